From an optimization exercise on the open Yosys and OpenROAD flow, aimed at small area, a short achievable clock period and few clock cycles; shortcuts taken in it are not production practice.
At most, simulation tests tie the RTL to the original design; equivalence was not proved.
Runs are listed by start time; runs that overlapped did not see each other's results, and the first one shown may already differ from the original design.
Some runs may be left out. An edit can pass the tests and still lose a function that they never use.
For run 2, only the layout was checked, not whether the RTL still works.
No activity file was given, so power comes from the tool's default toggle rates.

==> design.v <==
`default_nettype none
module dash_vm (
    input  wire        clk,
    input  wire        rst,           
    input  wire        start,
    input  wire [15:0] prog_len,
    output wire [15:0] prog_addr,
    input  wire [31:0] prog_data,
    input  wire [15:0] pool_len,
    output wire [15:0] pool_addr,
    input  wire [31:0] pool_data,
    output reg  [1:0]  status,
    output wire [2:0]  result_tag,
    output wire [23:0] result_data,
    output reg  [3:0]  fault_kind,
    output reg  [23:0] fault_pc
);
    localparam FRAMES = 4;           
    localparam HEAP   = 16;
    localparam ST_IDLE = 2'd0, ST_RUN = 2'd1, ST_HALT = 2'd2, ST_FAULT = 2'd3;
    localparam [2:0] T_NUM = 3'd0, T_SYM = 3'd1, T_DSYM = 3'd2, T_COMP = 3'd3, T_CLO = 3'd4;
    localparam [3:0] K_NUM = 4'd0, K_SYM = 4'd1, K_DSYM = 4'd2,
                     K_MHDR = 4'd3, K_DHDR = 4'd4, K_MVAR = 4'd5;
    localparam [3:0] F_ENC = 4'd1, F_TYPE = 4'd2, F_TAG = 4'd3, F_SOVF = 4'd4,
                     F_SUNF = 4'd5, F_NOMATCH = 4'd6, F_IOR = 4'd7, F_UNDEF = 4'd8,
                     F_AOVF = 4'd9, F_HEAP = 4'd10;
    localparam [3:0] OP_LOADI = 4'd0, OP_LOADS = 4'd1, OP_LOADSD = 4'd2, OP_LOADC = 4'd3,
                     OP_ADD = 4'd4, OP_SUB = 4'd5, OP_MOVE = 4'd6, OP_JMP = 4'd7,
                     OP_HALT = 4'd8, OP_CALL = 4'd9, OP_CALLCL = 4'd10, OP_RET = 4'd11,
                     OP_MAKECL = 4'd12, OP_MATCH = 4'd13;
    localparam [4:0] S_FETCH  = 5'd0,  S_DEC    = 5'd1,  S_LC_G   = 5'd2,  S_LC_D   = 5'd3,
                     S_LSD_G  = 5'd4,  S_LSD_HD = 5'd5,  S_LSD_D  = 5'd6,  S_RB     = 5'd7,
                     S_RC     = 5'd8,  S_ARG    = 5'd9,  S_CFIN   = 5'd10, S_CAP    = 5'd11,
                     S_RET    = 5'd12, S_MA     = 5'd13, S_MB     = 5'd14, S_MH_G   = 5'd15,
                     S_MH_D   = 5'd16, S_MV_D   = 5'd17, S_MC_G   = 5'd18, S_MC_D   = 5'd19,
                     S_MS_G   = 5'd20, S_MS_D   = 5'd21, S_MP_D   = 5'd22, S_SK_P   = 5'd23,
                     S_SK_D   = 5'd24, S_SC_D   = 5'd25;
    reg [26:0] rf   [0:FRAMES*32-1];     
    reg [FRAMES*32-1:0] vld;             
    reg [26:0] heap [0:HEAP-1];          
    reg [23:0] ret_pc  [0:FRAMES-1];
    reg [4:0]  ret_reg [0:FRAMES-1];
    reg [4:0]  state;
    reg [23:0] pc;
    reg [15:0] pa;                       
    reg        oob;                      
    reg [15:0] plen, klen;               
    reg [1:0]  fp;                       
    reg [4:0]  hp;                       
    reg [31:0] ir;
    reg [4:0]  ri;                       
    reg [26:0] u;                        
    reg [26:0] result;
    reg [4:0]  cnt;
    reg [15:0] ka;                       
    reg [15:0] q;                        
    reg [15:0] s;                        
    reg [15:0] cs;                       
    reg [23:0] need;                     
    reg [23:0] sneed;                    
    reg [23:0] ncases;
    reg [23:0] ci;                       
    reg        root;
    reg        bad_bind;
    reg        wpass;                    
    reg [26:0] subj;
    reg [31:0] pe;                       
    reg [31:0] tried, case_vars, bm, bmu;
    reg        wq_en;
    reg [6:0]  wq_addr;
    reg [26:0] wq_data;
    reg        hq_en;
    reg [3:0]  hq_addr;
    reg [26:0] hq_data;
    always @(posedge clk) begin
        if (wq_en) rf[wq_addr] <= wq_data;
        if (hq_en) heap[hq_addr] <= hq_data;
    end
    wire [31:0] iw  = (state == S_DEC) ? prog_data : ir;
    wire [3:0]  op  = iw[31:28];
    wire [4:0]  fa  = iw[27:23];
    wire [4:0]  fb  = iw[22:18];
    wire [4:0]  fc  = iw[17:13];
    wire [22:0] imm = iw[22:0];
    reg enc_bad;
    always @(*) begin
        case (op)
            OP_LOADI, OP_LOADS, OP_LOADSD, OP_LOADC: enc_bad = 1'b0;
            OP_ADD, OP_SUB, OP_CALL, OP_CALLCL, OP_MAKECL, OP_MATCH:
                enc_bad = (iw[12:0] != 13'd0);
            OP_MOVE:          enc_bad = (iw[17:0] != 18'd0);
            OP_JMP:           enc_bad = (iw[27:23] != 5'd0);
            OP_HALT, OP_RET:  enc_bad = (iw[27:0] != 28'd0);
            default:          enc_bad = 1'b1;
        endcase
    end
    wire [6:0]  ridx = {fp, ri};
    wire [26:0] rv   = rf[ridx];
    wire        rok  = vld[ridx];
    wire [2:0]  rtag = rv[26:24];
    wire [23:0] rpay = rv[23:0];
    wire        w0   = wq_en && (wq_addr == 7'd0);
    wire        vld0 = vld[0] | w0;
    wire [26:0] rf0  = w0 ? wq_data : rf[0];
    wire [3:0]  pk   = pool_data[31:28];
    wire [3:0]  par  = pool_data[27:24];
    wire [23:0] ppay = pool_data[23:0];
    wire        pscalar = (pk == K_NUM) || (pk == K_SYM) || (pk == K_DSYM);
    wire        pdhdr   = (pk == K_DHDR);
    wire [4:0]  clo_k    = u[23:19];
    wire [3:0]  clo_base = u[3:0];
    wire [23:0] clo_pc   = heap[clo_base][23:0];
    wire [26:0] cap_val  = heap[clo_base + 4'd1 + cnt[3:0]];
    wire [24:0] sum  = {u[23], u[23:0]} + {rpay[23], rpay};
    wire [24:0] diff = {u[23], u[23:0]} - {rpay[23], rpay};
    wire [24:0] ares = (op == OP_ADD) ? sum : diff;
    wire        aovf = ares[24] != ares[23];
    wire [5:0]  heap_need = {1'b0, hp} + 6'd1 + {1'b0, fc};
    wire        heap_ok   = heap_need <= HEAP;
    wire        top_frame = (fp == 2'd3);
    wire [1:0]  fpn       = fp + 2'd1;
    wire [23:0] pc1      = pc + 24'd1;
    wire [23:0] pc_case  = pc + 24'd1 + ci;
    wire        last_case = (ci + 24'd1 == ncases);
    wire [4:0]  bind_reg  = fc + pe[4:0];
    wire [26:0] se_val    = pdhdr ? {T_COMP, 8'd0, s} : {pk[2:0], ppay};
    assign prog_addr   = pa;
    assign pool_addr   = ka;
    assign result_tag  = result[26:24];
    assign result_data = result[23:0];
    wire        need1     = (need == 24'd1);
    wire [23:0] need_item = pdhdr ? need + {20'd0, par} - 24'd1 : need - 24'd1;
    wire        item_last = need1 && (!pdhdr || par == 4'd0);
    wire        pe_dhdr   = (pe[31:28] == K_DHDR);
    wire [23:0] need_pe   = pe_dhdr ? need + {20'd0, pe[27:24]} - 24'd1 : need - 24'd1;
    wire        pe_last   = need1 && (!pe_dhdr || pe[27:24] == 4'd0);
    wire        sk_last   = (sneed == 24'd1) && (!pdhdr || par == 4'd0);
    wire [23:0] sneed_item = pdhdr ? sneed + {20'd0, par} - 24'd1 : sneed - 24'd1;
    reg [FRAMES*32-1:0] vclr;
    reg [FRAMES*32-1:0] vset;
    always @(*) begin
        vset = {FRAMES*32{1'b0}};
        if (wq_en) vset[wq_addr] = 1'b1;
    end
    task fault(input [3:0] k);
        begin
            status     <= ST_FAULT;
            fault_kind <= k;
            fault_pc   <= pc;
            pa         <= 16'd0;
            state      <= S_DEC;
        end
    endtask
    task wr(input [1:0] f, input [4:0] r, input [26:0] v);
        begin
            wq_en   <= 1'b1;
            wq_addr <= {f, r};
            wq_data <= v;
        end
    endtask
    task next_pc;
        begin
            pc    <= pc1;
            pa    <= pc[15:0] + 16'd2;
            oob   <= (pc1 >= {8'd0, plen});
            state <= S_DEC;
        end
    endtask
    task jump(input [23:0] t);
        begin
            pc    <= t;
            pa    <= t[15:0];
            state <= S_FETCH;
        end
    endtask
    task finish(input [31:0] m);
        begin
            vclr[{fp, 5'd0} +: 32] = m;
            jump(pc_case);
        end
    endtask
    task next_case;
        begin
            if (last_case) begin
                fault(F_NOMATCH);
            end else begin
                ci    <= ci + 24'd1;
                cs    <= q + 16'd1;
                state <= S_MC_D;
            end
        end
    endtask
    always @(posedge clk) begin
        vclr = {FRAMES*32{1'b0}};
        wq_en <= 1'b0;
        hq_en <= 1'b0;
        if (rst) begin
            status     <= ST_IDLE;
            fault_kind <= 4'd0;
            fault_pc   <= 24'd0;
            result     <= 27'd0;
            pc         <= 24'd0;
            pa         <= 16'd0;
            ka         <= 16'd0;
            q          <= 16'd0;
            s          <= 16'd0;
            state      <= S_DEC;
        end else if (status != ST_RUN) begin
            if (start) begin
                status        <= ST_RUN;
                fault_kind    <= 4'd0;
                pc            <= 24'd0;
                pa            <= 16'd1;      
                oob           <= (prog_len == 16'd0);
                plen          <= prog_len;
                klen          <= pool_len;
                fp            <= 2'd0;
                hp            <= 5'd0;
                vclr[31:0]    = 32'hffffffff;
                state         <= S_DEC;
            end
        end else begin
            case (state)
            S_FETCH: begin
                pa    <= pc[15:0] + 16'd1;
                oob   <= (pc >= {8'd0, plen});
                state <= S_DEC;
            end
            S_DEC: begin
                ir <= prog_data;
                ri <= (op == OP_MATCH) ? fa : (op == OP_RET) ? 5'd0 : fb;
                q  <= imm[15:0];
                ka <= imm[15:0];
                if (oob) fault(F_IOR);
                else if (enc_bad) fault(F_ENC);
                else begin
                    case (op)
                    OP_LOADI: begin wr(fp, fa, {T_NUM, 1'b0, imm}); next_pc; end
                    OP_LOADS: begin wr(fp, fa, {T_SYM, 1'b0, imm}); next_pc; end
                    OP_LOADC:  state <= S_LC_G;
                    OP_LOADSD: state <= S_LSD_G;
                    OP_JMP:    jump(pc1 + {1'b0, imm});
                    OP_HALT: begin
                        if (!vld0) fault(F_UNDEF);
                        else begin
                            result <= rf0;
                            status <= ST_HALT;
                            pa     <= 16'd0;
                        end
                    end
                    OP_RET: begin
                        if (fp == 2'd0) fault(F_SUNF);
                        else state <= S_RET;
                    end
                    OP_MATCH: state <= S_MA;
                    default:  state <= S_RB;    
                    endcase
                end
            end
            S_LC_G: begin
                if ({1'b0, imm} >= {8'd0, klen}) fault(F_IOR);
                else state <= S_LC_D;
            end
            S_LC_D: begin
                if (pscalar) begin wr(fp, fa, {pk[2:0], ppay}); next_pc; end
                else fault(F_TYPE);
            end
            S_LSD_G: begin
                if ({1'b0, imm} >= {8'd0, klen}) fault(F_IOR);
                else begin
                    ka    <= q + 16'd1;
                    state <= S_LSD_HD;
                end
            end
            S_LSD_HD: begin
                if (!pdhdr) fault(F_TYPE);
                else begin
                    need <= {20'd0, par};
                    q    <= q + 16'd1;
                    ka   <= q + 16'd2;
                    if (par == 4'd0) begin
                        wr(fp, fa, {T_COMP, 1'b0, imm});
                        next_pc;
                    end else begin
                        state <= S_LSD_D;
                    end
                end
            end
            S_LSD_D: begin
                if (q >= klen) fault(F_IOR);
                else if (!(pscalar || pdhdr)) fault(F_TYPE);
                else begin
                    need <= need_item;
                    q    <= q + 16'd1;
                    ka   <= q + 16'd2;
                    if (item_last) begin
                        wr(fp, fa, {T_COMP, 1'b0, imm});
                        next_pc;
                    end
                end
            end
            S_RB: begin
                if (!rok) fault(F_UNDEF);
                else begin
                    u   <= rv;
                    cnt <= 5'd1;
                    ri  <= fb + 5'd1;
                    case (op)
                    OP_ADD, OP_SUB: begin ri <= fc; state <= S_RC; end
                    OP_MOVE: begin wr(fp, fa, rv); next_pc; end
                    OP_CALL, OP_MAKECL: begin
                        if (rtag != T_NUM) fault(F_TAG);
                        else if (rpay[23]) fault(F_IOR);
                        else if ({1'b0, fb} + {1'b0, fc} > 6'd31) fault(F_IOR);
                        else begin
                            if (op == OP_CALL && !top_frame) vclr[{fpn, 5'd0} +: 32] = 32'hffffffff;
                            state <= (fc == 5'd0) ? S_CFIN : S_ARG;
                        end
                    end
                    default: begin  
                        if (rtag != T_CLO) fault(F_TYPE);
                        else if ({1'b0, fb} + {1'b0, fc} > 6'd31) fault(F_IOR);
                        else if ({1'b0, fc} + {1'b0, rpay[23:19]} > 6'd31) fault(F_IOR);
                        else begin
                            if (!top_frame) vclr[{fpn, 5'd0} +: 32] = 32'hffffffff;
                            state <= (fc == 5'd0) ? S_CFIN : S_ARG;
                        end
                    end
                    endcase
                end
            end
            S_RC: begin
                if (!rok) fault(F_UNDEF);
                else if (u[26:24] != T_NUM) fault(F_TYPE);
                else if (rtag != T_NUM) fault(F_TYPE);
                else if (aovf) fault(F_AOVF);
                else begin
                    wr(fp, fa, {T_NUM, ares[23:0]});
                    next_pc;
                end
            end
            S_ARG: begin
                if (!rok) fault(F_UNDEF);
                else begin
                    if (op == OP_MAKECL) begin
                        if (heap_ok) begin
                            hq_en   <= 1'b1;
                            hq_addr <= hp[3:0] + cnt[3:0];
                            hq_data <= rv;
                        end
                    end else if (!top_frame) begin
                        wr(fpn, cnt, rv);
                    end
                    cnt <= cnt + 5'd1;
                    ri  <= ri + 5'd1;
                    if (cnt == fc) state <= S_CFIN;
                end
            end
            S_CFIN: begin
                cnt <= 5'd0;
                if (op == OP_MAKECL) begin
                    if (!heap_ok) fault(F_HEAP);
                    else begin
                        hq_en   <= 1'b1;
                        hq_addr <= hp[3:0];
                        hq_data <= {T_NUM, u[23:0]};
                        wr(fp, fa, {T_CLO, fc, 15'd0, hp[3:0]});
                        hp <= heap_need[4:0];
                        next_pc;
                    end
                end else if (top_frame) begin
                    fault(F_SOVF);
                end else if (op == OP_CALLCL && clo_k != 5'd0) begin
                    state <= S_CAP;
                end else begin
                    fp           <= fpn;
                    ret_pc[fpn]  <= pc1;
                    ret_reg[fpn] <= fa;
                    jump((op == OP_CALL) ? u[23:0] : clo_pc);
                end
            end
            S_CAP: begin
                wr(fpn, fc + 5'd1 + cnt, cap_val);
                cnt <= cnt + 5'd1;
                if (cnt + 5'd1 == clo_k) begin
                    fp           <= fpn;
                    ret_pc[fpn]  <= pc1;
                    ret_reg[fpn] <= fa;
                    jump(clo_pc);
                end
            end
            S_RET: begin
                if (!rok) fault(F_UNDEF);
                else begin
                    wr(fp - 2'd1, ret_reg[fp], rv);
                    fp <= fp - 2'd1;
                    jump(ret_pc[fp]);
                end
            end
            S_MA: begin
                if (!rok) fault(F_UNDEF);
                else begin
                    subj  <= rv;
                    ri    <= fb;
                    state <= S_MB;
                end
            end
            S_MB: begin
                if (!rok) fault(F_UNDEF);
                else if (rtag != T_NUM) fault(F_TAG);
                else if (rpay[23]) fault(F_IOR);
                else if (rpay >= {8'd0, klen}) fault(F_IOR);
                else begin
                    q     <= rpay[15:0];
                    ka    <= rpay[15:0];
                    state <= S_MH_G;
                end
            end
            S_MH_G: begin
                ka    <= q + 16'd1;
                state <= S_MH_D;
            end
            S_MH_D: begin
                if (pk != K_MHDR) fault(F_TYPE);
                else if (ppay == 24'd0) fault(F_NOMATCH);
                else begin
                    ncases   <= ppay;
                    cs       <= q + 16'd1;
                    q        <= q + 16'd1;
                    ka       <= q + 16'd2;
                    ci       <= 24'd0;
                    need     <= 24'd1;
                    root     <= 1'b1;
                    bad_bind <= 1'b0;
                    state    <= S_MV_D;
                end
            end
            S_MV_D: begin
                if (q >= klen) fault(F_IOR);
                else if (pk == K_MHDR || (pk == K_MVAR && root) ||
                         !(pscalar || pdhdr || pk == K_MVAR)) begin
                    fault(F_TYPE);
                end else begin
                    root <= 1'b0;
                    q    <= q + 16'd1;
                    ka   <= q + 16'd2;
                    if (pk == K_MVAR && ({19'd0, fc} + {1'b0, ppay} > 25'd31)) bad_bind <= 1'b1;
                    if (!item_last) begin
                        need <= need_item;
                    end else if (!last_case) begin
                        ci   <= ci + 24'd1;
                        need <= 24'd1;
                        root <= 1'b1;
                    end else if (bad_bind || (pk == K_MVAR && ({19'd0, fc} + {1'b0, ppay} > 25'd31))) begin
                        fault(F_IOR);
                    end else begin
                        q     <= cs;
                        ka    <= cs;
                        ci    <= 24'd0;
                        tried <= 32'd0;
                        wpass <= 1'b0;
                        state <= S_MC_G;
                    end
                end
            end
            S_MC_G: begin
                cs    <= q;
                ka    <= q + 16'd1;
                state <= S_MC_D;
            end
            S_MC_D: begin
                if (pscalar) begin
                    if (subj[26:24] == pk[2:0] && subj[23:0] == ppay) begin
                        finish(tried);
                    end else begin
                        q  <= q + 16'd1;
                        ka <= q + 16'd2;
                        next_case;
                    end
                end else if (subj[26:24] == T_COMP) begin
                    pe   <= pool_data;
                    s    <= subj[15:0];
                    ka   <= subj[15:0];
                    need <= 24'd1;
                    if (!wpass) begin
                        case_vars <= 32'd0;
                        bm        <= 32'd0;
                        bmu       <= 32'd0;
                    end
                    state <= S_MS_G;
                end else begin
                    case_vars <= 32'd0;
                    need      <= {20'd0, par};
                    q         <= q + 16'd1;
                    ka        <= q + 16'd2;
                    if (par == 4'd0) next_case;
                    else state <= S_SC_D;
                end
            end
            S_MS_G: begin
                ka    <= q + 16'd1;
                state <= S_MS_D;
            end
            S_MP_D: begin
                pe    <= pool_data;
                ka    <= q + 16'd1;
                state <= S_MS_D;
            end
            S_MS_D: begin
                if (pe[31:28] == K_MVAR) begin
                    if (!wpass) begin
                        if (bm[bind_reg]) bmu[bind_reg] <= 1'b1;
                        bm[bind_reg]        <= 1'b1;
                        case_vars[bind_reg] <= 1'b1;
                    end else if (!bmu[bind_reg]) begin
                        wr(fp, bind_reg, se_val);
                    end
                    q    <= q + 16'd1;
                    s    <= s + 16'd1;
                    need <= need - 24'd1;
                    if (need1) begin
                        if (wpass) begin
                            finish((tried & ~bm) | bmu);
                        end else begin
                            wpass <= 1'b1;
                            q     <= cs;
                            ka    <= cs;
                            state <= S_MC_G;
                        end
                    end else if (pdhdr && par != 4'd0) begin
                        sneed <= {20'd0, par};
                        ka    <= s + 16'd1;
                        state <= S_SK_P;
                    end else begin
                        ka    <= s + 16'd1;
                        state <= S_MP_D;
                    end
                end else if (pk == pe[31:28] && ppay == pe[23:0] &&
                             (!pdhdr || par == pe[27:24])) begin
                    q    <= q + 16'd1;
                    s    <= s + 16'd1;
                    need <= need_item;
                    if (item_last) begin
                        if (wpass) begin
                            finish((tried & ~bm) | bmu);
                        end else begin
                            wpass <= 1'b1;
                            q     <= cs;
                            ka    <= cs;
                            state <= S_MC_G;
                        end
                    end else begin
                        ka    <= s + 16'd1;
                        state <= S_MP_D;
                    end
                end else begin
                    q    <= q + 16'd1;
                    ka   <= q + 16'd2;
                    need <= need_pe;
                    if (pe_last) begin
                        tried <= tried | case_vars;
                        next_case;
                    end else begin
                        state <= S_SC_D;
                    end
                end
            end
            S_SK_P: begin
                pe    <= pool_data;
                ka    <= s + 16'd1;
                state <= S_SK_D;
            end
            S_SK_D: begin
                s     <= s + 16'd1;
                sneed <= sneed_item;
                if (sk_last) begin
                    ka    <= q + 16'd1;
                    state <= S_MS_D;
                end else begin
                    ka    <= s + 16'd2;
                end
            end
            S_SC_D: begin
                q    <= q + 16'd1;
                ka   <= q + 16'd2;
                if (pk == K_MVAR) case_vars[fc + ppay[4:0]] <= 1'b1;
                need <= need_item;
                if (item_last) begin
                    tried <= tried | case_vars | ((pk == K_MVAR) ? (32'd1 << (fc + ppay[4:0])) : 32'd0);
                    next_case;
                end
            end
            default: state <= S_DEC;
            endcase
        end
        vld <= (vld | vset) & ~vclr;
    end
endmodule
`default_nettype wire
==> run.sh <==
#!/bin/bash
# synth_recipe.tcl (not shown) runs the flow's synth.tcl, then flattens the netlist and writes it again
# the make line also repeats each setting of config.mk as NAME=value (left out here)
make -C /OpenROAD-flow-scripts/flow DESIGN_CONFIG=/design/flow/config.mk WORK_HOME=/design/flow/orfs CLKGATE_MAP_FILE= SYNTH_SCRIPT=/design/flow/synth_recipe.tcl finish
==> config.mk <==
export PLATFORM = sky130hd
export DESIGN_NAME = dash_vm
export DESIGN_NICKNAME = dash_vm
export VERILOG_FILES = /design/flow/design.v
export SDC_FILE = /design/flow/constraint.sdc
export NUM_CORES = 4
export LEC_CHECK = 0
export CAP_MARGIN = 20
export CELL_PAD_IN_SITES_DETAIL_PLACEMENT = 1
export CORE_MARGIN = 2
export CORE_UTILIZATION = 25
export GPL_ROUTABILITY_DRIVEN = 1
export PLACE_DENSITY = 0.4
export SLEW_MARGIN = 20
==> constraint.sdc <==
create_clock -name core_clock -period 12.0 [get_ports {clk}]
set_input_delay 2.4000 -clock core_clock [delete_from_list [all_inputs] [get_ports {clk}]]
set_output_delay 2.4000 -clock core_clock [all_outputs]
set_load 0.01 [all_outputs]
==> results by group, run 1 <==
Run status
  – Outcome: timing/DRC/antenna clean

Logic synthesis
  – Mapped Nets: 14,000
  – Synth Area per Inst: 15.7 µm²
  – Yosys warnings: 1
  – EDFF count, synth: 4,480
  – Syn Inst Count: 13,500
  – Post-synthesis register bit count: 4,766
  – Commonest cells post-synth: 4,480 x edfxtp_1, 1,164 x mux4_2, 980 x nor2_1
  – Share of the synthesized area in the top cell type: 63.2%
  – Post-Syn Area: 0.213 mm²
  – Main area contributors after synthesis: edfxtp_1 63%, mux4_2 12%, dfxtp_1 2.7%
  – Netlist cell types: 98
  – Sequential area share after synthesis: 65.9%
  – Primary FF master, synth: edfxtp_1
  – Post-synth top area cell: edfxtp_1
  – Post-synthesis async set-or-reset flop share: 0%
  – Top-count cell post-synth: edfxtp_1

STA
  – Crit share post-route: 85.2%
  – Final setup margin: 1.78 ns
  – WHS: 0.474 ns
  – RSZ-0062 raised after global routing: no
  – Final Max Tran Viols: 0
  – Final clock skew: 0.0713 ns
  – Final Setup Violations: 0
  – Relative slew slack: 13.7%
  – Fin Setup TNS: 0 ns
  – Measured slew at the worst slew-check pin: 1.29 ns
  – Crit path time final: 10.22 ns
  – Hold Fails Final Rpt: 0
  – Fmax: 97.8 MHz

Clock tree
  – Post-CTS Setup Bufs: 0
  – Worst skew pair latency: 1.12 ns
  – Hold buffer count at cts: 0
  – Clock tree sinks: 4,766
  – Clock buffer count from CTS: 534
  – Root Buffer: clkbuf_16
  – TritonCTS clock tree: built
  – Post-CTS sizing: 0
  – Clock transition at path regs: 0.06 ns
  – Max Buffers Root-to-Sink: 4
  – CTS H-tree lvls: 6

GRT
  – Total grt overflow: 0
  – GR Layer Usage met2: 31.5%
  – Met1 Usage GRT: 27.9%
  – Vias in the first global route: 137,000
  – Largest net degree at the start of global routing: 130
  – All-Layer GR Usage: 19.7%
  – M3 GR Usage: 3.31%
  – Initial antenna violation count: 70
  – First-pass GRT wire length: 1200 mm
  – Most used routing layer: met2

Drt
  – Final wirelength: 879 mm
  – Pre-antenna DRT Iters: 9
  – Drt via density: 5.24
  – Routed length per placed instance: 34.1 µm
  – DRC: 0
  – Via count: 135,000
  – Antenna viol nets, final: 0
  – Iteration-0 DRC count of the detailed router: 15,400

Floorplan
  – Row count: 339
  – Die area: 0.859 mm²
  – I/O Pins: 188
  – Die width: 927 µm
  – Die H: 927 µm
  – Initial Util: 25.0%
  – Core region area: 0.850 mm²

Critical path
  – Setup Crit Path Kind: flip-flop to flip-flop
  – R2R Path End: pc[2]
  – Worst EP required: 13.01 ns
  – Crit path capture: pc[2]
  – Crit path launch: ri[0]
  – Worst R2R Setup Slack: 1.78 ns
  – Worst r2r path cells: 27
  – Crit path DAT: 11.23 ns
  – Crit. End Element: flip-flop
  – RR Startpoint: ri[0]
  – Type of origin of the critical path: flip-flop
  – Worst Path Max Fanout: 45

Placement
  – HPWL Detailed: 562 mm
  – GP Congestion: 0.943
  – Port bufs: 187
  – Placed Area: 0.232 mm²
  – Pre-CTS setup slack: 1.88 ns

Layout
  – Largest register FFs: 3,456
  – Share of cells above drive strength 1: 19.6%
  – Biggest regs: rf x3456, heap x432, vld x128
  – Finished Cell Area: 0.249 mm²
  – Biggest register: rf
  – Area Overhead vs Synth: 16.8%
  – # nets final: 14,500

Power and ir drop
  – Leak Pwr: 79.8 nW
  – Maximum VDD drop: 0.151 mV
  – P per Cell Area: 151 mW/mm²

Job
  – Max-cap viol count: 0

Min path
  – Hold Crit Class: flip-flop to flip-flop
## cell usage in the layout (no fill, tap or decap), drive strengths merged, types with 42 or more instances in the layout
| cell type | netlist | final |
|---|---|---|
| a221o | 123 | 123 |
| a211oi | 103 | 103 |
| nor4 | 70 | 70 |
| o31ai | 46 | 46 |
| a22oi | 125 | 125 |
| a21o | 81 | 81 |
| clkdlybuf4s50 | 0 | 186 |
| nor2 | 981 | 981 |
| o221ai | 87 | 87 |
| diode | 0 | 44 |
| nand4 | 77 | 77 |
| nor3 | 133 | 133 |
| mux2i | 405 | 405 |
| buf | 279 | 602 |
| xnor2 | 272 | 272 |
| nand2 | 821 | 821 |
| o22ai | 96 | 96 |
| nor2b | 67 | 67 |
| nand3b | 42 | 42 |
| inv | 280 | 306 |
| dfxtp | 286 | 286 |
| clkbuf | 549 | 684 |
| ha | 323 | 323 |
| a31oi | 58 | 58 |
| o211ai | 65 | 65 |
| mux4 | 1164 | 1164 |
| a21oi | 704 | 704 |
| and3 | 49 | 49 |
| nand3 | 223 | 223 |
| xor2 | 166 | 166 |
| o21ai | 614 | 614 |
| clkinv | 0 | 217 |
| nand2b | 64 | 64 |
| a221oi | 127 | 127 |
| edfxtp | 4480 | 4480 |
| and2 | 56 | 56 |
## cell families (layout without fill, tap and decap cells)
family          count (synthesis)  after routing  share of synthesized area, %
flops                        4766           4766                          65.9
simple gates                 2710           2710                          5.74
compound gates               2552           2552                          7.83
mux                          1608           1608                          14.4
buf+inv                      1108           2028                          2.24
xor+xnor                      445            445                          1.88
fa+ha+maj                     335            335                          2.01
other cells                     0             44                             0
## metal layers
| metal | part of all wire (%) | vias up |
|---|---|---|
| met5 | 0.0090 | - |
| met4 | 3.1 | 12 |
| met3 | 6.9 | 1142 |
| met2 | 46 | 5275 |
| met1 | 44 | 73200 |
| li1 | - | 55200 |
## metrics by stage
step,std cells,util [%],total power (W)
finish,25700,29.2,0.0377
global route,25700,29.2,0.0388
CTS,25700,29.2,0.0380
detailed placement,24700,27.3,0.0218
global placement,24700,27.3,0.0218
floorplan,13500,-,0.0203
## power breakdown
| group | switching [W] | total, W | internal, W |
|---|---|---|---|
| logic | 0.00230 | 0.00343 | 0.00114 |
| clock network | 0.00716 | 0.0161 | 0.00898 |
| registers | 0.0000814 | 0.0181 | 0.0180 |
| total | 0.00953 | 0.0377 | 0.0281 |
## cell type report
type                    instances  area [µm²]
repair buffers                788        6920
clock inverters               276        2380
diodes                         44         110
multi-input cells            7650       69600
fillers                     88700      602000
clock buffers                 684       14300
flip-flops and latches       4766      140000
inverters                     280        1060
well taps                   11300       14100
## worst min path at each step
stage | depth (start not counted) | slack, ns | startpoint | end
global placement | 1 | 0.45 | vld[32] | vld[32]
CTS | 2 | 0.48 | ka[11] | ka[11]
floorplan | 1 | 0.43 | vld[32] | vld[32]
finish | 2 | 0.47 | ka[11] | ka[11]
detailed placement | 2 | 0.47 | ka[13] | ka[13]
global route | 1 | 0.51 | vld[32] | vld[32]
## critical path, stage by stage (launching register included)
cell,delay (ns)
edfxtp_1,0.88
buf_12,0.33
buf_12,0.33
mux4_2,0.55
mux4_2,0.50
mux4_2,0.62
nand2_1,0.31
nand2_2,0.33
inv_1,0.20
ha_1,0.25
o21ai_0,0.14
a311oi_2,0.40
nand4_1,0.39
o31ai_1,0.40
xnor2_1,0.11
ha_1,0.36
nand2_1,0.11
o311ai_0,0.80
a311oi_1,0.30
o21ai_0,0.43
a31o_2,0.27
nor2_1,0.06
o221a_2,0.25
nor3_2,0.62
nor2_4,0.06
buf_4,0.30
or4_1,0.55
a21oi_1,0.14
Testbench counts, summed over its fixed seeds: cycles 50,367.
==> inputs of run 2 (changes only) <==
==> design.v (replaced) <==
`default_nettype none
module dash_vm (
    input  wire        clk,
    input  wire        rst,           
    input  wire        start,
    input  wire [15:0] prog_len,
    output wire [15:0] prog_addr,
    input  wire [31:0] prog_data,
    input  wire [15:0] pool_len,
    output wire [15:0] pool_addr,
    input  wire [31:0] pool_data,
    output reg  [1:0]  status,
    output wire [2:0]  result_tag,
    output wire [23:0] result_data,
    output reg  [3:0]  fault_kind,
    output reg  [23:0] fault_pc
);
    localparam FRAMES = 4;           
    localparam HEAP   = 16;
    localparam ST_IDLE = 2'd0, ST_RUN = 2'd1, ST_HALT = 2'd2, ST_FAULT = 2'd3;
    localparam [2:0] T_NUM = 3'd0, T_SYM = 3'd1, T_DSYM = 3'd2, T_COMP = 3'd3, T_CLO = 3'd4;
    localparam [3:0] K_NUM = 4'd0, K_SYM = 4'd1, K_DSYM = 4'd2,
                     K_MHDR = 4'd3, K_DHDR = 4'd4, K_MVAR = 4'd5;
    localparam [3:0] F_ENC = 4'd1, F_TYPE = 4'd2, F_TAG = 4'd3, F_SOVF = 4'd4,
                     F_SUNF = 4'd5, F_NOMATCH = 4'd6, F_IOR = 4'd7, F_UNDEF = 4'd8,
                     F_AOVF = 4'd9, F_HEAP = 4'd10;
    localparam [3:0] OP_LOADI = 4'd0, OP_LOADS = 4'd1, OP_LOADSD = 4'd2, OP_LOADC = 4'd3,
                     OP_ADD = 4'd4, OP_SUB = 4'd5, OP_MOVE = 4'd6, OP_JMP = 4'd7,
                     OP_HALT = 4'd8, OP_CALL = 4'd9, OP_CALLCL = 4'd10, OP_RET = 4'd11,
                     OP_MAKECL = 4'd12, OP_MATCH = 4'd13;
    localparam [4:0] S_F1     = 5'd0,  S_DEC    = 5'd1,  S_F2     = 5'd2,  S_LC_D   = 5'd3,
                     S_LSD_HD = 5'd5,  S_LSD_D  = 5'd6,
                     S_RC     = 5'd8,  S_ARG    = 5'd9,  S_CFIN   = 5'd10, S_CAP    = 5'd11,
                     S_EX     = 5'd12, S_MB     = 5'd14, S_MH_G   = 5'd15,
                     S_MH_D   = 5'd16, S_MV_D   = 5'd17, S_MC_D   = 5'd19,
                     S_MS_D   = 5'd21, S_MP_D   = 5'd22, S_SK_P   = 5'd23,
                     S_SK_D   = 5'd24, S_SC_D   = 5'd25;
    reg [26:0] rf   [0:FRAMES*32-1];     
    reg [FRAMES*32-1:0] vld;             
    reg [26:0] heap [0:HEAP-1];          
    reg [23:0] ret_pc  [0:FRAMES-1];
    reg [4:0]  ret_reg [0:FRAMES-1];
    reg [4:0]  state;
    reg [23:0] pc;
    reg [15:0] pa;                       
    reg        oob;                      
    reg [15:0] plen, klen;               
    reg [1:0]  fp;                       
    reg [4:0]  hp;                       
    reg [31:0] ir;                       
    reg        ir_bad;                   
    reg [31:0] nx;                       
    reg [4:0]  ri;                       
    reg [26:0] u, v;                     
    reg [26:0] result;
    reg [4:0]  cnt;
    reg [15:0] ka;                       
    reg [15:0] q;                        
    reg [15:0] s;                        
    reg [15:0] cs;                       
    reg [23:0] need;                     
    reg [23:0] sneed;                    
    reg [23:0] ncases;
    reg [23:0] ci;                       
    reg        root;
    reg        bad_bind;
    reg        wpass;                    
    reg [26:0] subj;
    reg [31:0] sroot;                    
    reg [31:0] croot;                    
    reg        usec;                     
    reg [31:0] pe;                       
    reg [31:0] tried, case_vars, bm, bmu;
    reg        wq_en;
    reg [6:0]  wq_addr;
    reg [26:0] wq_data;
    reg        hq_en;
    reg [3:0]  hq_addr;
    reg [26:0] hq_data;
    always @(posedge clk) begin
        if (wq_en) rf[wq_addr] <= wq_data;
        if (hq_en) heap[hq_addr] <= hq_data;
    end
    wire [3:0]  op  = ir[31:28];
    wire [4:0]  fa  = ir[27:23];
    wire [4:0]  fb  = ir[22:18];
    wire [4:0]  fc  = ir[17:13];
    wire [22:0] imm = ir[22:0];
    function enc_bad(input [31:0] w);
        begin
            case (w[31:28])
                OP_LOADI, OP_LOADS, OP_LOADSD, OP_LOADC: enc_bad = 1'b0;
                OP_ADD, OP_SUB, OP_CALL, OP_CALLCL, OP_MAKECL, OP_MATCH:
                    enc_bad = (w[12:0] != 13'd0);
                OP_MOVE:          enc_bad = (w[17:0] != 18'd0);
                OP_JMP:           enc_bad = (w[27:23] != 5'd0);
                OP_HALT, OP_RET:  enc_bad = (w[27:0] != 28'd0);
                default:          enc_bad = 1'b1;
            endcase
        end
    endfunction
    wire [31:0] nxw = (state == S_DEC) ? prog_data : nx;
    wire [6:0]  ridx = {fp, ri};
    wire        fwd  = wq_en && (wq_addr == ridx);
    wire [26:0] rv   = fwd ? wq_data : rf[ridx];
    wire        rok  = fwd | vld[ridx];
    wire [2:0]  rtag = rv[26:24];
    wire [23:0] rpay = rv[23:0];
    wire        w0   = wq_en && (wq_addr == 7'd0);
    wire        vld0 = vld[0] | w0;
    wire [26:0] rf0  = w0 ? wq_data : rf[0];
    wire [3:0]  pk   = pool_data[31:28];
    wire [3:0]  par  = pool_data[27:24];
    wire [23:0] ppay = pool_data[23:0];
    wire        pscalar = (pk == K_NUM) || (pk == K_SYM) || (pk == K_DSYM);
    wire        pdhdr   = (pk == K_DHDR);
    wire [4:0]  clo_k    = u[23:19];
    wire [3:0]  clo_base = u[3:0];
    wire [23:0] clo_pc   = heap[clo_base][23:0];
    wire [26:0] cap_val  = heap[clo_base + 4'd1 + cnt[3:0]];
    wire [24:0] sum  = {u[23], u[23:0]} + {v[23], v[23:0]};
    wire [24:0] diff = {u[23], u[23:0]} - {v[23], v[23:0]};
    wire [24:0] ares = (op == OP_ADD) ? sum : diff;
    wire        aovf = ares[24] != ares[23];
    wire [5:0]  heap_need = {1'b0, hp} + 6'd1 + {1'b0, fc};
    wire        heap_ok   = heap_need <= HEAP;
    wire        top_frame = (fp == 2'd3);
    wire [1:0]  fpn       = fp + 2'd1;
    wire [23:0] pc1      = pc + 24'd1;
    wire [23:0] pc_case  = pc + 24'd1 + ci;
    wire        last_case = (ci + 24'd1 == ncases);
    wire [4:0]  bind_reg  = fc + pe[4:0];
    wire [26:0] se_val    = pdhdr ? {T_COMP, 8'd0, s} : {pk[2:0], ppay};
    assign prog_addr   = (status == ST_RUN) ? pa : 16'd0;
    assign pool_addr   = ka;
    assign result_tag  = result[26:24];
    assign result_data = result[23:0];
    wire        need1     = (need == 24'd1);
    wire [23:0] need_item = pdhdr ? need + {20'd0, par} - 24'd1 : need - 24'd1;
    wire        item_last = need1 && (!pdhdr || par == 4'd0);
    wire        pe_dhdr   = (pe[31:28] == K_DHDR);
    wire [23:0] need_pe   = pe_dhdr ? need + {20'd0, pe[27:24]} - 24'd1 : need - 24'd1;
    wire        pe_last   = need1 && (!pe_dhdr || pe[27:24] == 4'd0);
    wire        sk_last   = (sneed == 24'd1) && (!pdhdr || par == 4'd0);
    wire [23:0] sneed_item = pdhdr ? sneed + {20'd0, par} - 24'd1 : sneed - 24'd1;
    wire [31:0] rent  = usec ? croot : pool_data;
    wire [3:0]  rk    = rent[31:28];
    wire [3:0]  rpar  = rent[27:24];
    wire        rscalar = (rk == K_NUM) || (rk == K_SYM) || (rk == K_DSYM);
    wire        smatch = (subj[26:24] == rk[2:0]) && (subj[23:0] == rent[23:0]);
    wire        rmatch = (subj[26:24] == T_COMP) && (sroot[23:0] == rent[23:0]) &&
                         (sroot[27:24] == rpar);
    reg [FRAMES*32-1:0] vclr;
    reg [FRAMES*32-1:0] vset;
    always @(*) begin
        vset = {FRAMES*32{1'b0}};
        if (wq_en) vset[wq_addr] = 1'b1;
    end
    wire        jmp_nx  = (nxw[31:28] == OP_JMP) && (nxw[22:0] != 23'd0);
    wire [15:0] jt_nx   = pc[15:0] + 16'd2 + nxw[15:0];
    wire        jmp_pd  = (prog_data[31:28] == OP_JMP) && (prog_data[22:0] != 23'd0);
    wire [15:0] jt_pd   = pc[15:0] + 16'd1 + prog_data[15:0];
    wire [23:0] jt      = pc1 + {1'b0, imm};
    reg        flt;
    reg [3:0]  fk;
    task fault(input [3:0] k);
        begin
            flt = 1'b1;
            fk  = k;
        end
    endtask
    task wr(input [1:0] f, input [4:0] r, input [26:0] val);
        begin
            wq_en   <= 1'b1;
            wq_addr <= {f, r};
            wq_data <= val;
        end
    endtask
    task load_ir(input [31:0] w);
        begin
            ir     <= w;
            ir_bad <= enc_bad(w);
            ka     <= w[15:0];
            q      <= w[15:0];
            ri     <= (w[31:28] == OP_MATCH) ? w[27:23] :
                      (w[31:28] == OP_RET)   ? 5'd0 : w[22:18];
        end
    endtask
    task next_pc;
        begin
            pc    <= pc1;
            pa    <= jmp_nx ? jt_nx : pc[15:0] + 16'd3;
            oob   <= (pc1 >= {8'd0, plen});
            load_ir(nxw);
            state <= S_DEC;
        end
    endtask
    task jump(input [23:0] t);
        begin
            pc    <= t;
            pa    <= t[15:0];
            state <= S_F1;
        end
    endtask
    task finish(input [31:0] m);
        begin
            vclr[{fp, 5'd0} +: 32] = m;
            if (ci == 24'd0) next_pc;
            else jump(pc_case);
        end
    endtask
    task rewalk;
        begin
            wpass <= 1'b1;
            usec  <= 1'b1;
            q     <= cs;
            ka    <= cs + 16'd1;
            state <= S_MC_D;
        end
    endtask
    task next_case;
        begin
            ci    <= ci + 24'd1;
            cs    <= q + 16'd1;
            state <= S_MC_D;
            if (last_case) fault(F_NOMATCH);
        end
    endtask
    task call_upd;
        begin
            if (op == OP_MAKECL) begin
                wr(fp, fa, {T_CLO, fc, 15'd0, hp[3:0]});
                hp <= heap_need[4:0];
                next_pc;
            end else if (op == OP_CALLCL && clo_k != 5'd0) begin
                cnt   <= 5'd0;
                state <= S_CAP;
            end else begin
                fp           <= fpn;
                ret_pc[fpn]  <= pc1;
                ret_reg[fpn] <= fa;
                jump((op == OP_CALL) ? u[23:0] : clo_pc);
            end
        end
    endtask
    task call_chk;
        begin
            if (op == OP_MAKECL) begin
                if (!heap_ok) fault(F_HEAP);
            end else if (top_frame) begin
                fault(F_SOVF);
            end
        end
    endtask
    always @(posedge clk) begin
        vclr = {FRAMES*32{1'b0}};
        flt  = 1'b0;
        fk   = 4'd0;
        wq_en <= 1'b0;
        hq_en <= 1'b0;
        if (rst) begin
            status     <= ST_IDLE;
            fault_kind <= 4'd0;
            fault_pc   <= 24'd0;
            result     <= 27'd0;
        end else if (status != ST_RUN) begin
            if (start) begin
                status        <= ST_RUN;
                fault_kind    <= 4'd0;
                pc            <= 24'd0;
                pa            <= 16'd1;      
                plen          <= prog_len;
                klen          <= pool_len;
                fp            <= 2'd0;
                hp            <= 5'd0;
                vclr[31:0]    = 32'hffffffff;
                state         <= S_F2;
            end
        end else begin
            case (state)
            S_F1: begin
                pa    <= pc[15:0] + 16'd1;
                state <= S_F2;
            end
            S_F2: begin
                pa    <= jmp_pd ? jt_pd : pc[15:0] + 16'd2;
                oob   <= (pc >= {8'd0, plen});
                load_ir(prog_data);
                state <= S_DEC;
            end
            S_DEC: begin
                nx  <= prog_data;
                u   <= rv;
                cnt <= 5'd1;
                case (op)
                OP_LOADI: begin wr(fp, fa, {T_NUM, 1'b0, imm}); next_pc; end
                OP_LOADS: begin wr(fp, fa, {T_SYM, 1'b0, imm}); next_pc; end
                OP_LOADC:  state <= S_LC_D;
                OP_LOADSD: begin
                    ka    <= q + 16'd1;
                    state <= S_LSD_HD;
                end
                OP_JMP: begin
                    if (imm == 23'd0) next_pc;
                    else begin
                        pc    <= jt;
                        pa    <= jt[15:0] + 16'd1;
                        state <= S_F2;
                    end
                end
                OP_HALT: begin
                    result <= rf0;
                    status <= ST_HALT;
                end
                OP_RET: begin
                    wr(fp - 2'd1, ret_reg[fp], rv);
                    fp <= fp - 2'd1;
                    jump(ret_pc[fp]);
                end
                OP_MATCH: begin
                    subj  <= rv;
                    ri    <= fb;
                    ka    <= rpay[15:0];
                    state <= S_MB;
                end
                OP_ADD, OP_SUB: begin
                    ri    <= fc;
                    state <= S_RC;
                end
                OP_MOVE: begin wr(fp, fa, rv); next_pc; end
                default: begin  
                    ri      <= fb + 5'd1;
                    hq_addr <= hp[3:0];
                    hq_data <= {T_NUM, rpay};
                    if (op != OP_MAKECL && !top_frame) vclr[{fpn, 5'd0} +: 32] = 32'hffffffff;
                    if (op == OP_MAKECL && heap_ok) hq_en <= 1'b1;
                    state <= (fc == 5'd0) ? S_CFIN : S_ARG;
                end
                endcase
                if (oob) fault(F_IOR);
                else if (ir_bad) fault(F_ENC);
                else begin
                    case (op)
                    OP_LOADC, OP_LOADSD: if ({1'b0, imm} >= {8'd0, klen}) fault(F_IOR);
                    OP_HALT: if (!vld0) fault(F_UNDEF);
                    OP_RET: begin
                        if (fp == 2'd0) fault(F_SUNF);
                        else if (!rok) fault(F_UNDEF);
                    end
                    OP_MATCH, OP_ADD, OP_SUB, OP_MOVE: if (!rok) fault(F_UNDEF);
                    OP_CALL, OP_MAKECL: begin
                        if (!rok) fault(F_UNDEF);
                        else if (rtag != T_NUM) fault(F_TAG);
                        else if (rpay[23]) fault(F_IOR);
                        else if ({1'b0, fb} + {1'b0, fc} > 6'd31) fault(F_IOR);
                    end
                    OP_CALLCL: begin
                        if (!rok) fault(F_UNDEF);
                        else if (rtag != T_CLO) fault(F_TYPE);
                        else if ({1'b0, fb} + {1'b0, fc} > 6'd31) fault(F_IOR);
                        else if ({1'b0, fc} + {1'b0, rpay[23:19]} > 6'd31) fault(F_IOR);
                    end
                    default: ;
                    endcase
                end
            end
            S_LC_D: begin
                wr(fp, fa, {pk[2:0], ppay});
                next_pc;
                if (!pscalar) fault(F_TYPE);
            end
            S_LSD_HD: begin
                need <= {20'd0, par};
                q    <= q + 16'd1;
                ka   <= q + 16'd2;
                wr(fp, fa, {T_COMP, 1'b0, imm});
                if (par == 4'd0) next_pc;
                else state <= S_LSD_D;
                if (!pdhdr) fault(F_TYPE);
            end
            S_LSD_D: begin
                need <= need_item;
                q    <= q + 16'd1;
                ka   <= q + 16'd2;
                wr(fp, fa, {T_COMP, 1'b0, imm});
                if (item_last) next_pc;
                if (q >= klen) fault(F_IOR);
                else if (!(pscalar || pdhdr)) fault(F_TYPE);
            end
            S_RC: begin
                v     <= rv;
                state <= S_EX;
                if (!rok) fault(F_UNDEF);
            end
            S_EX: begin
                wr(fp, fa, {T_NUM, ares[23:0]});
                next_pc;
                if (u[26:24] != T_NUM) fault(F_TYPE);
                else if (v[26:24] != T_NUM) fault(F_TYPE);
                else if (aovf) fault(F_AOVF);
            end
            S_ARG: begin
                cnt     <= cnt + 5'd1;
                ri      <= ri + 5'd1;
                hq_addr <= hp[3:0] + cnt[3:0];
                hq_data <= rv;
                if (op == OP_MAKECL) begin
                    if (heap_ok) hq_en <= 1'b1;
                end else if (!top_frame) begin
                    wr(fpn, cnt, rv);
                end
                if (cnt == fc) call_upd;
                if (!rok) fault(F_UNDEF);
                else if (cnt == fc) call_chk;
            end
            S_CFIN: begin
                call_upd;
                call_chk;
            end
            S_CAP: begin
                wr(fpn, fc + 5'd1 + cnt, cap_val);
                cnt <= cnt + 5'd1;
                if (cnt + 5'd1 == clo_k) begin
                    fp           <= fpn;
                    ret_pc[fpn]  <= pc1;
                    ret_reg[fpn] <= fa;
                    jump(clo_pc);
                end
            end
            S_MB: begin
                q     <= rpay[15:0];
                ka    <= rpay[15:0];
                state <= S_MH_G;
                if (!rok) fault(F_UNDEF);
                else if (rtag != T_NUM) fault(F_TAG);
                else if (rpay[23]) fault(F_IOR);
                else if (rpay >= {8'd0, klen}) fault(F_IOR);
            end
            S_MH_G: begin
                sroot <= pool_data;
                ka    <= q + 16'd1;
                state <= S_MH_D;
            end
            S_MH_D: begin
                ncases   <= ppay;
                cs       <= q + 16'd1;
                q        <= q + 16'd1;
                ka       <= q + 16'd2;
                ci       <= 24'd0;
                need     <= 24'd1;
                root     <= 1'b1;
                bad_bind <= 1'b0;
                state    <= S_MV_D;
                if (pk != K_MHDR) fault(F_TYPE);
                else if (ppay == 24'd0) fault(F_NOMATCH);
            end
            S_MV_D: begin
                if (root && ci == 24'd0) croot <= pool_data;
                root <= 1'b0;
                q    <= q + 16'd1;
                ka   <= q + 16'd2;
                if (pk == K_MVAR && ({19'd0, fc} + {1'b0, ppay} > 25'd31)) bad_bind <= 1'b1;
                if (!item_last) begin
                    need <= need_item;
                end else if (!last_case) begin
                    ci   <= ci + 24'd1;
                    need <= 24'd1;
                    root <= 1'b1;
                end else begin
                    q     <= cs;
                    ka    <= cs + 16'd1;
                    ci    <= 24'd0;
                    tried <= 32'd0;
                    wpass <= 1'b0;
                    usec  <= 1'b1;
                    state <= S_MC_D;
                end
                if (q >= klen) fault(F_IOR);
                else if (pk == K_MHDR || (pk == K_MVAR && root) ||
                         !(pscalar || pdhdr || pk == K_MVAR)) fault(F_TYPE);
                else if (item_last && last_case &&
                         (bad_bind || (pk == K_MVAR && ({19'd0, fc} + {1'b0, ppay} > 25'd31))))
                    fault(F_IOR);
            end
            S_MC_D: begin
                croot <= rent;
                usec  <= 1'b0;
                if (rscalar) begin
                    if (smatch) begin
                        finish(tried);
                    end else begin
                        q  <= q + 16'd1;
                        ka <= q + 16'd2;
                        next_case;
                    end
                end else begin
                    if (!wpass) begin
                        case_vars <= 32'd0;
                        bm        <= 32'd0;
                        bmu       <= 32'd0;
                    end
                    need <= {20'd0, rpar};
                    q    <= q + 16'd1;
                    if (rmatch) begin
                        s  <= subj[15:0] + 16'd1;
                        ka <= subj[15:0] + 16'd1;
                        if (rpar == 4'd0) begin
                            if (wpass) finish((tried & ~bm) | bmu);
                            else rewalk;
                        end else begin
                            state <= S_MP_D;
                        end
                    end else begin
                        ka <= q + 16'd2;
                        if (rpar == 4'd0) next_case;
                        else state <= S_SC_D;
                    end
                end
            end
            S_MP_D: begin
                pe    <= pool_data;
                ka    <= q + 16'd1;
                state <= S_MS_D;
            end
            S_MS_D: begin
                if (pe[31:28] == K_MVAR) begin
                    if (!wpass) begin
                        if (bm[bind_reg]) bmu[bind_reg] <= 1'b1;
                        bm[bind_reg]        <= 1'b1;
                        case_vars[bind_reg] <= 1'b1;
                    end else if (!bmu[bind_reg]) begin
                        wr(fp, bind_reg, se_val);
                    end
                    q    <= q + 16'd1;
                    s    <= s + 16'd1;
                    need <= need - 24'd1;
                    if (need1) begin
                        if (wpass) finish((tried & ~bm) | bmu);
                        else rewalk;
                    end else if (pdhdr && par != 4'd0) begin
                        sneed <= {20'd0, par};
                        ka    <= s + 16'd1;
                        state <= S_SK_P;
                    end else begin
                        ka    <= s + 16'd1;
                        state <= S_MP_D;
                    end
                end else if (pk == pe[31:28] && ppay == pe[23:0] &&
                             (!pdhdr || par == pe[27:24])) begin
                    q    <= q + 16'd1;
                    s    <= s + 16'd1;
                    need <= need_item;
                    if (item_last) begin
                        if (wpass) finish((tried & ~bm) | bmu);
                        else rewalk;
                    end else begin
                        ka    <= s + 16'd1;
                        state <= S_MP_D;
                    end
                end else begin
                    q    <= q + 16'd1;
                    ka   <= q + 16'd2;
                    need <= need_pe;
                    if (pe_last) begin
                        tried <= tried | case_vars;
                        next_case;
                    end else begin
                        state <= S_SC_D;
                    end
                end
            end
            S_SK_P: begin
                pe    <= pool_data;
                ka    <= s + 16'd1;
                state <= S_SK_D;
            end
            S_SK_D: begin
                s     <= s + 16'd1;
                sneed <= sneed_item;
                if (sk_last) begin
                    ka    <= q + 16'd1;
                    state <= S_MS_D;
                end else begin
                    ka    <= s + 16'd2;
                end
            end
            S_SC_D: begin
                q    <= q + 16'd1;
                ka   <= q + 16'd2;
                if (pk == K_MVAR) case_vars[fc + ppay[4:0]] <= 1'b1;
                need <= need_item;
                if (item_last) begin
                    tried <= tried | case_vars | ((pk == K_MVAR) ? (32'd1 << (fc + ppay[4:0])) : 32'd0);
                    next_case;
                end
            end
            default: state <= S_DEC;
            endcase
            if (flt) begin
                status     <= ST_FAULT;
                fault_kind <= fk;
                fault_pc   <= pc;
            end
        end
        vld <= (vld | vset) & ~vclr;
    end
endmodule
`default_nettype wire
--- a/config.mk
+++ b/config.mk
@@ -10,5 +10,7 @@
 export CORE_MARGIN = 2
 export CORE_UTILIZATION = 25
 export GPL_ROUTABILITY_DRIVEN = 1
+export GPL_TIMING_DRIVEN = 1
 export PLACE_DENSITY = 0.4
+export SETUP_SLACK_MARGIN = 5
 export SLEW_MARGIN = 20
==> run 2 against run 1 <==
Effect of this change: cell count up 5.8%; sequential cell count is 121 higher; clock power rose by 4%; synthesized cell count increased by 5.3%; still clean; routed wire length up 8.9%; non-clock buffer count increased by 191; final area is 6.2% higher; synthesized area rose by 4.7%; critical endpoint is now fault_pc[9]; core utilization increased by 0.49 points.
==> results by group, run 2 <==
STA
  – Measured slew at the worst slew-check pin: 1.26 ns
  – Fmax: 145 MHz
  – RSZ-0062 raised after global routing: yes
  – Crit share post-route: 57.5%
  – Final clock skew: 0.0695 ns
  – Relative slew slack: 15.6%
  – Final Max Tran Viols: 0
  – Final Setup Violations: 0
  – Hold Fails Final Rpt: 0
  – Fin Setup TNS: 0 ns
  – Crit path time final: 6.90 ns

Power and ir drop
  – Psw: 0.00929 W
  – Int Pwr: 0.0289 W
  – P per Cell Area: 145 mW/mm²
  – Leak Pwr: 83.7 nW
  – Sw Share: 24.3%
  – Maximum VDD drop: 0.162 mV
  – Sequential Power Share: 49.0%
  – Combinational share of power: 7.2%
  – Clk pwr share: 43.8%

Drt
  – Routed length per placed instance: 35.1 µm
  – Met2 WL: 447 mm
  – Antenna viol nets, final: 0
  – Met1 WL: 401 mm
  – Iteration-0 DRC count of the detailed router: 17,400
  – Met3 WL post-DR: 67.7 mm
  – Drt via density: 5.32
  – Via count: 145,000
  – Pre-antenna DRT Iters: 7
  – DRC: 0
  – Top routing layer in use: met5
  – Final wirelength: 957 mm

Logic synthesis
  – EDFF count, synth: 4,694
  – Main area contributors after synthesis: edfxtp_1 63%, mux4_2 13%, a21oi_1 2.0%
  – Top-count cell post-synth: edfxtp_1
  – Commonest cells post-synth: 4,694 x edfxtp_1, 1,304 x mux4_2, 999 x nor2_1
  – Mapped Nets: 14,700
  – Post-synth top area cell: edfxtp_1
  – Share of the synthesized area in the top cell type: 63.2%
  – Netlist cell types: 96
  – Primary FF master, synth: edfxtp_1
  – Yosys warnings: 1
  – Post-Syn Area: 0.223 mm²
  – Syn Inst Count: 14,200
  – Post-synthesis async set-or-reset flop share: 0%
  – Post-synthesis register bit count: 4,887
  – Synth Area per Inst: 15.6 µm²
  – Sequential area share after synthesis: 65.0%

Clock tree
  – Hold buffer count at cts: 0
  – Max Buffers Root-to-Sink: 4
  – Clock transition at path regs: 0.06 ns
  – Clock buffer count from CTS: 559
  – Root Buffer: clkbuf_16
  – Clock tree sinks: 4,887
  – Worst skew pair latency: 1.13 ns
  – TritonCTS clock tree: built
  – CTS H-tree lvls: 6

Min path
  – Hold Crit Class: flip-flop to flip-flop
  – Hold Crit Start: fault_pc[3]
  – Worst hold path cell count: 2

Layout
  – # nets final: 15,400
  – Finished Core Util: 29.7%
  – Area Overhead vs Synth: 18.5%
  – Biggest register: rf
  – Largest register FFs: 3,456
  – Most frequent cells in the layout: 4,694 x edfxtp_1, 1,304 x mux4_2, 892 x a21oi_1
  – Commonest non-fill, non-tap cell in the layout: edfxtp_1
  – Biggest regs: rf x3456, heap x432, vld x128
  – Share of cells above drive strength 1: 21.6%
  – FILL cells: 92,700

Critical path
  – Crit path DAT: 7.87 ns
  – Type of origin of the critical path: flip-flop
  – RR Startpoint: ri[0]
  – Worst path slowest cell: mux4_2
  – Crit path launch: ri[0]
  – CP peak stage delay: 0.67 ns
  – Worst R2R Setup Slack: 5.10 ns
  – Crit. End Element: flip-flop
  – Cell chain of the critical path: buf_12, buf_16, buf_16, mux4_2, mux4_2, mux4_2, nand2_4, nand3_4, o21ai_4, inv_4, ha_1, a21o_1, a21o_1, a221oi_2, o211ai_1, or4_4, or4b_4, a2111oi_4, and3_4, nor2_4, buf_12, mux2i_1
  – Worst Path Max Fanout: 9
  – Worst r2r path cells: 22
  – Setup Crit Path Kind: flip-flop to flip-flop
  – Worst EP required: 12.97 ns
  – CP most frequent cell: mux4_2

Run status
  – Outcome: timing/DRC/antenna clean

Placement
  – HPWL Detailed: 610 mm
  – Port bufs: 187
  – GP Congestion: 0.974

GRT
  – Total grt overflow: 0
  – Largest net degree at the start of global routing: 132
  – Initial antenna violation count: 68
  – All-Layer GR Usage: 20.6%
  – First-pass GRT wire length: 1300 mm
  – Vias in the first global route: 147,000

Job
  – Max-cap viol count: 0

Floorplan
  – I/O Pins: 188
  – Die width: 948 µm
  – Core region area: 0.888 mm²
  – Initial Util: 25.1%
  – Row count: 346
  – Die H: 948 µm
  – Die area: 0.899 mm²
run 2: cell types whose count changed after synthesis, moves of 34 or more:
cell,delta
edfxtp_1,+214
a21oi_1,+197
mux4_2,+140
mux2i_1,-105
clkbuf_1,+93
dfxtp_1,-93
xnor2_1,+81
a211oi_1,+61
o21ai_0,+54
inv_1,+51
nand2_1,-51
ha_1,+34
run 2: what timing repair did:
item / 4_1_cts / 5_1_grt
endpoints found under the setup margin: 33 / 150
resized for setup: 201 / 47
setup buffers: 87 / 13
pin swaps: 21 / 13
endpoints found under the hold margin: 0 / 0
cloned: 49 / 6
run 2: power groups by stage:
| stage | clock, W | sequential (W) | combinational (W) |
|---|---|---|---|
| 2_1_floorplan | 0 | 0.0191 | 0.00135 |
| 3_3_place_gp | 0 | 0.0191 | 0.00256 |
| 3_5_place_dp | 0 | 0.0191 | 0.00257 |
| 4_1_cts | 0.0171 | 0.0187 | 0.00270 |
| 5_1_grt | 0.0177 | 0.0187 | 0.00287 |
| 6_report | 0.0167 | 0.0187 | 0.00275 |
run 2: cell type report:
type                    count  area, µm²  area share [%]
diodes                     49        123          0.0464
repair inverters            2       17.5         0.00663
well taps               11800      14800            5.60
clock inverters           277       2300           0.871
repair buffers            979      10100            3.83
multi-input cells        8164      75700            28.6
flip-flops and latches   4887     145000            54.8
inverters                 331       1290           0.490
clock buffers             718      15000            5.69
run 2: per-stage QoR:
stage          area, µm²  hold WS (ns)  setup WS [ns]  total power [W]  cells
2_1_floorplan     223000         0.460           5.00           0.0204  14200
3_3_place_gp      243000         0.450           3.16           0.0216  26000
3_5_place_dp      243000         0.454           3.47           0.0216  26000
4_1_cts           264000         0.464           4.99           0.0385  27200
5_1_grt           264000         0.483           4.96           0.0393  27200
6_report          264000         0.462           5.10           0.0382  27200
run 2: kinds of logic after synthesis:
| group | Yosys count | share of synthesized area, % |
|---|---|---|
| and+or+nand+nor | 2723 | 5.53 |
| AOI/OAI and AO/OA | 2886 | 8.33 |
| adders and majority gates | 371 | 2.13 |
| buffers and inverters | 1198 | 2.17 |
| DFF | 4887 | 65.0 |
| muxes | 1668 | 14.8 |
| xor gates and xnor gates | 512 | 2.02 |
run 2: critical path: cells and delay by family (launching register included):
family,cells,cell delay (ns)
AO/OA/AOI/OAI,6,1.34
adder cells (fa/ha/maj),1,0.30
buffers and inverters,5,0.88
flip-flops,1,0.37
multiplexers,4,1.95
AND/OR/NAND/NOR,6,1.80
run 2: per-layer routing:
metal  vias to the layer above  track usage [%]
li1                      58800                -
met5                         -                0
met1                     78700             27.5
met4                         6             7.52
met2                      6015             33.4
met3                      1496             3.93
run 2: final timing paths:
kind	to
setup / recovery	fault_pc[9]
hold / removal	fault_pc[3]
setup reg to reg	fault_pc[9]
hold reg to reg	fault_pc[3]
==> inputs of run 3 (changes only) <==
--- a/design.v
+++ b/design.v
@@ -71,6 +71,8 @@
     reg        usec;                     
     reg [31:0] pe;                       
     reg [31:0] tried, case_vars, bm, bmu;
+    reg        pclr_en;                  
+    reg [31:0] pclr;
     reg        wq_en;
     reg [6:0]  wq_addr;
     reg [26:0] wq_data;
@@ -103,11 +105,11 @@
     wire [6:0]  ridx = {fp, ri};
     wire        fwd  = wq_en && (wq_addr == ridx);
     wire [26:0] rv   = fwd ? wq_data : rf[ridx];
-    wire        rok  = fwd | vld[ridx];
+    wire        rok  = (fwd | vld[ridx]) & ~(pclr_en & pclr[ri]);
     wire [2:0]  rtag = rv[26:24];
     wire [23:0] rpay = rv[23:0];
     wire        w0   = wq_en && (wq_addr == 7'd0);
-    wire        vld0 = vld[0] | w0;
+    wire        vld0 = (vld[0] | w0) & ~(pclr_en && fp == 2'd0 && pclr[0]);
     wire [26:0] rf0  = w0 ? wq_data : rf[0];
     wire [3:0]  pk   = pool_data[31:28];
     wire [3:0]  par  = pool_data[27:24];
@@ -136,13 +138,22 @@
     assign result_tag  = result[26:24];
     assign result_data = result[23:0];
     wire        need1     = (need == 24'd1);
-    wire [23:0] need_item = pdhdr ? need + {20'd0, par} - 24'd1 : need - 24'd1;
+    function [23:0] cnt_item(input [23:0] n, input dh, input [3:0] pa_);
+        reg [5:0] lo;
+        begin
+            lo = {2'b00, n[3:0]} + {2'b00, dh ? pa_ : 4'd0} - 6'd1;
+            if (lo[5])      cnt_item = {n[23:4] - 20'd1, lo[3:0]};
+            else if (lo[4]) cnt_item = {n[23:4] + 20'd1, lo[3:0]};
+            else            cnt_item = {n[23:4], lo[3:0]};
+        end
+    endfunction
+    wire [23:0] need_item = cnt_item(need, pdhdr, par);
     wire        item_last = need1 && (!pdhdr || par == 4'd0);
     wire        pe_dhdr   = (pe[31:28] == K_DHDR);
     wire [23:0] need_pe   = pe_dhdr ? need + {20'd0, pe[27:24]} - 24'd1 : need - 24'd1;
     wire        pe_last   = need1 && (!pe_dhdr || pe[27:24] == 4'd0);
     wire        sk_last   = (sneed == 24'd1) && (!pdhdr || par == 4'd0);
-    wire [23:0] sneed_item = pdhdr ? sneed + {20'd0, par} - 24'd1 : sneed - 24'd1;
+    wire [23:0] sneed_item = cnt_item(sneed, pdhdr, par);
     wire [31:0] rent  = usec ? croot : pool_data;
     wire [3:0]  rk    = rent[31:28];
     wire [3:0]  rpar  = rent[27:24];
@@ -202,9 +213,9 @@
             state <= S_F1;
         end
     endtask
-    task finish(input [31:0] m);
+    task finish;
         begin
-            vclr[{fp, 5'd0} +: 32] = m;
+            pclr_en <= 1'b1;
             if (ci == 24'd0) next_pc;
             else jump(pc_case);
         end
@@ -220,6 +231,9 @@
     endtask
     task next_case;
         begin
+            case_vars <= 32'd0;
+            bm        <= 32'd0;
+            bmu       <= 32'd0;
             ci    <= ci + 24'd1;
             cs    <= q + 16'd1;
             state <= S_MC_D;
@@ -254,6 +268,9 @@
     endtask
     always @(posedge clk) begin
         vclr = {FRAMES*32{1'b0}};
+        if (pclr_en) vclr[{fp, 5'd0} +: 32] = pclr;
+        pclr_en <= 1'b0;
+        pclr    <= (tried & ~bm) | bmu;
         flt  = 1'b0;
         fk   = 4'd0;
         wq_en <= 1'b0;
@@ -471,6 +488,9 @@
                     ka    <= cs + 16'd1;
                     ci    <= 24'd0;
                     tried <= 32'd0;
+                    case_vars <= 32'd0;
+                    bm    <= 32'd0;
+                    bmu   <= 32'd0;
                     wpass <= 1'b0;
                     usec  <= 1'b1;
                     state <= S_MC_D;
@@ -487,25 +507,20 @@
                 usec  <= 1'b0;
                 if (rscalar) begin
                     if (smatch) begin
-                        finish(tried);
+                        finish;
                     end else begin
                         q  <= q + 16'd1;
                         ka <= q + 16'd2;
                         next_case;
                     end
                 end else begin
-                    if (!wpass) begin
-                        case_vars <= 32'd0;
-                        bm        <= 32'd0;
-                        bmu       <= 32'd0;
-                    end
                     need <= {20'd0, rpar};
                     q    <= q + 16'd1;
                     if (rmatch) begin
                         s  <= subj[15:0] + 16'd1;
                         ka <= subj[15:0] + 16'd1;
                         if (rpar == 4'd0) begin
-                            if (wpass) finish((tried & ~bm) | bmu);
+                            if (wpass) finish;
                             else rewalk;
                         end else begin
                             state <= S_MP_D;
@@ -535,7 +550,7 @@
                     s    <= s + 16'd1;
                     need <= need - 24'd1;
                     if (need1) begin
-                        if (wpass) finish((tried & ~bm) | bmu);
+                        if (wpass) finish;
                         else rewalk;
                     end else if (pdhdr && par != 4'd0) begin
                         sneed <= {20'd0, par};
@@ -551,7 +566,7 @@
                     s    <= s + 16'd1;
                     need <= need_item;
                     if (item_last) begin
-                        if (wpass) finish((tried & ~bm) | bmu);
+                        if (wpass) finish;
                         else rewalk;
                     end else begin
                         ka    <= s + 16'd1;
@@ -596,11 +611,9 @@
             end
             default: state <= S_DEC;
             endcase
-            if (flt) begin
-                status     <= ST_FAULT;
-                fault_kind <= fk;
-                fault_pc   <= pc;
-            end
+            fault_kind <= fk;
+            fault_pc   <= pc;
+            if (flt) status <= ST_FAULT;
         end
         vld <= (vld | vset) & ~vclr;
     end
==> run 3 against run 2 <==
Effect of this change: still clean; sequential cell count up 33; final area down 0.98%; sequential share of layout area increased by 0.79 points; synthesized cell count shrank 0.61%; via count is 1.7% lower; register-to-register slack better by 0.06 ns; sequential power is essentially flat; count of clock-buffer cells in the layout decreased by 6; first-iteration DRC count shrank 1.7%; critical path type is now primary input to flip-flop; highest routed layer unchanged.
==> results by group, run 3 <==
Run status
  – Outcome: timing/DRC/antenna clean

Drt
  – Antenna viol nets, final: 0
  – Via count: 143,000
  – Routed length per placed instance: 34.4 µm
  – Iteration-0 DRC count of the detailed router: 17,100
  – Final wirelength: 931 mm
  – DRC: 0
  – Drt via density: 5.27
  – Pre-antenna DRT Iters: 7

STA
  – Final Setup Violations: 0
  – Hold Fails Final Rpt: 0
  – Measured slew at the worst slew-check pin: 1.37 ns
  – Crit share post-route: 57.6%
  – Final Max Tran Viols: 0
  – RSZ-0062 raised after global routing: yes
  – Final clock skew: 0.0770 ns
  – Fin Setup TNS: 0 ns
  – Fmax: 145 MHz
  – Crit path time final: 6.91 ns
  – Final setup margin: 5.09 ns
  – Relative slew slack: 8.22%

Floorplan
  – Core region area: 0.887 mm²
  – Initial Util: 25.1%
  – Die width: 948 µm
  – Row count: 346
  – Die H: 948 µm
  – I/O Pins: 188
  – Die area: 0.898 mm²

Critical path
  – Crit path DAT: 7.74 ns
  – Worst path slowest cell: clkdlybuf4s50_1
  – CP peak stage delay: 0.42 ns
  – Worst EP required: 12.83 ns
  – Worst Path Max Fanout: 12
  – Type of origin of the critical path: primary input
  – Setup Crit Path Kind: primary input to flip-flop
  – RR Startpoint: ri[1]
  – Crit path launch: pool_data[29]
  – Crit. End Element: flip-flop

GRT
  – Initial antenna violation count: 92
  – All-Layer GR Usage: 20.0%
  – Vias in the first global route: 144,000
  – Met1 Usage GRT: 26.9%
  – Largest net degree at the start of global routing: 131
  – M3 GR Usage: 3.19%
  – Most used routing layer: met2
  – Total grt overflow: 0
  – GR Layer Usage met2: 32.8%
  – First-pass GRT wire length: 1270 mm

Layout
  – Commonest non-fill, non-tap cell in the layout: edfxtp_1
  – Finished Core Util: 29.5%
  – Largest register FFs: 3,456
  – Most frequent cells in the layout: 4,694 x edfxtp_1, 1,322 x mux4_2, 830 x nand2_1
  – Biggest regs: rf x3456, heap x432, vld x128
  – Share of cells above drive strength 1: 21.0%
  – Biggest register: rf
  – Area Overhead vs Synth: 17.5%
  – # nets final: 15,200

Logic synthesis
  – Main area contributors after synthesis: edfxtp_1 63%, mux4_2 13%, dfxtp_1 2.0%
  – Top-count cell post-synth: edfxtp_1
  – EDFF count, synth: 4,694
  – Share of the synthesized area in the top cell type: 63.3%
  – Post-synth top area cell: edfxtp_1
  – Commonest cells post-synth: 4,694 x edfxtp_1, 1,322 x mux4_2, 990 x nor2_1
  – Mapped Nets: 14,600
  – Sequential area share after synthesis: 65.4%
  – Syn Inst Count: 14,200
  – Primary FF master, synth: edfxtp_1
  – Yosys warnings: 1
  – Post-Syn Area: 0.223 mm²
  – Synth Area per Inst: 15.7 µm²
  – Netlist cell types: 98
  – Post-synthesis async set-or-reset flop share: 0%
  – Post-synthesis register bit count: 4,920

Clock tree
  – TritonCTS clock tree: built
  – Clock tree sinks: 4,920
  – Worst skew pair latency: 1.11 ns
  – Root Buffer: clkbuf_16
  – Clock transition at path regs: 0.06 ns
  – Hold buffer count at cts: 0
  – Clock buffer count from CTS: 565
  – Max Buffers Root-to-Sink: 4
  – CTS H-tree lvls: 6

Placement
  – Port bufs: 187
  – Pre-CTS setup slack: 3.32 ns
  – HPWL Detailed: 606 mm
  – GP Congestion: 0.932

Power and ir drop
  – Maximum VDD drop: 0.156 mV
  – Leak Pwr: 82.5 nW
  – Total power draw: 0.0386 W
  – P per Cell Area: 148 mW/mm²

Min path
  – Hold Crit Start: fault_pc[10]
  – Hold Crit Class: flip-flop to flip-flop

Job
  – Max-cap viol count: 0
## run 3: cell count changes after synthesis, moves of 33 or more
cell / change
a21oi_1: -65
a21o_1: +50
o22ai_1: +46
nor2b_1: +33
clkbuf_1: -33
dfxtp_1: +33
nand2_1: +72
mux2i_1: -61
a211oi_1: +89
o21ai_0: -137
a221o_1: -122
## run 3: worst paths after layout
check                                     to  slack, ns  cells after the start
worst min-delay path            fault_pc[10]       0.46                      2
worst max-delay path               sneed[23]       5.09                     26
worst max register to register     status[1]       5.16                     21
worst min register to register  fault_pc[10]       0.46                      2
## run 3: power by group
| group | internal (W) | switching, W |
|---|---|---|
| clock network | 0.00973 | 0.00755 |
| registers | 0.0187 | 0.0000978 |
| logic | 0.000808 | 0.00173 |
## run 3: routing by layer
layer,up-vias,share of wire [%]
met2,5867,47
met4,16,4.4
li1,58100,-
met1,77100,42
met3,1523,6.6
met5,-,0.012
## run 3: logic make-up (layout without fill, tap and decap cells)
family | after synthesis | in the layout | share of synthesized area [%]
adder cells (fa/ha/maj) | 359 | 359 | 2.07
other | 0 | 34 | 0
XOR/XNOR | 507 | 507 | 2.02
buffers and inverters | 1168 | 2200 | 2.09
multiplexers | 1618 | 1618 | 14.7
flip-flops | 4920 | 4920 | 65.4
AO/OA/AOI/OAI | 2703 | 2703 | 7.77
AND/OR/NAND/NOR | 2883 | 2883 | 5.95
## run 3: final cells by class
class / instances / area (µm²)
Multi-Input combinational cell: 8070 / 74400
Inverter: 317 / 1200
Clock buffer: 712 / 14900
Timing Repair Buffer: 865 / 7520
Sequential cell: 4920 / 145000
Antenna cell: 34 / 85.1
Clock inverter: 306 / 3230
Tap cell: 11800 / 14800
Fill cell: 92600 / 626000
## run 3: metrics by stage
stage	hold slack, ns	area, µm²	cells
2_1_floorplan	0.439	223000	14200
3_3_place_gp	0.448	243000	26000
3_5_place_dp	0.451	243000	26000
4_1_cts	0.458	261000	27000
5_1_grt	0.473	262000	27000
6_report	0.455	262000	27100
## run 3: critical path: cells and delay by family
family / cells / cell delay (ns)
fa+ha+maj: 4 / 1.15
buf+inv: 5 / 0.83
xor+xnor: 1 / 0.18
simple gates: 7 / 1.20
compound gates: 9 / 1.94
## run 3: timing repair
action,4_1_cts,5_1_grt
setup buffers,9,14
endpoints found under the setup margin,11,10
pin swaps,4,16
gates cloned,2,0
gates resized for setup,49,25
Testbench counts for the RTL of run 3, summed over its fixed seeds: cycles 40,312.
==> inputs of run 4 (changes only) <==
--- a/design.v
+++ b/design.v
@@ -34,8 +34,7 @@
                      S_EX     = 5'd12, S_MB     = 5'd14, S_MH_G   = 5'd15,
                      S_MH_D   = 5'd16, S_MV_D   = 5'd17, S_MC_D   = 5'd19,
                      S_MS_D   = 5'd21, S_MP_D   = 5'd22, S_SK_P   = 5'd23,
-                     S_SK_D   = 5'd24, S_SC_D   = 5'd25;
-    reg [26:0] rf   [0:FRAMES*32-1];     
+                     S_SK_D   = 5'd24, S_SC_D   = 5'd25, S_MF     = 5'd26;
     reg [FRAMES*32-1:0] vld;             
     reg [26:0] heap [0:HEAP-1];          
     reg [23:0] ret_pc  [0:FRAMES-1];
@@ -43,6 +42,7 @@
     reg [4:0]  state;
     reg [23:0] pc;
     reg [15:0] pa;                       
+    reg        pa_tgt;                   
     reg        oob;                      
     reg [15:0] plen, klen;               
     reg [1:0]  fp;                       
@@ -51,24 +51,33 @@
     reg        ir_bad;                   
     reg [31:0] nx;                       
     reg [4:0]  ri;                       
-    reg [26:0] u, v;                     
+    reg [31:0] ri_oh;                    
+    reg [3:0]  fp_oh;                    
+    reg [26:0] u;                        
     reg [26:0] result;
     reg [4:0]  cnt;
     reg [15:0] ka;                       
     reg [15:0] q;                        
     reg [15:0] s;                        
     reg [15:0] cs;                       
-    reg [23:0] need;                     
-    reg [23:0] sneed;                    
+    reg [23:0] nb;                       
+    reg [4:0]  nd;
+    reg [23:0] sb;                       
+    reg [4:0]  sd;
+    wire [23:0] need  = nb + {{19{nd[4]}}, nd};
+    wire [23:0] sneed = sb + {{19{sd[4]}}, sd};
     reg [23:0] ncases;
     reg [23:0] ci;                       
     reg        root;
     reg        bad_bind;
-    reg        wpass;                    
     reg [26:0] subj;
     reg [31:0] sroot;                    
     reg [31:0] croot;                    
     reg        usec;                     
+    reg        vc_ok;
+    reg [15:0] vc_tbl;
+    reg [4:0]  vc_fc;
+    reg        vhit;
     reg [31:0] pe;                       
     reg [31:0] tried, case_vars, bm, bmu;
     reg        pclr_en;                  
@@ -80,9 +89,19 @@
     reg [3:0]  hq_addr;
     reg [26:0] hq_data;
     always @(posedge clk) begin
-        if (wq_en) rf[wq_addr] <= wq_data;
         if (hq_en) heap[hq_addr] <= hq_data;
     end
+    wire [26:0] rfo [0:FRAMES*32-1];
+    genvar gi;
+    generate
+        for (gi = 0; gi < FRAMES*32; gi = gi + 1) begin : RF
+            reg [26:0] r;
+            always @(posedge clk) begin
+                if (wq_en && wq_addr == gi) r <= wq_data;
+            end
+            assign rfo[gi] = r;
+        end
+    endgenerate
     wire [3:0]  op  = ir[31:28];
     wire [4:0]  fa  = ir[27:23];
     wire [4:0]  fb  = ir[22:18];
@@ -104,13 +123,24 @@
     wire [31:0] nxw = (state == S_DEC) ? prog_data : nx;
     wire [6:0]  ridx = {fp, ri};
     wire        fwd  = wq_en && (wq_addr == ridx);
-    wire [26:0] rv   = fwd ? wq_data : rf[ridx];
-    wire        rok  = (fwd | vld[ridx]) & ~(pclr_en & pclr[ri]);
+    reg  [26:0] rraw;
+    reg         vraw;
+    integer     k;
+    always @(*) begin
+        rraw = 27'd0;
+        vraw = 1'b0;
+        for (k = 0; k < FRAMES*32; k = k + 1) begin
+            rraw = rraw | (rfo[k] & {27{ri_oh[k % 32] & fp_oh[k / 32]}});
+            vraw = vraw | (vld[k] & ri_oh[k % 32] & fp_oh[k / 32]);
+        end
+    end
+    wire [26:0] rv   = fwd ? wq_data : rraw;
+    wire        rok  = (fwd | vraw) & ~(pclr_en & |(pclr & ri_oh));
     wire [2:0]  rtag = rv[26:24];
     wire [23:0] rpay = rv[23:0];
     wire        w0   = wq_en && (wq_addr == 7'd0);
     wire        vld0 = (vld[0] | w0) & ~(pclr_en && fp == 2'd0 && pclr[0]);
-    wire [26:0] rf0  = w0 ? wq_data : rf[0];
+    wire [26:0] rf0  = w0 ? wq_data : rfo[0];
     wire [3:0]  pk   = pool_data[31:28];
     wire [3:0]  par  = pool_data[27:24];
     wire [23:0] ppay = pool_data[23:0];
@@ -120,8 +150,8 @@
     wire [3:0]  clo_base = u[3:0];
     wire [23:0] clo_pc   = heap[clo_base][23:0];
     wire [26:0] cap_val  = heap[clo_base + 4'd1 + cnt[3:0]];
-    wire [24:0] sum  = {u[23], u[23:0]} + {v[23], v[23:0]};
-    wire [24:0] diff = {u[23], u[23:0]} - {v[23], v[23:0]};
+    wire [24:0] sum  = {u[23], u[23:0]} + {rpay[23], rpay};
+    wire [24:0] diff = {u[23], u[23:0]} - {rpay[23], rpay};
     wire [24:0] ares = (op == OP_ADD) ? sum : diff;
     wire        aovf = ares[24] != ares[23];
     wire [5:0]  heap_need = {1'b0, hp} + 6'd1 + {1'b0, fc};
@@ -138,29 +168,27 @@
     assign result_tag  = result[26:24];
     assign result_data = result[23:0];
     wire        need1     = (need == 24'd1);
-    function [23:0] cnt_item(input [23:0] n, input dh, input [3:0] pa_);
-        reg [5:0] lo;
-        begin
-            lo = {2'b00, n[3:0]} + {2'b00, dh ? pa_ : 4'd0} - 6'd1;
-            if (lo[5])      cnt_item = {n[23:4] - 20'd1, lo[3:0]};
-            else if (lo[4]) cnt_item = {n[23:4] + 20'd1, lo[3:0]};
-            else            cnt_item = {n[23:4], lo[3:0]};
-        end
-    endfunction
-    wire [23:0] need_item = cnt_item(need, pdhdr, par);
+    wire [4:0]  d_item    = pdhdr ? {1'b0, par} - 5'd1 : 5'h1f;
     wire        item_last = need1 && (!pdhdr || par == 4'd0);
     wire        pe_dhdr   = (pe[31:28] == K_DHDR);
-    wire [23:0] need_pe   = pe_dhdr ? need + {20'd0, pe[27:24]} - 24'd1 : need - 24'd1;
+    wire [4:0]  d_pe      = pe_dhdr ? {1'b0, pe[27:24]} - 5'd1 : 5'h1f;
     wire        pe_last   = need1 && (!pe_dhdr || pe[27:24] == 4'd0);
     wire        sk_last   = (sneed == 24'd1) && (!pdhdr || par == 4'd0);
-    wire [23:0] sneed_item = cnt_item(sneed, pdhdr, par);
     wire [31:0] rent  = usec ? croot : pool_data;
     wire [3:0]  rk    = rent[31:28];
-    wire [3:0]  rpar  = rent[27:24];
+    wire [3:0]  rpar  = usec ? croot[27:24] : par;
     wire        rscalar = (rk == K_NUM) || (rk == K_SYM) || (rk == K_DSYM);
-    wire        smatch = (subj[26:24] == rk[2:0]) && (subj[23:0] == rent[23:0]);
-    wire        rmatch = (subj[26:24] == T_COMP) && (sroot[23:0] == rent[23:0]) &&
-                         (sroot[27:24] == rpar);
+    wire        smatch_p = (subj[26:24] == pool_data[30:28]) && (subj[23:0] == pool_data[23:0]);
+    wire        smatch_c = (subj[26:24] == croot[30:28]) && (subj[23:0] == croot[23:0]);
+    wire        smatch   = usec ? smatch_c : smatch_p;
+    wire        rmatch_p = (sroot[23:0] == pool_data[23:0]) && (sroot[27:24] == pool_data[27:24]);
+    wire        rmatch_c = (sroot[23:0] == croot[23:0]) && (sroot[27:24] == croot[27:24]);
+    wire        rmatch   = (subj[26:24] == T_COMP) && (usec ? rmatch_c : rmatch_p);
+    wire        vc_hit = vc_ok && (rpay == {8'd0, vc_tbl}) && (fc == vc_fc);
+    wire        bind_now = (state == S_MS_D) && (pe[31:28] == K_MVAR);
+    wire [31:0] bind_oh  = bind_now ? (32'd1 << bind_reg) : 32'd0;
+    wire [31:0] bm_n     = bm | bind_oh;
+    wire [31:0] bmu_n    = bmu | (bm & bind_oh);
     reg [FRAMES*32-1:0] vclr;
     reg [FRAMES*32-1:0] vset;
     always @(*) begin
@@ -172,6 +200,9 @@
     wire        jmp_pd  = (prog_data[31:28] == OP_JMP) && (prog_data[22:0] != 23'd0);
     wire [15:0] jt_pd   = pc[15:0] + 16'd1 + prog_data[15:0];
     wire [23:0] jt      = pc1 + {1'b0, imm};
+    wire        ret_nx  = (nxw[31:28] == OP_RET);
+    wire        ret_pd  = (prog_data[31:28] == OP_RET);
+    wire [15:0] ret_t   = ret_pc[fp][15:0];
     reg        flt;
     reg [3:0]  fk;
     task fault(input [3:0] k);
@@ -195,12 +226,14 @@
             q      <= w[15:0];
             ri     <= (w[31:28] == OP_MATCH) ? w[27:23] :
                       (w[31:28] == OP_RET)   ? 5'd0 : w[22:18];
+            ri_oh  <= 32'd1 << ((w[31:28] == OP_MATCH) ? w[27:23] :
+                                (w[31:28] == OP_RET)   ? 5'd0 : w[22:18]);
         end
     endtask
     task next_pc;
         begin
             pc    <= pc1;
-            pa    <= jmp_nx ? jt_nx : pc[15:0] + 16'd3;
+            pa    <= jmp_nx ? jt_nx : ret_nx ? ret_t : pc[15:0] + 16'd3;
             oob   <= (pc1 >= {8'd0, plen});
             load_ir(nxw);
             state <= S_DEC;
@@ -213,20 +246,18 @@
             state <= S_F1;
         end
     endtask
-    task finish;
+    task jump_rd(input [23:0] t);
         begin
-            pclr_en <= 1'b1;
-            if (ci == 24'd0) next_pc;
-            else jump(pc_case);
+            pc    <= t;
+            pa    <= t[15:0] + 16'd1;
+            state <= S_F2;
         end
     endtask
-    task rewalk;
+    task finish;
         begin
-            wpass <= 1'b1;
-            usec  <= 1'b1;
-            q     <= cs;
-            ka    <= cs + 16'd1;
-            state <= S_MC_D;
+            pclr_en <= 1'b1;
+            pa      <= pc[15:0] + 16'd2 + ci[15:0];
+            state   <= S_MF;
         end
     endtask
     task next_case;
@@ -236,6 +267,7 @@
             bmu       <= 32'd0;
             ci    <= ci + 24'd1;
             cs    <= q + 16'd1;
+            pa    <= pc[15:0] + 16'd2 + ci[15:0];
             state <= S_MC_D;
             if (last_case) fault(F_NOMATCH);
         end
@@ -251,9 +283,11 @@
                 state <= S_CAP;
             end else begin
                 fp           <= fpn;
+                fp_oh        <= {fp_oh[2:0], fp_oh[3]};
                 ret_pc[fpn]  <= pc1;
                 ret_reg[fpn] <= fa;
-                jump((op == OP_CALL) ? u[23:0] : clo_pc);
+                if (op == OP_CALL || pa_tgt) jump_rd((op == OP_CALL) ? u[23:0] : clo_pc);
+                else jump(clo_pc);
             end
         end
     endtask
@@ -270,7 +304,7 @@
         vclr = {FRAMES*32{1'b0}};
         if (pclr_en) vclr[{fp, 5'd0} +: 32] = pclr;
         pclr_en <= 1'b0;
-        pclr    <= (tried & ~bm) | bmu;
+        pclr    <= (tried & ~bm_n) | bmu_n;
         flt  = 1'b0;
         fk   = 4'd0;
         wq_en <= 1'b0;
@@ -289,7 +323,9 @@
                 plen          <= prog_len;
                 klen          <= pool_len;
                 fp            <= 2'd0;
+                fp_oh         <= 4'b0001;
                 hp            <= 5'd0;
+                vc_ok         <= 1'b0;
                 vclr[31:0]    = 32'hffffffff;
                 state         <= S_F2;
             end
@@ -300,11 +336,19 @@
                 state <= S_F2;
             end
             S_F2: begin
-                pa    <= jmp_pd ? jt_pd : pc[15:0] + 16'd2;
+                pa    <= jmp_pd ? jt_pd : ret_pd ? ret_t : pc[15:0] + 16'd2;
                 oob   <= (pc >= {8'd0, plen});
                 load_ir(prog_data);
                 state <= S_DEC;
             end
+            S_MF: begin
+                pc    <= pc_case;
+                pa    <= jmp_pd ? pc_case[15:0] + 16'd1 + prog_data[15:0] :
+                         ret_pd ? ret_t : pc_case[15:0] + 16'd2;
+                oob   <= (pc_case >= {8'd0, plen});
+                load_ir(prog_data);
+                state <= S_DEC;
+            end
             S_DEC: begin
                 nx  <= prog_data;
                 u   <= rv;
@@ -331,22 +375,28 @@
                 end
                 OP_RET: begin
                     wr(fp - 2'd1, ret_reg[fp], rv);
-                    fp <= fp - 2'd1;
-                    jump(ret_pc[fp]);
+                    fp    <= fp - 2'd1;
+                    fp_oh <= {fp_oh[0], fp_oh[3:1]};
+                    jump_rd(ret_pc[fp]);
                 end
                 OP_MATCH: begin
                     subj  <= rv;
                     ri    <= fb;
+                    ri_oh <= 32'd1 << fb;
                     ka    <= rpay[15:0];
                     state <= S_MB;
                 end
                 OP_ADD, OP_SUB: begin
                     ri    <= fc;
+                    ri_oh <= 32'd1 << fc;
                     state <= S_RC;
                 end
                 OP_MOVE: begin wr(fp, fa, rv); next_pc; end
                 default: begin  
                     ri      <= fb + 5'd1;
+                    ri_oh   <= 32'd1 << (fb + 5'd1);
+                    pa_tgt  <= 1'b0;
+                    if (op == OP_CALL) pa <= rpay[15:0];
                     hq_addr <= hp[3:0];
                     hq_data <= {T_NUM, rpay};
                     if (op != OP_MAKECL && !top_frame) vclr[{fpn, 5'd0} +: 32] = 32'hffffffff;
@@ -387,7 +437,7 @@
                 if (!pscalar) fault(F_TYPE);
             end
             S_LSD_HD: begin
-                need <= {20'd0, par};
+                begin nb <= {20'd0, par}; nd <= 5'd0; end
                 q    <= q + 16'd1;
                 ka   <= q + 16'd2;
                 wr(fp, fa, {T_COMP, 1'b0, imm});
@@ -396,7 +446,7 @@
                 if (!pdhdr) fault(F_TYPE);
             end
             S_LSD_D: begin
-                need <= need_item;
+                begin nb <= need; nd <= d_item; end
                 q    <= q + 16'd1;
                 ka   <= q + 16'd2;
                 wr(fp, fa, {T_COMP, 1'b0, imm});
@@ -405,20 +455,18 @@
                 else if (!(pscalar || pdhdr)) fault(F_TYPE);
             end
             S_RC: begin
-                v     <= rv;
-                state <= S_EX;
-                if (!rok) fault(F_UNDEF);
-            end
-            S_EX: begin
                 wr(fp, fa, {T_NUM, ares[23:0]});
                 next_pc;
-                if (u[26:24] != T_NUM) fault(F_TYPE);
-                else if (v[26:24] != T_NUM) fault(F_TYPE);
+                if (!rok) fault(F_UNDEF);
+                else if (u[26:24] != T_NUM) fault(F_TYPE);
+                else if (rtag != T_NUM) fault(F_TYPE);
                 else if (aovf) fault(F_AOVF);
             end
             S_ARG: begin
+                if (op == OP_CALLCL) begin pa <= clo_pc[15:0]; pa_tgt <= 1'b1; end
                 cnt     <= cnt + 5'd1;
                 ri      <= ri + 5'd1;
+                ri_oh   <= {ri_oh[30:0], ri_oh[31]};
                 hq_addr <= hp[3:0] + cnt[3:0];
                 hq_data <= rv;
                 if (op == OP_MAKECL) begin
@@ -431,6 +479,7 @@
                 else if (cnt == fc) call_chk;
             end
             S_CFIN: begin
+                if (op == OP_CALLCL) begin pa <= clo_pc[15:0]; pa_tgt <= 1'b1; end
                 call_upd;
                 call_chk;
             end
@@ -439,13 +488,16 @@
                 cnt <= cnt + 5'd1;
                 if (cnt + 5'd1 == clo_k) begin
                     fp           <= fpn;
+                    fp_oh        <= {fp_oh[2:0], fp_oh[3]};
                     ret_pc[fpn]  <= pc1;
                     ret_reg[fpn] <= fa;
-                    jump(clo_pc);
+                    jump_rd(clo_pc);
                 end
             end
             S_MB: begin
-                q     <= rpay[15:0];
+                vhit  <= vc_hit;
+                pa    <= pc[15:0] + 16'd1;   
+                q     <= vc_hit ? vc_tbl + 16'd1 : rpay[15:0];
                 ka    <= rpay[15:0];
                 state <= S_MH_G;
                 if (!rok) fault(F_UNDEF);
@@ -457,6 +509,16 @@
                 sroot <= pool_data;
                 ka    <= q + 16'd1;
                 state <= S_MH_D;
+                if (vhit) begin
+                    cs        <= q;
+                    ci        <= 24'd0;
+                    tried     <= 32'd0;
+                    case_vars <= 32'd0;
+                    bm        <= 32'd0;
+                    bmu       <= 32'd0;
+                    usec      <= 1'b1;
+                    state     <= S_MC_D;
+                end
             end
             S_MH_D: begin
                 ncases   <= ppay;
@@ -464,7 +526,7 @@
                 q        <= q + 16'd1;
                 ka       <= q + 16'd2;
                 ci       <= 24'd0;
-                need     <= 24'd1;
+                begin nb <= 24'd1; nd <= 5'd0; end
                 root     <= 1'b1;
                 bad_bind <= 1'b0;
                 state    <= S_MV_D;
@@ -478,12 +540,15 @@
                 ka   <= q + 16'd2;
                 if (pk == K_MVAR && ({19'd0, fc} + {1'b0, ppay} > 25'd31)) bad_bind <= 1'b1;
                 if (!item_last) begin
-                    need <= need_item;
+                    begin nb <= need; nd <= d_item; end
                 end else if (!last_case) begin
                     ci   <= ci + 24'd1;
-                    need <= 24'd1;
+                    begin nb <= 24'd1; nd <= 5'd0; end
                     root <= 1'b1;
                 end else begin
+                    vc_ok  <= 1'b1;
+                    vc_tbl <= cs - 16'd1;
+                    vc_fc  <= fc;
                     q     <= cs;
                     ka    <= cs + 16'd1;
                     ci    <= 24'd0;
@@ -491,7 +556,6 @@
                     case_vars <= 32'd0;
                     bm    <= 32'd0;
                     bmu   <= 32'd0;
-                    wpass <= 1'b0;
                     usec  <= 1'b1;
                     state <= S_MC_D;
                 end
@@ -503,7 +567,6 @@
                     fault(F_IOR);
             end
             S_MC_D: begin
-                croot <= rent;
                 usec  <= 1'b0;
                 if (rscalar) begin
                     if (smatch) begin
@@ -514,14 +577,13 @@
                         next_case;
                     end
                 end else begin
-                    need <= {20'd0, rpar};
+                    begin nb <= {20'd0, rpar}; nd <= 5'd0; end
                     q    <= q + 16'd1;
                     if (rmatch) begin
                         s  <= subj[15:0] + 16'd1;
                         ka <= subj[15:0] + 16'd1;
                         if (rpar == 4'd0) begin
-                            if (wpass) finish;
-                            else rewalk;
+                            finish;
                         end else begin
                             state <= S_MP_D;
                         end
@@ -539,21 +601,17 @@
             end
             S_MS_D: begin
                 if (pe[31:28] == K_MVAR) begin
-                    if (!wpass) begin
-                        if (bm[bind_reg]) bmu[bind_reg] <= 1'b1;
-                        bm[bind_reg]        <= 1'b1;
-                        case_vars[bind_reg] <= 1'b1;
-                    end else if (!bmu[bind_reg]) begin
-                        wr(fp, bind_reg, se_val);
-                    end
+                    if (bm[bind_reg]) bmu[bind_reg] <= 1'b1;
+                    bm[bind_reg]        <= 1'b1;
+                    case_vars[bind_reg] <= 1'b1;
+                    wr(fp, bind_reg, se_val);
                     q    <= q + 16'd1;
                     s    <= s + 16'd1;
-                    need <= need - 24'd1;
+                    begin nb <= need; nd <= 5'h1f; end
                     if (need1) begin
-                        if (wpass) finish;
-                        else rewalk;
+                        finish;
                     end else if (pdhdr && par != 4'd0) begin
-                        sneed <= {20'd0, par};
+                        begin sb <= {20'd0, par}; sd <= 5'd0; end
                         ka    <= s + 16'd1;
                         state <= S_SK_P;
                     end else begin
@@ -564,10 +622,9 @@
                              (!pdhdr || par == pe[27:24])) begin
                     q    <= q + 16'd1;
                     s    <= s + 16'd1;
-                    need <= need_item;
+                    begin nb <= need; nd <= d_item; end
                     if (item_last) begin
-                        if (wpass) finish;
-                        else rewalk;
+                        finish;
                     end else begin
                         ka    <= s + 16'd1;
                         state <= S_MP_D;
@@ -575,7 +632,7 @@
                 end else begin
                     q    <= q + 16'd1;
                     ka   <= q + 16'd2;
-                    need <= need_pe;
+                    begin nb <= need; nd <= d_pe; end
                     if (pe_last) begin
                         tried <= tried | case_vars;
                         next_case;
@@ -591,7 +648,7 @@
             end
             S_SK_D: begin
                 s     <= s + 16'd1;
-                sneed <= sneed_item;
+                begin sb <= sneed; sd <= d_item; end
                 if (sk_last) begin
                     ka    <= q + 16'd1;
                     state <= S_MS_D;
@@ -603,7 +660,7 @@
                 q    <= q + 16'd1;
                 ka   <= q + 16'd2;
                 if (pk == K_MVAR) case_vars[fc + ppay[4:0]] <= 1'b1;
-                need <= need_item;
+                begin nb <= need; nd <= d_item; end
                 if (item_last) begin
                     tried <= tried | case_vars | ((pk == K_MVAR) ? (32'd1 << (fc + ppay[4:0])) : 32'd0);
                     next_case;
==> run 4 against run 3 <==
Effect of this change: still clean on timing, DRC and antenna; count of clock-buffer cells in the layout up 18; non-clock buffer count up 385; sequential share of layout area about the same; via count up 19%; cell count up 5.6%; critical endpoint is now fault_kind[3]; highest routed layer unchanged.
==> results by group, run 4 <==
STA
  – Final clock skew: 0.156 ns
  – Relative slew slack: 8.51%
  – Final Max Tran Viols: 0
  – Fin Setup TNS: 0 ns
  – Crit path time final: 7.48 ns
  – WHS: 0.460 ns
  – Final Setup Violations: 0
  – RSZ-0062 raised after global routing: yes
  – Crit share post-route: 62.3%
  – Measured slew at the worst slew-check pin: 1.37 ns
  – Hold Fails Final Rpt: 0
  – Fmax: 134 MHz

Layout
  – Most frequent cells in the layout: 4,709 x edfxtp_1, 1,042 x a22oi_1, 866 x buf_4
  – FILL cells: 92,100
  – Biggest regs: RF.r x3456, heap x432, vld x128
  – Commonest non-fill, non-tap cell in the layout: edfxtp_1
  – Reg area: 0.146 mm²
  – Footprint of the multi-input gates: 0.0702 mm²
  – Largest register FFs: 3,456
  – Area Overhead vs Synth: 20.4%
  – Biggest register: RF.r
  – # nets final: 17,000
  – Share of cells above drive strength 1: 15.9%

Logic synthesis
  – Mapped Nets: 16,200
  – Synth Area per Inst: 13.9 µm²
  – Primary FF master, synth: edfxtp_1
  – Post-Syn Area: 0.219 mm²
  – EDFF count, synth: 4,709
  – Post-synthesis register bit count: 4,962
  – Yosys warnings: 1
  – Post-synth top area cell: edfxtp_1
  – Commonest cells post-synth: 4,709 x edfxtp_1, 1,058 x a22oi_1, 980 x nor2_1
  – Share of the synthesized area in the top cell type: 64.7%
  – Top-count cell post-synth: edfxtp_1
  – Syn Inst Count: 15,700
  – Netlist cell types: 111
  – Post-synthesis async set-or-reset flop share: 0%
  – Sequential area share after synthesis: 67.0%
  – Main area contributors after synthesis: edfxtp_1 65%, a22oi_1 3.6%, mux4_2 2.7%

Drt
  – Via count: 170,000
  – Final wirelength: 1250 mm
  – Drt via density: 5.96
  – Routed length per placed instance: 43.7 µm
  – Antenna viol nets, final: 0
  – Pre-antenna DRT Iters: 13
  – DRC: 0
  – Iteration-0 DRC count of the detailed router: 29,100

Clock tree
  – CTS H-tree lvls: 6
  – Root Buffer: clkbuf_16
  – Clock transition at path regs: 0.06 ns
  – TritonCTS clock tree: built
  – Clock tree sinks: 4,962
  – Max Buffers Root-to-Sink: 4
  – Worst skew pair latency: 1.27 ns
  – Clock buffer count from CTS: 582

Critical path
  – Crit path DAT: 8.61 ns
  – Setup Crit Path Kind: flip-flop to flip-flop
  – Crit. End Element: flip-flop
  – Type of origin of the critical path: flip-flop
  – Worst EP required: 13.13 ns
  – Worst Path Max Fanout: 7

Floorplan
  – Die H: 939 µm
  – Core region area: 0.872 mm²
  – Initial Util: 25.1%
  – Die width: 939 µm
  – I/O Pins: 188
  – Die area: 0.882 mm²
  – Row count: 343

Power and ir drop
  – Clk pwr share: 44.8%
  – Psw: 0.00996 W
  – Sw Share: 25.2%
  – Maximum VDD drop: 0.173 mV
  – Sequential Power Share: 48.1%
  – Int Pwr: 0.0295 W
  – P per Cell Area: 150 mW/mm²
  – Combinational share of power: 7.1%
  – Leak Pwr: 85.7 nW

GRT
  – Initial antenna violation count: 136
  – Total grt overflow: 0
  – First-pass GRT wire length: 1610 mm
  – Vias in the first global route: 161,000
  – All-Layer GR Usage: 26.9%
  – Largest net degree at the start of global routing: 129

Min path
  – Hold Crit Class: flip-flop to flip-flop

Placement
  – GP Congestion: 0.953
  – HPWL Detailed: 776 mm
  – Port bufs: 187

Job
  – Max-cap viol count: 0

Run status
  – Outcome: timing/DRC/antenna clean
run 4: cells by family (layout without fill, tap and decap cells):
| family | count (synthesis) | after routing | synth area share, % |
|---|---|---|---|
| AOI/OAI and AO/OA | 4403 | 4403 | 14.3 |
| xor gates and xnor gates | 657 | 657 | 2.65 |
| adders and majority gates | 370 | 370 | 2.17 |
| buffers and inverters | 1296 | 2563 | 2.39 |
| DFF | 4962 | 4962 | 67.0 |
| muxes | 480 | 480 | 3.72 |
| other | 0 | 59 | 0 |
| and+or+nand+nor | 3514 | 3515 | 7.71 |
run 4: timing repair:
action,in CTS,in global routing
setup buffers,136,41
gates cloned,27,12
hold buffers,0,0
setup endpoints to repair,73,41
pin swaps,68,56
resized for setup,337,114
run 4: path summary, 6_finish.rpt:
path,startpoint,endpoint,slack (ns),cells past startpoint
worst max-delay path,ri_oh[13],fault_kind[3],4.52,25
worst min-delay path,fault_pc[20],fault_pc[20],0.46,2
worst max register to register,ri_oh[13],fault_kind[3],4.52,25
worst min register to register,fault_pc[20],fault_pc[20],0.46,2
run 4: cell type report:
type | count | share of cell area (%)
Sequential cell | 4962 | 55.7
Inverter | 263 | 0.408
Timing Repair Buffer | 1250 | 4.68
Clock buffer | 730 | 5.88
Clock inverter | 320 | 1.13
Tap cell | 11600 | 5.49
Multi-Input combinational cell | 9425 | 26.7
Antenna cell | 59 | 0.0561
run 4: critical path, stage by stage (launching register included):
cell	delay, ns
edfxtp_1	0.43
buf_12	0.16
buf_16	0.16
buf_4	0.27
buf_4	0.25
a22oi_1	0.22
a31oi_1	0.44
a21oi_2	0.47
nand4_1	0.91
o32ai_2	0.49
buf_4	0.24
inv_1	0.15
nor4_4	0.29
o21ai_0	0.13
xor2_1	0.17
ha_1	0.36
and3_1	0.27
nor2b_2	0.23
a311oi_4	0.06
or4_4	0.57
a22o_1	0.23
o21ai_4	0.08
nor4_4	0.08
nor4_2	0.29
nor2_2	0.10
a221oi_2	0.23
run 4: routing by layer:
metal  share of wire, %  vias to the layer above  track usage (%)
li1                   -                    64600                -
met1                 40                    91100             36.3
met2                 42                    11700             39.6
met3                 11                     2640             7.02
met4                6.5                       42             14.3
met5              0.058                        -                0
run 4: through the flow:
step	utilization (%)	setup WS (ns)	area [µm²]	instances	total power, W
floorplan	-	5.16	219000	15700	0.0206
global placement	27.5	1.85	239000	27200	0.0219
detailed placement	27.5	2.80	240000	27200	0.0219
CTS	30.0	4.84	262000	28400	0.0395
global route	30.2	4.57	263000	28500	0.0403
finish	30.2	4.52	263000	28600	0.0395
run 4: power groups by stage:
stage / clock network (W) / registers (W) / logic [W]
2_1_floorplan: 0 / 0.0193 / 0.00126
3_3_place_gp: 0 / 0.0193 / 0.00256
3_5_place_dp: 0 / 0.0193 / 0.00258
4_1_cts: 0.0179 / 0.0190 / 0.00268
5_1_grt: 0.0184 / 0.0190 / 0.00286
6_report: 0.0177 / 0.0190 / 0.00280
Testbench counts for the RTL of run 4, summed over its fixed seeds: cycles 33,857.
==> inputs of run 5 (changes only) <==
--- a/design.v
+++ b/design.v
@@ -262,9 +262,6 @@
     endtask
     task next_case;
         begin
-            case_vars <= 32'd0;
-            bm        <= 32'd0;
-            bmu       <= 32'd0;
             ci    <= ci + 24'd1;
             cs    <= q + 16'd1;
             pa    <= pc[15:0] + 16'd2 + ci[15:0];
@@ -304,7 +301,7 @@
         vclr = {FRAMES*32{1'b0}};
         if (pclr_en) vclr[{fp, 5'd0} +: 32] = pclr;
         pclr_en <= 1'b0;
-        pclr    <= (tried & ~bm_n) | bmu_n;
+        pclr    <= (state == S_MC_D) ? tried : (tried & ~bm_n) | bmu_n;
         flt  = 1'b0;
         fk   = 4'd0;
         wq_en <= 1'b0;
@@ -497,7 +494,7 @@
             S_MB: begin
                 vhit  <= vc_hit;
                 pa    <= pc[15:0] + 16'd1;   
-                q     <= vc_hit ? vc_tbl + 16'd1 : rpay[15:0];
+                q     <= rpay[15:0];
                 ka    <= rpay[15:0];
                 state <= S_MH_G;
                 if (!rok) fault(F_UNDEF);
@@ -510,12 +507,11 @@
                 ka    <= q + 16'd1;
                 state <= S_MH_D;
                 if (vhit) begin
-                    cs        <= q;
+                    q         <= vc_tbl + 16'd1;
+                    ka        <= vc_tbl + 16'd2;
+                    cs        <= vc_tbl + 16'd1;
                     ci        <= 24'd0;
                     tried     <= 32'd0;
-                    case_vars <= 32'd0;
-                    bm        <= 32'd0;
-                    bmu       <= 32'd0;
                     usec      <= 1'b1;
                     state     <= S_MC_D;
                 end
@@ -553,9 +549,6 @@
                     ka    <= cs + 16'd1;
                     ci    <= 24'd0;
                     tried <= 32'd0;
-                    case_vars <= 32'd0;
-                    bm    <= 32'd0;
-                    bmu   <= 32'd0;
                     usec  <= 1'b1;
                     state <= S_MC_D;
                 end
@@ -567,6 +560,9 @@
                     fault(F_IOR);
             end
             S_MC_D: begin
+                case_vars <= 32'd0;
+                bm        <= 32'd0;
+                bmu       <= 32'd0;
                 usec  <= 1'b0;
                 if (rscalar) begin
                     if (smatch) begin
==> run 5 against run 4 <==
Effect of this change: still clean; global-route usage up 0.67 points; clock skew fell by 0.023 ns; power is 0.84% higher; core utilization fell by 0.16 points; synthesized cell count up 0.85%; final area hardly changed; count of clock-buffer cells in the layout grew 20; critical path depth down 3; die area rose by 0.49%.
==> results by group, run 5 <==
GRT
  – First-pass GRT wire length: 1650 mm
  – Total grt overflow: 0
  – All-Layer GR Usage: 27.6%
  – Initial antenna violation count: 171
  – Largest net degree at the start of global routing: 131
  – Vias in the first global route: 164,000

Clock tree
  – Root Buffer: clkbuf_16
  – Worst skew pair latency: 1.20 ns
  – TritonCTS clock tree: built
  – Clock transition at path regs: 0.07 ns
  – CTS H-tree lvls: 6
  – Hold buffer count at cts: 0
  – Max Buffers Root-to-Sink: 4
  – Clock tree sinks: 4,962
  – Clock buffer count from CTS: 568

Min path
  – Hold Crit Class: flip-flop to flip-flop
  – Hold Crit Start: fault_pc[9]

Critical path
  – Worst path slowest cell: nor4_2
  – Crit path DAT: 8.64 ns
  – Worst Path Max Fanout: 45
  – Setup Crit Path Kind: flip-flop to flip-flop
  – CP bufs+invs: 4
  – RR Startpoint: fp_oh[0]
  – CP peak stage delay: 0.67 ns
  – Crit. End Element: flip-flop
  – Type of origin of the critical path: flip-flop
  – Crit path launch: fp_oh[0]
  – CP delay by family, top: simple AND/OR/NAND/NOR gates
  – Cell chain of the critical path: buf_16, buf_12, buf_4, nand3_1, nand4_1, nor4_2, o2111a_1, o2111ai_1, o22a_1, buf_4, nor3_1, a31oi_1, xnor2_1, ha_1, nand3_1, o31a_1, or2_4, or4_1, and4_4, a21o_1, a41oi_2, o31ai_2
  – Worst EP required: 13.01 ns

Layout
  – Share of cells above drive strength 1: 15.8%
  – Most frequent cells in the layout: 4,709 x edfxtp_1, 994 x a22oi_1, 829 x buf_4
  – Area Overhead vs Synth: 19.9%
  – Biggest register: RF.r
  – Biggest regs: RF.r x3456, heap x432, vld x128
  – # nets final: 17,000
  – Finished Cell Area: 0.263 mm²
  – Commonest non-fill, non-tap cell in the layout: edfxtp_1
  – FILL cells: 92,800
  – Largest register FFs: 3,456

Placement
  – Port bufs: 187
  – HPWL Detailed: 789 mm
  – Placed Area: 0.240 mm²
  – GP Congestion: 0.970

STA
  – Final clock skew: 0.133 ns
  – Crit share post-route: 63.6%
  – Fmax: 131 MHz
  – Crit path time final: 7.63 ns
  – Final Setup Violations: 0
  – RSZ-0062 raised after global routing: yes
  – WHS: 0.456 ns
  – Final Max Tran Viols: 0
  – Relative slew slack: 12.2%
  – Hold Fails Final Rpt: 0
  – Fin Setup TNS: 0 ns
  – Measured slew at the worst slew-check pin: 1.31 ns

Power and ir drop
  – Leak Pwr: 85.0 nW
  – Total power draw: 0.0398 W
  – P per Cell Area: 151 mW/mm²
  – Maximum VDD drop: 0.150 mV

Logic synthesis
  – Top-count cell post-synth: edfxtp_1
  – Primary FF master, synth: edfxtp_1
  – Commonest cells post-synth: 4,709 x edfxtp_1, 1,007 x a22oi_1, 867 x nor2_1
  – Post-Syn Area: 0.220 mm²
  – EDFF count, synth: 4,709
  – Sequential area share after synthesis: 66.7%
  – Share of the synthesized area in the top cell type: 64.4%
  – Synth Area per Inst: 13.9 µm²
  – Main area contributors after synthesis: edfxtp_1 64%, a22oi_1 3.4%, mux4_2 2.7%
  – Post-synth top area cell: edfxtp_1
  – Yosys warnings: 1
  – Mapped Nets: 16,300
  – Post-synthesis register bit count: 4,962
  – Post-synthesis async set-or-reset flop share: 0%
  – Syn Inst Count: 15,800
  – Netlist cell types: 117

Drt
  – Antenna viol nets, final: 0
  – DRC: 0
  – Iteration-0 DRC count of the detailed router: 28,700
  – Via count: 173,000
  – Drt via density: 6.02
  – Final wirelength: 1280 mm
  – Routed length per placed instance: 44.6 µm
  – Pre-antenna DRT Iters: 10

Floorplan
  – Die area: 0.886 mm²
  – Initial Util: 25.1%
  – Row count: 344
  – Die H: 941 µm
  – Core region area: 0.876 mm²
  – I/O Pins: 188
  – Die width: 941 µm

Job
  – Max-cap viol count: 0

Run status
  – Outcome: timing/DRC/antenna clean
==> run 5: cell types whose count changed after synthesis, moves of 33 or more <==
cell and change:
nor2_1 -113, a31oi_1 +54, clkbuf_1 -52, a22o_1 -34, buf_2 +127, nand2b_1 -33
a22oi_1 -51, nand3_1 +155, o21ai_0 +116, buf_1 -51
==> run 5: cells by family after synthesis <==
family / share of synthesized area [%]
flip-flops: 66.7
AO/OA/AOI/OAI: 14.2
AND/OR/NAND/NOR: 7.93
buffers and inverters: 2.48
XOR/XNOR: 2.73
multiplexers: 3.83
adder cells (fa/ha/maj): 2.15
==> run 5: worst register-to-register path: cells and delay by family (launching register included) <==
| family | cells | cell delay [ns] |
|---|---|---|
| buffers and inverters | 4 | 1.45 |
| AO/OA/AOI/OAI | 8 | 2.39 |
| adder cells (fa/ha/maj) | 1 | 0.41 |
| XOR/XNOR | 1 | 0.19 |
| AND/OR/NAND/NOR | 8 | 2.64 |
| flip-flops | 1 | 0.45 |
==> run 5: report_power, final <==
group / internal [W] / switching, W
Clock: 0.00957 / 0.00774
Sequential: 0.0189 / 0.000120
Combinational: 0.000975 / 0.00251
Total: 0.0295 / 0.0104
==> run 5: layer usage <==
metal | part of all wire [%] | track usage, % | wire (µm) | vias to the layer above
li1 | - | - | - | 65300
met1 | 39 | 35.5 | 493000 | 92400
met2 | 43 | 41.4 | 550000 | 12100
met3 | 11 | 7.95 | 143000 | 2904
met4 | 7.2 | 16.0 | 91600 | 72
met5 | 0.048 | 0 | 619 | -
==> run 5: cell type report <==
class | instances | area (µm²) | area share [%]
flip-flops and latches | 4962 | 146000 | 55.7
inverters | 239 | 956 | 0.363
repair buffers | 1216 | 12200 | 4.63
well taps | 11600 | 14500 | 5.51
repair inverters | 1 | 8.76 | 0.00333
clock buffers | 750 | 15300 | 5.81
diodes | 108 | 270 | 0.103
clock inverters | 263 | 2480 | 0.941
multi-input cells | 9556 | 71000 | 27.0
==> run 5: worst paths after layout <==
| check | end | slack [ns] | cells after the start |
|---|---|---|---|
| max reg2reg | fault_kind[3] | 4.37 | 22 |
| min reg2reg | fault_pc[9] | 0.46 | 2 |
| min | fault_pc[9] | 0.46 | 2 |
| max | fault_kind[3] | 4.37 | 22 |
==> run 5: metrics by stage <==
| step | utilization [%] | setup WS, ns | std cells |
|---|---|---|---|
| after floorplan | - | 5.11 | 15800 |
| after global placement | 27.4 | 2.07 | 27400 |
| after detailed placement | 27.4 | 2.89 | 27400 |
| after CTS | 29.9 | 4.63 | 28500 |
| after global routing | 30.0 | 4.49 | 28600 |
| final | 30.0 | 4.37 | 28700 |
==> run 5: repair_timing <==
action / CTS / global route
gates resized for setup: 328 / 115
cloned: 37 / 5
setup buffers: 123 / 36
setup endpoints to repair: 91 / 138
endpoints found under the hold margin: 0 / 0
pin swaps: 74 / 64
Testbench counts for the RTL of run 5, summed over its fixed seeds: cycles 33,857.
==> inputs of run 6 (changes only) <==
--- a/design.v
+++ b/design.v
@@ -51,8 +51,6 @@
     reg        ir_bad;                   
     reg [31:0] nx;                       
     reg [4:0]  ri;                       
-    reg [31:0] ri_oh;                    
-    reg [3:0]  fp_oh;                    
     reg [26:0] u;                        
     reg [26:0] result;
     reg [4:0]  cnt;
@@ -123,19 +121,8 @@
     wire [31:0] nxw = (state == S_DEC) ? prog_data : nx;
     wire [6:0]  ridx = {fp, ri};
     wire        fwd  = wq_en && (wq_addr == ridx);
-    reg  [26:0] rraw;
-    reg         vraw;
-    integer     k;
-    always @(*) begin
-        rraw = 27'd0;
-        vraw = 1'b0;
-        for (k = 0; k < FRAMES*32; k = k + 1) begin
-            rraw = rraw | (rfo[k] & {27{ri_oh[k % 32] & fp_oh[k / 32]}});
-            vraw = vraw | (vld[k] & ri_oh[k % 32] & fp_oh[k / 32]);
-        end
-    end
-    wire [26:0] rv   = fwd ? wq_data : rraw;
-    wire        rok  = (fwd | vraw) & ~(pclr_en & |(pclr & ri_oh));
+    wire [26:0] rv   = fwd ? wq_data : rfo[ridx];
+    wire        rok  = (fwd | vld[ridx]) & ~(pclr_en & pclr[ri]);
     wire [2:0]  rtag = rv[26:24];
     wire [23:0] rpay = rv[23:0];
     wire        w0   = wq_en && (wq_addr == 7'd0);
@@ -226,8 +213,6 @@
             q      <= w[15:0];
             ri     <= (w[31:28] == OP_MATCH) ? w[27:23] :
                       (w[31:28] == OP_RET)   ? 5'd0 : w[22:18];
-            ri_oh  <= 32'd1 << ((w[31:28] == OP_MATCH) ? w[27:23] :
-                                (w[31:28] == OP_RET)   ? 5'd0 : w[22:18]);
         end
     endtask
     task next_pc;
@@ -280,7 +265,6 @@
                 state <= S_CAP;
             end else begin
                 fp           <= fpn;
-                fp_oh        <= {fp_oh[2:0], fp_oh[3]};
                 ret_pc[fpn]  <= pc1;
                 ret_reg[fpn] <= fa;
                 if (op == OP_CALL || pa_tgt) jump_rd((op == OP_CALL) ? u[23:0] : clo_pc);
@@ -320,7 +304,6 @@
                 plen          <= prog_len;
                 klen          <= pool_len;
                 fp            <= 2'd0;
-                fp_oh         <= 4'b0001;
                 hp            <= 5'd0;
                 vc_ok         <= 1'b0;
                 vclr[31:0]    = 32'hffffffff;
@@ -373,25 +356,21 @@
                 OP_RET: begin
                     wr(fp - 2'd1, ret_reg[fp], rv);
                     fp    <= fp - 2'd1;
-                    fp_oh <= {fp_oh[0], fp_oh[3:1]};
                     jump_rd(ret_pc[fp]);
                 end
                 OP_MATCH: begin
                     subj  <= rv;
                     ri    <= fb;
-                    ri_oh <= 32'd1 << fb;
                     ka    <= rpay[15:0];
                     state <= S_MB;
                 end
                 OP_ADD, OP_SUB: begin
                     ri    <= fc;
-                    ri_oh <= 32'd1 << fc;
                     state <= S_RC;
                 end
                 OP_MOVE: begin wr(fp, fa, rv); next_pc; end
                 default: begin  
                     ri      <= fb + 5'd1;
-                    ri_oh   <= 32'd1 << (fb + 5'd1);
                     pa_tgt  <= 1'b0;
                     if (op == OP_CALL) pa <= rpay[15:0];
                     hq_addr <= hp[3:0];
@@ -463,7 +442,6 @@
                 if (op == OP_CALLCL) begin pa <= clo_pc[15:0]; pa_tgt <= 1'b1; end
                 cnt     <= cnt + 5'd1;
                 ri      <= ri + 5'd1;
-                ri_oh   <= {ri_oh[30:0], ri_oh[31]};
                 hq_addr <= hp[3:0] + cnt[3:0];
                 hq_data <= rv;
                 if (op == OP_MAKECL) begin
@@ -485,7 +463,6 @@
                 cnt <= cnt + 5'd1;
                 if (cnt + 5'd1 == clo_k) begin
                     fp           <= fpn;
-                    fp_oh        <= {fp_oh[2:0], fp_oh[3]};
                     ret_pc[fpn]  <= pc1;
                     ret_reg[fpn] <= fa;
                     jump_rd(clo_pc);
==> run 6 against run 5 <==
Effect of this change: synthesized cell count is 0.57% lower; sequential share of layout area is 1.5 points lower; final area is 2.1% higher; global-route usage is 3.3 points higher; critical path depth is 11 higher; worst hold slack better by 0.00075 ns; clock skew is 0.0015 ns lower; non-clock buffer count is 429 higher; die area is 0.51% lower; sequential power hardly changed; cell count is 1.8% higher; highest routed layer unchanged; critical path type unchanged.
==> results by group, run 6 <==
Run status
  – Outcome: timing/DRC/antenna clean

Clock tree
  – Clock transition at path regs: 0.06 ns
  – Root Buffer: clkbuf_16
  – Clock buffer count from CTS: 567
  – Clock tree sinks: 4,926
  – Max Buffers Root-to-Sink: 4
  – CTS H-tree lvls: 6
  – Worst skew pair latency: 1.24 ns
  – Hold buffer count at cts: 0
  – TritonCTS clock tree: built

Critical path
  – CP bufs+invs: 8
  – Worst path slowest cell: nand4_1
  – CP peak stage delay: 0.83 ns
  – Crit. End Element: flip-flop
  – Crit path DAT: 9.68 ns
  – Type of origin of the critical path: flip-flop
  – CP most frequent cell: buf_6
  – CP delay by family, top: simple AND/OR/NAND/NOR gates
  – Worst EP required: 13.09 ns
  – Worst Path Max Fanout: 12
  – Setup Crit Path Kind: flip-flop to flip-flop

STA
  – Hold Fails Final Rpt: 0
  – Final clock skew: 0.132 ns
  – Final setup margin: 3.41 ns
  – Measured slew at the worst slew-check pin: 1.42 ns
  – Final Setup Violations: 0
  – RSZ-0062 raised after global routing: yes
  – Fin Setup TNS: 0 ns
  – Final Max Tran Viols: 0
  – Crit share post-route: 71.6%
  – Crit path time final: 8.59 ns
  – Relative slew slack: 5.23%
  – Fmax: 116 MHz

Floorplan
  – Die width: 939 µm
  – Initial Util: 25.1%
  – Die area: 0.881 mm²
  – Die H: 939 µm
  – I/O Pins: 188
  – Row count: 343
  – Core region area: 0.872 mm²

Logic synthesis
  – Post-synthesis register bit count: 4,926
  – Top-count cell post-synth: edfxtp_1
  – Commonest cells post-synth: 4,673 x edfxtp_1, 1,059 x nor2_1, 1,053 x a22oi_1
  – Synth Area per Inst: 13.9 µm²
  – EDFF count, synth: 4,673
  – Post-synth top area cell: edfxtp_1
  – Netlist cell types: 115
  – Post-synthesis async set-or-reset flop share: 0%
  – Syn Inst Count: 15,700
  – Post-Syn Area: 0.218 mm²
  – Share of the synthesized area in the top cell type: 64.2%
  – Primary FF master, synth: edfxtp_1
  – Mapped Nets: 16,200
  – Yosys warnings: 1
  – Main area contributors after synthesis: edfxtp_1 64%, a22oi_1 3.6%, mux4_2 3.3%
  – Sequential area share after synthesis: 66.5%

Layout
  – # nets final: 17,400
  – Area Overhead vs Synth: 23.0%
  – Biggest register: RF.r
  – Commonest non-fill, non-tap cell in the layout: edfxtp_1
  – Biggest regs: RF.r x3456, heap x432, vld x128
  – Most frequent cells in the layout: 4,673 x edfxtp_1, 1,209 x buf_4, 1,006 x a22oi_1
  – Largest register FFs: 3,456
  – Footprint of the multi-input gates: 0.0743 mm²
  – Share of cells above drive strength 1: 19.8%
  – Reg area: 0.145 mm²
  – FILL cells: 91,900

GRT
  – Most used routing layer: met2
  – Total grt overflow: 0
  – Vias in the first global route: 167,000
  – All-Layer GR Usage: 30.9%
  – M3 GR Usage: 10.9%
  – First-pass GRT wire length: 1800 mm
  – Met1 Usage GRT: 38.8%
  – Largest net degree at the start of global routing: 131
  – GR Layer Usage met2: 44.4%
  – Initial antenna violation count: 271

Drt
  – Antenna viol nets, final: 0
  – Drt via density: 6.28
  – Final wirelength: 1430 mm
  – Via count: 183,000
  – Pre-antenna DRT Iters: 9
  – Routed length per placed instance: 49.0 µm
  – Iteration-0 DRC count of the detailed router: 36,500
  – DRC: 0

Power and ir drop
  – Maximum VDD drop: 0.180 mV
  – P per Cell Area: 151 mW/mm²
  – Leak Pwr: 88.6 nW

Placement
  – GP Congestion: 0.976
  – HPWL Detailed: 941 mm
  – Pre-CTS setup slack: 0.901 ns
  – Port bufs: 187

Job
  – Max-cap viol count: 0

Min path
  – Hold Crit Class: flip-flop to flip-flop
## run 6: routing by layer
layer,wire length [µm],vias to the layer above
met2,592000,16600
met1,526000,96500
met4,122000,86
met5,901,-
li1,-,65700
met3,190000,4332
## run 6: path summary, 6_finish.rpt
check / startpoint / endpoint / slack [ns] / cells past startpoint
worst min register to register: fault_pc[4] / fault_pc[4] / 0.46 / 2
worst min-delay path: fault_pc[4] / fault_pc[4] / 0.46 / 2
worst max register to register: ri[0] / fault_kind[3] / 3.41 / 33
worst max-delay path: ri[0] / fault_kind[3] / 3.41 / 33
## run 6: report_power, final
group | internal [W] | switching, W | leakage, nW
Combinational | 0.00122 | 0.00283 | 35.6
Clock | 0.00952 | 0.00795 | 8.73
Sequential | 0.0188 | 0.000121 | 44.2
Total | 0.0295 | 0.0109 | 88.6
## run 6: cells by family (layout without fill, tap and decap cells)
group	count (synthesis)	after routing	share of synthesized area [%]
DFF	4926	4926	66.5
and+or+nand+nor	4085	4095	9.42
AOI/OAI and AO/OA	3907	3907	12.6
buffers and inverters	1208	2916	2.19
xor gates and xnor gates	695	695	2.79
muxes	529	529	4.28
adders and majority gates	375	375	2.20
other	0	191	0
## run 6: area by class of cell
cell class,instances,share of cell area [%]
inverters,233,0.336
diodes,191,0.178
clock buffers,738,5.69
well taps,11600,5.38
clock inverters,300,1.00
repair buffers,1645,5.62
multi-input cells,9601,27.7
flip-flops and latches,4926,54.1
## run 6: through the flow
| stage | area (µm²) | hold slack, ns | cells | utilization (%) | total power, W |
|---|---|---|---|---|---|
| floorplan | 219000 | 0.458 | 15700 | - | 0.0210 |
| global placement | 242000 | 0.448 | 27500 | 27.8 | 0.0228 |
| detailed placement | 243000 | 0.452 | 27500 | 27.9 | 0.0228 |
| CTS | 266000 | 0.461 | 28800 | 30.5 | 0.0402 |
| global route | 268000 | 0.474 | 29000 | 30.8 | 0.0411 |
| finish | 269000 | 0.456 | 29200 | 30.8 | 0.0404 |
## run 6: repair_timing
| item | 4_1_cts | 5_1_grt |
|---|---|---|
| pin swaps | 136 | 94 |
| endpoints found under the setup margin | 183 | 104 |
| setup buffers | 266 | 136 |
| gates resized for setup | 468 | 228 |
| cloned | 8 | 9 |
## run 6: worst reg2reg max path: cells and delay by family, from the launching register on
family | cells | cell delay (ns)
simple gates | 14 | 3.87
compound gates | 7 | 1.86
buf+inv | 8 | 1.18
fa+ha+maj | 2 | 0.59
mux | 1 | 0.46
flops | 1 | 0.35
xor+xnor | 1 | 0.17
Testbench counts for the RTL of run 6, summed over its fixed seeds: cycles 33,857.

[re-timing with driven ports]
In the flow no input, the clock included, has a driving cell. The finished layouts below were timed again as built, in two steps.
Step 1: set_driving_cell puts a clkbuf_16 on clk and a buf_2 on each other input, an assumption about the parent block.
Step 2 also shifts input and output timing later by t, the mid clock arrival at the registers, as if the neighbouring blocks saw the same clock.
a / b / c = ideal ports / drivers / drivers and shift; a / b = the first two.
| run | shift t [ns] | setup slack, ns | hold WS [ns] | latest minus earliest clock arrival (ns) | slew at the worst register clock pin (ns) |
|---|---|---|---|---|---|
| run 1 | 1.221 | 1.780 / 1.780 / 1.780 | 0.474 / 0.474 / 0.474 | 0.076 / 0.076 | 0.08 / 0.08 |
| run 2 | 1.236 | 5.100 / 5.100 / 4.001 | 0.462 / 0.462 / 0.462 | 0.075 / 0.075 | 0.07 / 0.07 |
| run 3 | 1.206 | 5.094 / 5.157 / 3.997 | 0.455 / 0.455 / 0.455 | 0.087 / 0.088 | 0.08 / 0.08 |
| run 4 | 1.300 | 4.521 / 4.521 / 3.739 | 0.460 / 0.460 / 0.460 | 0.166 / 0.166 | 0.08 / 0.08 |
| run 5 | 1.282 | 4.369 / 4.369 / 4.025 | 0.456 / 0.456 / 0.456 | 0.134 / 0.134 | 0.07 / 0.07 |
| run 6 | 1.350 | 3.407 / 3.407 / 3.407 | 0.456 / 0.456 / 0.456 | 0.151 / 0.151 | 0.07 / 0.07 |
After both steps setup and hold are still met in every run listed. For run 2, which loses most, drivers alone change the setup slack by 0.000 ns; drivers and shift together by -1.099 ns.
